Source: an optimization exercise on an open RTL-to-GDS flow (aim: small area, a short achievable clock period and few clock cycles). Production flows keep margins and buffers that such runs may drop. RTL that was checked went through simulation tests only; none was proved equivalent to the original. Runs are listed by start time; runs that overlapped did not see each other's results, and the first one shown may already differ from the original design. Not every run is shown, and edits may drop behaviour that the tests do not exercise. No functional check of the RTL was part of run 2. No activity file was given, so power comes from the tool's default toggle rates.

## flow/design.v

```verilog
module sfc (
    input  wire        clk,
    input  wire        rst,
    input  wire        h_valid,
    input  wire        h_write,
    input  wire [11:0] h_addr,
    input  wire [1:0]  h_size,      
    input  wire [31:0] h_wdata,
    output reg         h_ready,
    output reg  [31:0] h_rdata,
    output reg         h_err,
    output reg         tx_valid,
    output reg  [7:0]  tx_data,
    input  wire        tx_ready,
    input  wire        tx_err,
    input  wire [7:0]  tx_code,
    output wire        cs,
    output wire        disp
);
    localparam CMD_BYTE = 8'h80;
    function [7:0] rev8(input [7:0] b);
        integer i;
        begin
            for (i = 0; i < 8; i = i + 1) rev8[i] = b[7-i];
        end
    endfunction
    reg        v_r, w_r;
    reg [11:0] a_r;
    reg [1:0]  sz_r;
    reg [31:0] d_r;
    reg        compl_r;
    always @(posedge clk) begin
        w_r  <= h_write;
        a_r  <= h_addr;
        sz_r <= h_size;
        d_r  <= h_wdata;
        if (rst) begin
            v_r     <= 1'b0;
            compl_r <= 1'b0;
        end else begin
            v_r     <= h_valid;
            compl_r <= h_ready;
        end
    end
    reg [41:0] grid;
    reg [5:0]  seg;
    reg [1:0]  len;
    reg [2:0]  y;
    reg        rising;
    reg        finished;
    reg [31:0] tickcnt;
    reg        btn_prev;
    reg [5:0]  oam_count;
    reg        prev_valid;
    reg        drawn;
    reg [41:0] pg;           
    reg [5:0]  ps;
    reg [2:0]  py;
    reg        oam_ok;       
    reg        terr, cerr;
    reg [1:0]  ei_cause;
    reg [7:0]  ei_row;
    reg [4:0]  ei_byte;
    reg [7:0]  ei_tcode;
    reg        disp_en;
    reg        busy;
    assign cs   = busy;
    assign disp = disp_en;
    localparam OW = 53;      
    reg [48*OW-1:0] ring;
    reg [5:0]  ph;
    wire [OW-1:0] ea = ring[0*OW +: OW];
    wire [OW-1:0] eb = ring[24*OW +: OW];
    wire [5:0] ph_b = (ph < 6'd24) ? ph + 6'd24 : ph - 6'd24;
    reg        wa_lo, wa_hi, wb_lo, wb_hi;    
    reg [OW-1:0] wd;                          
    always @(posedge clk) begin
        ring <= {ring[0 +: OW], ring[OW +: 47*OW]};
        if (wa_lo) ring[47*OW +: 32]      <= wd[31:0];
        if (wa_hi) ring[47*OW+32 +: 21]   <= wd[52:32];
        if (wb_lo) ring[23*OW +: 32]      <= wd[31:0];
        if (wb_hi) ring[23*OW+32 +: 21]   <= wd[52:32];
    end
    always @(posedge clk) begin
        if (rst) ph <= 6'd0;
        else     ph <= (ph == 6'd47) ? 6'd0 : ph + 6'd1;
    end
    reg [4:0] clr_left;
    wire clearing = (clr_left != 5'd0);
    always @(posedge clk) begin
        if (rst)           clr_left <= 5'd24;
        else if (clearing) clr_left <= clr_left - 5'd1;
    end
    localparam A_CMD = 12'h000, A_STATUS = 12'h004, A_ERRINFO = 12'h008,
               A_CTRL = 12'h00C, A_GRID_LO = 12'h010, A_GRID_HI = 12'h014,
               A_SIMSTAT = 12'h018, A_TICKCNT = 12'h01C, A_OAM_COUNT = 12'h020;
    wire       is_oam   = (a_r >= 12'h100) && (a_r <= 12'h27F);
    wire [5:0] oam_k    = a_r[8:3] - 6'h20;
    wire       mapped   = (a_r <= A_OAM_COUNT) || is_oam;
    wire       bad      = (sz_r != 2'd2) || (a_r[1:0] != 2'b00) || !mapped;
    reg  p2;                                   
    wire act = v_r && !h_ready && !compl_r;
    reg  mat;                                  
    wire obusy = mat || clearing;
    wire [3:0] op  = d_r[3:0];
    wire       btn = d_r[8];
    wire wr_cmd   = w_r && (a_r == A_CMD);
    wire wr_cnt   = w_r && (a_r == A_OAM_COUNT);
    wire wr_oam   = w_r && is_oam;
    wire guarded  = wr_cmd || wr_cnt || wr_oam;
    wire at_a     = (ph == oam_k);
    wire at_b     = (ph_b == oam_k);
    reg  fin;
    always @* begin
        fin = 1'b1;
        if (p2) fin = 1'b1;
        else if (bad) fin = 1'b1;
        else if (!w_r) begin
            if (is_oam)                   fin = !obusy && at_a;
            else if (a_r == A_OAM_COUNT)  fin = !obusy;
        end else if (guarded && busy) fin = 1'b1;
        else if (guarded && obusy) fin = 1'b0;
        else if (wr_oam) fin = at_a || at_b;
        else if (wr_cmd && !op[3] && (op == 4'h6 || op == 4'h7)) fin = 1'b0;   
    end
    wire go       = act && !p2;                        
    wire good_w   = go && !bad && w_r;
    wire busy_wr  = good_w && guarded && busy;
    wire cmd_ok   = good_w && wr_cmd && !busy && !obusy;
    wire cmd_resv = cmd_ok && op[3];
    wire do_press = cmd_ok && (op == 4'h1);
    wire do_tick  = cmd_ok && (op == 4'h2);
    wire do_init  = cmd_ok && (op == 4'h3);
    wire do_build = cmd_ok && (op == 4'h4);
    wire do_comp  = cmd_ok && (op == 4'h5);
    wire do_frame = cmd_ok && (op == 4'h6);
    wire do_period= cmd_ok && (op == 4'h7);
    wire do_cnt   = good_w && wr_cnt && !busy && !obusy;
    wire do_oamw  = good_w && wr_oam && !busy && !obusy && (at_a || at_b);
    wire edge_det = !btn_prev && btn;
    reg [41:0] t_grid;
    reg [5:0]  t_seg;
    reg [1:0]  t_len;
    reg [2:0]  t_y;
    reg        t_rising;
    reg        t_finished;
    reg [31:0] t_tickcnt;
    reg        t_rin;
    reg [3:0]  t_ynext;
    reg [5:0]  t_below;
    reg        t_gap, t_done;
    reg [2:0]  t_dst;
    integer    tx, ti;
    always @* begin
        t_rin      = rising | (do_period & edge_det);
        t_grid     = grid;
        t_seg      = seg;
        t_len      = len;
        t_y        = y;
        t_rising   = t_rin;
        t_finished = finished;
        t_tickcnt  = tickcnt;
        t_ynext    = 4'd0;
        t_below    = 6'd0;
        t_gap      = 1'b0;
        t_done     = 1'b0;
        t_dst      = 3'd0;
        if (finished) begin
            if (t_rin) begin
                t_grid     = 42'd0;
                t_seg      = 6'b000111;
                t_len      = 2'd3;
                t_y        = 3'd0;
                t_rising   = 1'b0;
                t_finished = 1'b0;
                t_tickcnt  = 32'd0;
            end
        end else begin
            t_tickcnt = tickcnt + 32'd1;
            if (t_rin) begin
                t_below = (y == 3'd0) ? 6'b111111 : grid[(y - 3'd1) * 6 +: 6];
                for (tx = 0; tx < 6; tx = tx + 1) begin
                    if (seg[tx]) begin
                        if (t_below[tx]) t_grid[y * 6 + tx] = 1'b1;
                        else             t_len = t_len - 2'd1;
                    end
                end
                t_ynext = {1'b0, y} + 4'd1;
                if (t_len == 2'd0 || t_ynext == 4'd7) begin
                    t_y        = 3'd0;
                    t_rising   = 1'b0;
                    t_finished = 1'b1;
                    t_seg      = 6'd0;
                    t_done     = 1'b1;
                end else begin
                    t_y   = t_ynext[2:0];
                    t_seg = (6'd1 << t_len) - 6'd1;
                end
            end
            if (!t_done) begin
                t_rising = 1'b0;
                if (t_tickcnt[2:0] == 3'd0) begin
                    for (ti = 0; ti <= 6; ti = ti + 1) begin
                        if (!t_done) begin
                            if (!t_gap) begin
                                if (!t_seg[ti % 6]) t_gap = 1'b1;
                            end else if (t_seg[ti % 6]) begin
                                t_seg[ti % 6] = 1'b0;
                                t_dst = ((ti % 6) + t_len) % 6;
                                t_seg[t_dst] = 1'b1;
                                t_done = 1'b1;
                            end
                        end
                    end
                end
            end
        end
    end
    always @(posedge clk) begin
        if (rst) begin
            grid     <= 42'd0;
            seg      <= 6'b000111;
            len      <= 2'd3;
            y        <= 3'd0;
            rising   <= 1'b0;
            finished <= 1'b0;
            tickcnt  <= 32'd0;
            btn_prev <= 1'b0;
        end else begin
            if (do_period) btn_prev <= btn;
            if (do_init) begin
                grid     <= 42'd0;
                seg      <= 6'b000111;
                len      <= 2'd3;
                y        <= 3'd0;
                rising   <= 1'b0;
                finished <= 1'b0;
                tickcnt  <= 32'd0;
            end else if (do_press) begin
                rising <= 1'b1;
            end else if (do_tick || do_period) begin
                grid     <= t_grid;
                seg      <= t_seg;
                len      <= t_len;
                y        <= t_y;
                rising   <= t_rising;
                finished <= t_finished;
                tickcnt  <= t_tickcnt;
            end
        end
    end
    reg [41:0] sy;
    always @* begin
        sy = 42'd0;
        case (y)
            3'd0: sy[0  +: 6] = seg;
            3'd1: sy[6  +: 6] = seg;
            3'd2: sy[12 +: 6] = seg;
            3'd3: sy[18 +: 6] = seg;
            3'd4: sy[24 +: 6] = seg;
            3'd5: sy[30 +: 6] = seg;
            default: sy[36 +: 6] = seg;
        endcase
    end
    reg [41:0] sy_pre;       
    integer pi;
    always @* begin
        sy_pre[0] = sy[0];
        for (pi = 1; pi < 42; pi = pi + 1) sy_pre[pi] = sy_pre[pi-1] | sy[pi];
    end
    wire        c_inc = ((grid & sy_pre) == 42'd0);
    wire [41:0] c_g   = c_inc ? (grid | sy) : grid;
    wire [5:0]  c_s   = c_inc ? 6'd0 : seg;
    wire [2:0]  c_y   = c_inc ? 3'd0 : y;
    wire        same  = prev_valid && (c_g == pg) && (c_s == ps) && (c_y == py);
    reg        mat_run;      
    reg        mat_pb;       
    reg [5:0]  bp;           
    reg [5:0]  bn;           
    wire [47:0] cells = {seg, grid};
    reg  [47:0] cand;
    integer ci;
    always @* begin
        for (ci = 0; ci < 48; ci = ci + 1) cand[ci] = cells[ci] && (ci >= bp);
    end
    wire [47:0] first = cand & (~cand + 48'd1);
    wire        bfound = (cand != 48'd0);
    reg  [5:0]  fpos;
    reg  [2:0]  frow, fcol;
    integer fi;
    always @* begin
        fpos = 6'd0; frow = 3'd0; fcol = 3'd0;
        for (fi = 0; fi < 48; fi = fi + 1) begin
            if (first[fi]) begin
                fpos = fi;
                if (fi < 42) begin frow = fi / 6; fcol = fi % 6; end
                else begin frow = y; fcol = fi - 42; end
            end
        end
    end
    wire [7:0]  bx = fcol * 8'd24;
    wire [2:0]  brow_inv = 3'd6 - frow;
    wire [7:0]  by = brow_inv * 8'd24;
    wire [OW-1:0] bobj = {8'd0, 8'd24, 5'd3, 8'd0, by, 8'd0, bx};
    wire mat_start;
    wire mat_align_a = (ph == 6'd0);
    wire mat_align_b = (ph == 6'd24);
    always @(posedge clk) begin
        if (rst) begin
            mat     <= 1'b0;
            mat_run <= 1'b0;
            mat_pb  <= 1'b0;
            bp      <= 6'd0;
            bn      <= 6'd0;
        end else if (mat_start) begin
            mat     <= 1'b1;
            mat_run <= 1'b0;
            bp      <= 6'd0;
            bn      <= 6'd0;
        end else if (mat) begin
            if (!mat_run) begin
                if (mat_align_a || mat_align_b) begin
                    mat_run <= 1'b1;
                    mat_pb  <= mat_align_b;
                    if (bfound) begin
                        bp <= fpos + 6'd1;
                        bn <= 6'd1;
                    end else mat <= 1'b0;
                end
            end else begin
                if (bfound) begin
                    bp <= fpos + 6'd1;
                    bn <= bn + 6'd1;
                end else mat <= 1'b0;
            end
        end
    end
    wire mat_wr  = mat && bfound && (mat_run || mat_align_a || mat_align_b);
    wire mat_wpb = mat_run ? mat_pb : mat_align_b;
    wire mat_end = mat && !bfound && (mat_run || mat_align_a || mat_align_b);
    wire [OW-1:0] hobj = {d_r[23:16], d_r[15:8], d_r[7:3], d_r[31:0]};
    always @* begin
        wa_lo = 1'b0; wa_hi = 1'b0; wb_lo = 1'b0; wb_hi = 1'b0;
        wd    = hobj;
        if (rst || clearing) begin
            wd = {OW{1'b0}};
            wa_lo = 1'b1; wa_hi = 1'b1; wb_lo = 1'b1; wb_hi = 1'b1;
        end else if (mat_wr) begin
            wd = bobj;
            if (mat_wpb) begin wb_lo = 1'b1; wb_hi = 1'b1; end
            else         begin wa_lo = 1'b1; wa_hi = 1'b1; end
        end else if (do_oamw) begin
            if (at_a) begin wa_lo = !a_r[2]; wa_hi = a_r[2]; end
            else      begin wb_lo = !a_r[2]; wb_hi = a_r[2]; end
        end
    end
    wire p2_redraw = p2 && !same;
    wire p2_same   = p2 && same;
    assign mat_start = do_build || p2_redraw || (p2_same && !oam_ok);
    wire start_snap = p2_redraw;
    wire start_gen  = do_comp;
    wire [31:0] status_word  = {26'd0, drawn, prev_valid, busy, cerr, terr, busy};
    wire [31:0] errinfo_word = {ei_tcode, 3'd0, ei_byte, ei_row, 4'd0, 2'd0, ei_cause};
    wire [31:0] simstat_word = {13'd0, btn_prev, finished, rising, 1'b0, y,
                                2'd0, len, 2'd0, seg};
    reg  [31:0] rd_word;
    always @* begin
        if (is_oam) begin
            if (a_r[2] == 1'b0) rd_word = ea[31:0];
            else                rd_word = {8'd0, ea[52:45], ea[44:37], ea[36:32], 3'b000};
        end else begin
            case (a_r)
                A_STATUS:    rd_word = status_word;
                A_ERRINFO:   rd_word = errinfo_word;
                A_CTRL:      rd_word = {31'd0, disp_en};
                A_GRID_LO:   rd_word = grid[31:0];
                A_GRID_HI:   rd_word = {22'd0, grid[41:32]};
                A_SIMSTAT:   rd_word = simstat_word;
                A_TICKCNT:   rd_word = tickcnt;
                A_OAM_COUNT: rd_word = {26'd0, oam_count};
                default:     rd_word = 32'd0;
            endcase
        end
    end
    wire done_acc = act && fin;
    always @(posedge clk) begin
        h_rdata <= rd_word;
        if (rst) begin
            h_ready <= 1'b0;
            h_err   <= 1'b0;
            p2      <= 1'b0;
        end else begin
            h_ready <= done_acc;
            h_err   <= done_acc && !p2 && bad;
            if (p2) p2 <= 1'b0;
            else if (do_frame || do_period) p2 <= 1'b1;
        end
    end
    always @(posedge clk) begin
        if (rst) begin
            oam_count  <= 6'd0;
            prev_valid <= 1'b0;
            drawn      <= 1'b0;
            oam_ok     <= 1'b0;
        end else begin
            if (do_cnt) begin
                oam_count <= (d_r > 32'd48) ? 6'd48 : d_r[5:0];
                oam_ok    <= 1'b0;
            end
            if (do_oamw || do_build) oam_ok <= 1'b0;
            if (mat_end) oam_count <= bn;
            if (p2_redraw) begin
                pg         <= c_g;
                ps         <= c_s;
                py         <= c_y;
                prev_valid <= 1'b1;
                drawn      <= 1'b1;
                oam_ok     <= 1'b1;
            end else if (p2_same) begin
                drawn      <= 1'b0;
                oam_ok     <= 1'b1;
            end
        end
    end
    reg        gen;           
    reg        acc_run;
    reg [4:0]  wc;
    reg [7:0]  wrow;
    reg        a_full, b_full;
    reg [143:0] abuf, bbuf;
    function [11:0] qr(input [4:0] w8);      
        case (w8)
            5'd0: qr = {7'd0, 5'd0};
            5'd1: qr = {7'd72, 5'd0};
            5'd2: qr = {7'd36, 5'd0};
            5'd3: qr = {7'd24, 5'd0};
            5'd4: qr = {7'd18, 5'd0};
            5'd5: qr = {7'd14, 5'd2};
            5'd6: qr = {7'd12, 5'd0};
            5'd7: qr = {7'd10, 5'd2};
            5'd8: qr = {7'd9, 5'd0};
            5'd9: qr = {7'd8, 5'd0};
            5'd10: qr = {7'd7, 5'd2};
            5'd11: qr = {7'd6, 5'd6};
            5'd12: qr = {7'd6, 5'd0};
            5'd13: qr = {7'd5, 5'd7};
            5'd14: qr = {7'd5, 5'd2};
            5'd15: qr = {7'd4, 5'd12};
            5'd16: qr = {7'd4, 5'd8};
            5'd17: qr = {7'd4, 5'd4};
            5'd18: qr = {7'd4, 5'd0};
            5'd19: qr = {7'd3, 5'd15};
            5'd20: qr = {7'd3, 5'd12};
            5'd21: qr = {7'd3, 5'd9};
            5'd22: qr = {7'd3, 5'd6};
            5'd23: qr = {7'd3, 5'd3};
            5'd24: qr = {7'd3, 5'd0};
            5'd25: qr = {7'd2, 5'd22};
            5'd26: qr = {7'd2, 5'd20};
            5'd27: qr = {7'd2, 5'd18};
            5'd28: qr = {7'd2, 5'd16};
            5'd29: qr = {7'd2, 5'd14};
            5'd30: qr = {7'd2, 5'd12};
            5'd31: qr = {7'd2, 5'd10};
            default: qr = 12'd0;
        endcase
    endfunction
    function [14:0] span(input [OW-1:0] e, input [5:0] idx, input [5:0] cnt,
                         input [7:0] row);
        reg [15:0] ox, oy;
        reg [4:0]  w8, xb, f;
        reg [7:0]  oh, oa, dy;
        reg [6:0]  q;
        reg [4:0]  r;
        reg [5:0]  xe;
        reg        v, full;
        begin
            ox = e[15:0]; oy = e[31:16]; w8 = e[36:32]; oh = e[44:37]; oa = e[52:45];
            {q, r} = qr(w8);
            dy   = row - oy[7:0];
            full = ({1'b0, dy} < {2'b00, q});
            v    = (idx < cnt) && (oa == 8'd0) && (w8 != 5'd0) &&
                   (ox[15:8] == 8'd0) && (ox[7:0] < 8'd144) &&
                   (oy[15:8] == 8'd0) && (row >= oy[7:0]) && (dy < oh) &&
                   (full || ({1'b0, dy} == {2'b00, q} && r != 5'd0));
            f    = full ? w8 : r;
            xb   = ox[7:3];
            xe   = {1'b0, xb} + {1'b0, f};
            span = {v, xb, ox[2:0], xe};
        end
    endfunction
    function [143:0] smask(input [14:0] sp);
        reg       v;
        reg [4:0] xb;
        reg [2:0] s;
        reg [5:0] xe;
        reg [7:0] lo;
        integer b;
        begin
            {v, xb, s, xe} = sp;
            lo = 8'hFF >> s;
            for (b = 0; b < 18; b = b + 1) begin
                if (!v)                        smask[b*8 +: 8] = 8'h00;
                else if (b == xb)              smask[b*8 +: 8] = lo;
                else if (b > xb && b < xe)     smask[b*8 +: 8] = 8'hFF;
                else if (b == xe)              smask[b*8 +: 8] = ~lo;
                else                           smask[b*8 +: 8] = 8'h00;
            end
        end
    endfunction
    wire [14:0]  sp_a = span(ea, ph,   oam_count, wrow);
    wire [14:0]  sp_b = span(eb, ph_b, oam_count, wrow);
    wire [143:0] m_ab = acc_run ? (smask(sp_a) | smask(sp_b)) : 144'd0;
    wire         w_last = acc_run && (wc == 5'd23);
    wire         xfer_now  = w_last && !a_full;
    wire         xfer_late = b_full && !a_full;
    wire         xfer = xfer_now || xfer_late;
    reg        pact;
    reg [7:0]  prow;
    reg [4:0]  ppos;
    wire       fire = tx_valid && tx_ready;
    wire       pslot = !tx_valid || tx_ready;
    wire       pdata = (ppos >= 5'd2);
    wire       avail = !pdata || !gen || a_full;
    wire       push  = busy && pact && pslot && avail;
    wire       prow_last = (prow == 8'd167);
    wire       ppos_last = (ppos == 5'd19);
    wire       abort = fire && tx_err;
    reg [2:0] s_row;
    always @* begin
        if      (prow < 8'd24)  s_row = 3'd6;
        else if (prow < 8'd48)  s_row = 3'd5;
        else if (prow < 8'd72)  s_row = 3'd4;
        else if (prow < 8'd96)  s_row = 3'd3;
        else if (prow < 8'd120) s_row = 3'd2;
        else if (prow < 8'd144) s_row = 3'd1;
        else                    s_row = 3'd0;
    end
    wire [4:0] bc = ppos - 5'd2;
    reg  [2:0] s_col;
    always @* begin
        if      (bc < 5'd3)  s_col = 3'd0;
        else if (bc < 5'd6)  s_col = 3'd1;
        else if (bc < 5'd9)  s_col = 3'd2;
        else if (bc < 5'd12) s_col = 3'd3;
        else if (bc < 5'd15) s_col = 3'd4;
        else                 s_col = 3'd5;
    end
    wire [5:0] s_rowbits = pg[s_row * 6 +: 6] | ((py == s_row) ? ps : 6'd0);
    wire       s_fill = s_rowbits[s_col];
    wire [7:0] a_byte = abuf[bc * 8 +: 8];
    wire [7:0] pbyte = (ppos == 5'd0) ? CMD_BYTE :
                       (ppos == 5'd1) ? rev8(prow) :
                       gen ? ~a_byte : {8{~s_fill}};
    always @(posedge clk) begin
        if (rst) begin
            busy     <= 1'b0;
            pact     <= 1'b0;
            gen      <= 1'b0;
            prow     <= 8'd0;
            ppos     <= 5'd0;
            tx_valid <= 1'b0;
            tx_data  <= 8'd0;
            acc_run  <= 1'b0;
            wc       <= 5'd0;
            wrow     <= 8'd0;
            a_full   <= 1'b0;
            b_full   <= 1'b0;
        end else if (start_snap || start_gen) begin
            busy     <= 1'b1;
            pact     <= 1'b1;
            gen      <= start_gen;
            prow     <= 8'd0;
            ppos     <= 5'd1;
            tx_valid <= 1'b1;
            tx_data  <= CMD_BYTE;
            acc_run  <= start_gen;
            wc       <= 5'd0;
            wrow     <= 8'd0;
            a_full   <= 1'b0;
            b_full   <= 1'b0;
        end else if (abort) begin
            busy     <= 1'b0;
            pact     <= 1'b0;
            tx_valid <= 1'b0;
            acc_run  <= 1'b0;
            a_full   <= 1'b0;
            b_full   <= 1'b0;
        end else begin
            if (fire && !pact) busy <= 1'b0;
            if (push) begin
                tx_valid <= 1'b1;
                tx_data  <= pbyte;
                if (!ppos_last) ppos <= ppos + 5'd1;
                else begin
                    ppos <= 5'd0;
                    prow <= prow + 8'd1;
                    if (prow_last) pact <= 1'b0;
                end
            end else if (fire) begin
                tx_valid <= 1'b0;
            end
            if (push && ppos_last && gen) a_full <= 1'b0;
            if (xfer) a_full <= 1'b1;
            if (acc_run) begin
                if (wc == 5'd23) begin
                    wc <= 5'd0;
                    if (a_full) begin
                        b_full  <= 1'b1;
                        acc_run <= 1'b0;
                    end else if (wrow == 8'd167) begin
                        acc_run <= 1'b0;
                    end else begin
                        wrow <= wrow + 8'd1;
                    end
                end else begin
                    wc <= wc + 5'd1;
                end
            end else if (xfer_late) begin
                b_full <= 1'b0;
                if (wrow != 8'd167) begin
                    acc_run <= 1'b1;
                    wrow    <= wrow + 8'd1;
                end
            end
        end
    end
    always @(posedge clk) begin
        if (start_gen || xfer) bbuf <= 144'd0;
        else                   bbuf <= bbuf | m_ab;
        if (xfer) abuf <= bbuf | m_ab;
    end
    wire [7:0] c_row  = (ppos == 5'd0) ? prow - 8'd1 : prow;
    wire [4:0] c_byte = (ppos == 5'd0) ? 5'd19 : ppos - 5'd1;
    always @(posedge clk) begin
        if (rst) begin
            terr     <= 1'b0;
            cerr     <= 1'b0;
            ei_cause <= 2'd0;
            ei_row   <= 8'd0;
            ei_byte  <= 5'd0;
            ei_tcode <= 8'd0;
            disp_en  <= 1'b0;
        end else begin
            if (good_w && a_r == A_STATUS) begin
                if (d_r[1]) terr <= 1'b0;
                if (d_r[2]) cerr <= 1'b0;
            end
            if (good_w && a_r == A_CTRL) disp_en <= d_r[0];
            if (busy_wr || cmd_resv) begin
                cerr     <= 1'b1;
                ei_cause <= busy_wr ? 2'd2 : 2'd3;
                ei_row   <= 8'd0;
                ei_byte  <= 5'd0;
                ei_tcode <= 8'd0;
            end
            if (busy && abort) begin
                terr     <= 1'b1;
                ei_cause <= 2'd1;
                ei_row   <= c_row;
                ei_byte  <= c_byte;
                ei_tcode <= tx_code;
            end
        end
    end
endmodule
```

## flow/run.sh

```bash
#!/bin/bash
# synth_recipe.tcl (not shown) runs the flow's synth.tcl, then flattens the netlist and writes it again
# the make line also repeats each setting of config.mk as NAME=value (left out here)
make -C /OpenROAD-flow-scripts/flow DESIGN_CONFIG=/design/flow/config.mk WORK_HOME=/design/flow/orfs CLKGATE_MAP_FILE= SYNTH_SCRIPT=/design/flow/synth_recipe.tcl finish
```

## flow/config.mk

```make
export PLATFORM = sky130hd
export DESIGN_NAME = sfc
export DESIGN_NICKNAME = sfc
export VERILOG_FILES = /design/flow/design.v
export SDC_FILE = /design/flow/constraint.sdc
export NUM_CORES = 8
export LEC_CHECK = 0
export CAP_MARGIN = 20
export CELL_PAD_IN_SITES_DETAIL_PLACEMENT = 1
export CELL_PAD_IN_SITES_GLOBAL_PLACEMENT = 2
export CORE_MARGIN = 2
export CORE_UTILIZATION = 30
export GPL_ROUTABILITY_DRIVEN = 1
export PLACE_DENSITY = 0.55
export SLEW_MARGIN = 20
```

## flow/constraint.sdc

```tcl
create_clock -name core_clock -period 15.0 [get_ports {clk}]
set_input_delay 3.0000 -clock core_clock [delete_from_list [all_inputs] [get_ports {clk}]]
set_output_delay 3.0000 -clock core_clock [all_outputs]
set_load 0.01 [all_outputs]
```

==> flow_summary.yaml, run 1 <==
min_path:
  min_path_type: "reg2reg"
yosys:
  yosysWarningCount: 1
  synth-main-ff-cell: "dfxtp_1"
  netlist_area_um2: 93500
  synth_enable_flop_cells: 195
  synth.distinct_cells: 98
  synth.yosys.seq_area_share: 0.702
  synth.avg_cell_area_um2: 11.9
  ys_seq_elements: 3181
  async_reset_ff_frac: 0
  synthesis.instances: 7868
worst_setup_path:
  worst_ep_required_time_ns: 15.84
  path_max_fanout: 16
  timing.critical_path.from_type: "register"
  r2r_slack_ns: 5.71
  timing.critical_path.to_type: "register"
  crit_arrival_ns: 10.13
  setup.worst_path.class: "reg2reg"
timing:
  timing_max_transition_violations_final: 0
  finalCritPeriodShare: 0.619
  unrepaired_setup_endpoints_after_global_routing: "no"
  hold_ws_ns: 0.279
  finalSetupViolCount: 0
  finalClockSkew_ns: 0.150
  finalCriticalPeriod_ns: 9.29
  summed_negative_setup_slack_over_all_endpoints_ns: 0
  timing.fmax_mhz: 108
  worst-slew-pin-transition_ns: 1.16
  worst_slew_margin_rel: 0.221
  timing.final.hold_violations: 0
clock_tree:
  cts_max_path_buffers: 4
  post_cts.resized_instances: 0
  clkLatencyLatePin_ns: 0.99
  clock_sink_count: 3181
  clockRootBuffer: "clkbuf_16"
  buffers_inserted_during_post_cts_setup_optimization: 0
  cts_buffers: 328
  cts_tree: "done"
  cts.htree.levels: 5
  cts.clk_slew.worst_paths_ns: 0.07
  holdBufCountCts: 0
cells_and_area:
  final_common_cell: "dfxtp_1"
  drive_gt1_frac: 0.103
  fillers: 32940
  area_growth_syn_to_layout_pct: 18.5
  commonest_non_fill_non_tap_cells_in_the_layout: "dfxtp_1 (2980), nand2_1 (556), nor2_1 (544), o22ai_1 (355), o21ai_0 (347)"
  nets: 8263
die:
  boundaryPins: 105
  fp.dieArea_um2: 316000
  core_area_um2: 309000
  fp-row-count: 204
  die_height_um: 562
  initial_utilization: 0.302
  die-width_um: 562
detailed_routing:
  ant_nets: 0
  dr_total_vias: 59925
  drt_first_iter_violations: 4004
  firstDrtPassIters: 6
  drc: 0
  route.detailed.wl_per_inst_um: 24.5
  routed_wirelength_mm: 304
  via_per_inst: 4.82
flow_run:
  maxCapViolations: 0
grt:
  grt_first_pass_wirelength_mm: 441
  grt_usage: 0.189
  grt.overflow.total: 0
  vias_in_the_first_global_route: 61609
  grt_max_degree: 146
  grt_antenna_before_repair: 28
pwr:
  leakage_nw: 42.6
  total_power_w: 0.0170
  p_per_area_nw_per_um2: 153
  vdd.ir_drop.worst_mv: 0.118
placed_design:
  hpwlAfterDp_mm: 209
  placement.io_buffers: 104
  gp_routability_congestion: 0.856
status:
  outcome: "complete, no violations"
-- cell families after synthesis --
logic type	after synthesis	share of synthesized area
compound gates	1668	0.116
xor+xnor	109	0.0105
fa+ha+maj	149	0.0206
buf+inv	633	0.0257
flops	3181	0.702
mux	191	0.0261
simple gates	1937	0.0987
-- worst max-delay path, cell delays in order, from the launching register on --
cell	delay (ns)
dfxtp_1	0.76
inv_1	0.51
ha_1	0.61
xor2_1	0.30
fa_1	1.06
mux4_2	0.60
a221oi_1	0.32
a211oi_1	0.11
a311oi_1	0.85
and2_1	0.35
o21a_1	0.16
o22ai_1	0.08
a211oi_1	0.45
xnor2_1	0.15
a21oi_1	0.54
inv_1	0.21
ha_1	0.38
a32o_1	0.27
a221o_1	0.34
and2_1	0.24
nand2_1	0.09
o22ai_1	0.16
and2_1	0.23
a31o_2	0.24
a21o_1	0.15
-- state kept, by name, indices dropped and copies added, names as in the netlist, 8 cells and up, named ones only --
register,flops
grid,42
abuf,144
bbuf,144
a_r,12
tickcnt,32
wrow,8
ei_tcode,8
d_r,32
prow,8
ring,2544
h_rdata,32
tx_data,8
ei_row,8
pg,42
-- worst paths after layout --
path | from | end | depth (start not counted)
max | y[1]$_SDFFE_PP0P_ | seg[2]$_SDFFE_PP1P_ | 24
min | ring[941]$_DFF_P_ | ring[888]$_DFF_P_ | 0
max reg2reg | y[1]$_SDFFE_PP0P_ | seg[2]$_SDFFE_PP1P_ | 24
min reg2reg | ring[941]$_DFF_P_ | ring[888]$_DFF_P_ | 0
-- final cells by class --
cell class                      count  area (um^2)  share of cell area
Sequential cell                  3181        65600               0.592
Tap cell                         4120         5150              0.0465
Inverter                          228          856             0.00772
Clock buffer                      461         9460              0.0854
Antenna cell                        3         7.51           0.0000677
Clock inverter                    132         1720              0.0156
Multi-Input combinational cell   4054        25700               0.232
Timing Repair Buffer              263         2260              0.0204
-- cells in the mapped netlist (41+ instances only) --
library cell     n  area [um^2]
o21ai_0        348         1740
dfxtp_1       2986        59800
ha_1           138         1730
o22ai_1        355         2220
nand2_1        560         2100
xnor2_1         62          543
a21oi_1        295         1480
nor4_1          50          313
mux2i_1        118         1180
o211ai_1        41          308
nand2b_1        46          288
nand4_1         57          357
a21o_1         173         1300
xor2_1          45          394
nor2b_1        210         1310
nor2_1         554         2080
nand3_1        152          761
clkbuf_1       361         1360
nor3_1          97          485
inv_1          222          833
edfxtp_1       195         5860
-- per-stage QoR --
stage / setup WS (ns) / std cells / utilization / area [um^2]
2_1_floorplan: 7.01 / 7868 / - / 93500
6_report: 5.71 / 12442 / 0.358 / 111000
5_1_grt: 5.11 / 12442 / 0.358 / 111000
3_3_place_gp: 5.84 / 11842 / 0.322 / 99600
4_1_cts: 5.73 / 12436 / 0.358 / 111000
3_5_place_dp: 5.80 / 11843 / 0.322 / 99600
-- layer usage --
metal,wire (um),global-route usage
met1,141000,0.256
met4,10700,0.0671
met3,13500,0.0266
met2,139000,0.306
met5,41,0
-- power breakdown --
group	total [W]	switching (W)	leakage [nW]	internal, W
Clock	0.00825	0.00342	5.49	0.00483
Sequential	0.00860	0.0000301	25.9	0.00857
Combinational	0.000127	0.0000790	11.1	0.0000475
Total	0.0170	0.00353	42.6	0.0134
Testbench counts, summed over its fixed seeds: cycles 365,394.
==> run 2, diff against run 1 <==
--- a/flow/design.v
+++ b/flow/design.v
@@ -25,14 +25,34 @@
         end
     endfunction
-    reg        v_r, w_r;
-    reg [11:0] a_r;
-    reg [1:0]  sz_r;
+    localparam A_CMD = 12'h000, A_STATUS = 12'h004, A_ERRINFO = 12'h008,
+               A_CTRL = 12'h00C, A_GRID_LO = 12'h010, A_GRID_HI = 12'h014,
+               A_SIMSTAT = 12'h018, A_TICKCNT = 12'h01C, A_OAM_COUNT = 12'h020;
+    wire       i_oam    = (h_addr >= 12'h100) && (h_addr <= 12'h27F);
+    wire       i_bad    = (h_size != 2'd2) || (h_addr[1:0] != 2'b00) ||
+                          !((h_addr <= A_OAM_COUNT) || i_oam);
+    reg        v_r, w_r, bad_r, oam_r, word_r;
+    reg [5:0]  k_r;
+    reg        s_cmd, s_status, s_errinfo, s_ctrl, s_glo, s_ghi, s_simstat,
+               s_tick, s_cnt;
     reg [31:0] d_r;
+    reg        big_r;           
     reg        compl_r;
     always @(posedge clk) begin
-        w_r  <= h_write;
-        a_r  <= h_addr;
-        sz_r <= h_size;
-        d_r  <= h_wdata;
+        w_r       <= h_write;
+        bad_r     <= i_bad;
+        oam_r     <= i_oam;
+        word_r    <= h_addr[2];
+        k_r       <= h_addr[8:3] - 6'h20;
+        s_cmd     <= (h_addr == A_CMD);
+        s_status  <= (h_addr == A_STATUS);
+        s_errinfo <= (h_addr == A_ERRINFO);
+        s_ctrl    <= (h_addr == A_CTRL);
+        s_glo     <= (h_addr == A_GRID_LO);
+        s_ghi     <= (h_addr == A_GRID_HI);
+        s_simstat <= (h_addr == A_SIMSTAT);
+        s_tick    <= (h_addr == A_TICKCNT);
+        s_cnt     <= (h_addr == A_OAM_COUNT);
+        d_r       <= h_wdata;
+        big_r     <= (h_wdata > 32'd48);
         if (rst) begin
             v_r     <= 1'b0;
@@ -72,5 +92,5 @@
     wire [OW-1:0] ea = ring[0*OW +: OW];
     wire [OW-1:0] eb = ring[24*OW +: OW];
-    wire [5:0] ph_b = (ph < 6'd24) ? ph + 6'd24 : ph - 6'd24;
+    reg  [5:0] ph_b;         
     reg        wa_lo, wa_hi, wb_lo, wb_hi;    
     reg [OW-1:0] wd;                          
@@ -83,21 +103,27 @@
     end
     always @(posedge clk) begin
-        if (rst) ph <= 6'd0;
-        else     ph <= (ph == 6'd47) ? 6'd0 : ph + 6'd1;
+        if (rst) begin
+            ph   <= 6'd0;
+            ph_b <= 6'd24;
+        end else begin
+            ph   <= (ph   == 6'd47) ? 6'd0 : ph + 6'd1;
+            ph_b <= (ph_b == 6'd47) ? 6'd0 : ph_b + 6'd1;
+        end
     end
     reg [4:0] clr_left;
-    wire clearing = (clr_left != 5'd0);
+    reg       clearing;
     always @(posedge clk) begin
-        if (rst)           clr_left <= 5'd24;
-        else if (clearing) clr_left <= clr_left - 5'd1;
+        if (rst) begin
+            clr_left <= 5'd23;
+            clearing <= 1'b1;
+        end else if (clearing) begin
+            clr_left <= clr_left - 5'd1;
+            if (clr_left == 5'd0) clearing <= 1'b0;
+        end
     end
-    localparam A_CMD = 12'h000, A_STATUS = 12'h004, A_ERRINFO = 12'h008,
-               A_CTRL = 12'h00C, A_GRID_LO = 12'h010, A_GRID_HI = 12'h014,
-               A_SIMSTAT = 12'h018, A_TICKCNT = 12'h01C, A_OAM_COUNT = 12'h020;
-    wire       is_oam   = (a_r >= 12'h100) && (a_r <= 12'h27F);
-    wire [5:0] oam_k    = a_r[8:3] - 6'h20;
-    wire       mapped   = (a_r <= A_OAM_COUNT) || is_oam;
-    wire       bad      = (sz_r != 2'd2) || (a_r[1:0] != 2'b00) || !mapped;
-    reg  p2;                                   
+    reg  st_t2;              
+    reg  st_p2;              
+    reg  st_per;             
+    reg  slide_pend;
     wire act = v_r && !h_ready && !compl_r;
     reg  mat;                                  
@@ -105,25 +131,27 @@
     wire [3:0] op  = d_r[3:0];
     wire       btn = d_r[8];
-    wire wr_cmd   = w_r && (a_r == A_CMD);
-    wire wr_cnt   = w_r && (a_r == A_OAM_COUNT);
-    wire wr_oam   = w_r && is_oam;
+    wire wr_cmd   = w_r && s_cmd;
+    wire wr_cnt   = w_r && s_cnt;
+    wire wr_oam   = w_r && oam_r;
     wire guarded  = wr_cmd || wr_cnt || wr_oam;
-    wire at_a     = (ph == oam_k);
-    wire at_b     = (ph_b == oam_k);
+    wire at_a     = (ph == k_r);
+    wire at_b     = (ph_b == k_r);
+    wire op_multi = !op[3] && (op[2:0] == 3'd2 || op[2:0] == 3'd6 || op[2:0] == 3'd7);
     reg  fin;
     always @* begin
         fin = 1'b1;
-        if (p2) fin = 1'b1;
-        else if (bad) fin = 1'b1;
+        if (st_t2) fin = !st_per;
+        else if (st_p2) fin = 1'b1;
+        else if (bad_r) fin = 1'b1;
         else if (!w_r) begin
-            if (is_oam)                   fin = !obusy && at_a;
-            else if (a_r == A_OAM_COUNT)  fin = !obusy;
+            if (oam_r)       fin = !obusy && at_a;
+            else if (s_cnt)  fin = !obusy;
         end else if (guarded && busy) fin = 1'b1;
         else if (guarded && obusy) fin = 1'b0;
         else if (wr_oam) fin = at_a || at_b;
-        else if (wr_cmd && !op[3] && (op == 4'h6 || op == 4'h7)) fin = 1'b0;   
+        else if (wr_cmd && op_multi) fin = 1'b0;
     end
-    wire go       = act && !p2;                        
-    wire good_w   = go && !bad && w_r;
+    wire go       = act && !st_t2 && !st_p2;           
+    wire good_w   = go && !bad_r && w_r;
     wire busy_wr  = good_w && guarded && busy;
     wire cmd_ok   = good_w && wr_cmd && !busy && !obusy;
@@ -139,95 +167,41 @@
     wire do_oamw  = good_w && wr_oam && !busy && !obusy && (at_a || at_b);
     wire edge_det = !btn_prev && btn;
-    reg [41:0] t_grid;
-    reg [5:0]  t_seg;
-    reg [1:0]  t_len;
-    reg [2:0]  t_y;
-    reg        t_rising;
-    reg        t_finished;
-    reg [31:0] t_tickcnt;
-    reg        t_rin;
-    reg [3:0]  t_ynext;
-    reg [5:0]  t_below;
-    reg        t_gap, t_done;
-    reg [2:0]  t_dst;
-    integer    tx, ti;
+    wire       t_rin = rising | (do_period & edge_det);
+    reg  [5:0] t_below;
     always @* begin
-        t_rin      = rising | (do_period & edge_det);
-        t_grid     = grid;
-        t_seg      = seg;
-        t_len      = len;
-        t_y        = y;
-        t_rising   = t_rin;
-        t_finished = finished;
-        t_tickcnt  = tickcnt;
-        t_ynext    = 4'd0;
-        t_below    = 6'd0;
-        t_gap      = 1'b0;
-        t_done     = 1'b0;
-        t_dst      = 3'd0;
-        if (finished) begin
-            if (t_rin) begin
-                t_grid     = 42'd0;
-                t_seg      = 6'b000111;
-                t_len      = 2'd3;
-                t_y        = 3'd0;
-                t_rising   = 1'b0;
-                t_finished = 1'b0;
-                t_tickcnt  = 32'd0;
-            end
-        end else begin
-            t_tickcnt = tickcnt + 32'd1;
-            if (t_rin) begin
-                t_below = (y == 3'd0) ? 6'b111111 : grid[(y - 3'd1) * 6 +: 6];
-                for (tx = 0; tx < 6; tx = tx + 1) begin
-                    if (seg[tx]) begin
-                        if (t_below[tx]) t_grid[y * 6 + tx] = 1'b1;
-                        else             t_len = t_len - 2'd1;
-                    end
-                end
-                t_ynext = {1'b0, y} + 4'd1;
-                if (t_len == 2'd0 || t_ynext == 4'd7) begin
-                    t_y        = 3'd0;
-                    t_rising   = 1'b0;
-                    t_finished = 1'b1;
-                    t_seg      = 6'd0;
-                    t_done     = 1'b1;
-                end else begin
-                    t_y   = t_ynext[2:0];
-                    t_seg = (6'd1 << t_len) - 6'd1;
-                end
-            end
-            if (!t_done) begin
-                t_rising = 1'b0;
-                if (t_tickcnt[2:0] == 3'd0) begin
-                    for (ti = 0; ti <= 6; ti = ti + 1) begin
-                        if (!t_done) begin
-                            if (!t_gap) begin
-                                if (!t_seg[ti % 6]) t_gap = 1'b1;
-                            end else if (t_seg[ti % 6]) begin
-                                t_seg[ti % 6] = 1'b0;
-                                t_dst = ((ti % 6) + t_len) % 6;
-                                t_seg[t_dst] = 1'b1;
-                                t_done = 1'b1;
-                            end
-                        end
-                    end
-                end
-            end
-        end
+        case (y)
+            3'd0: t_below = 6'b111111;
+            3'd1: t_below = grid[0  +: 6];
+            3'd2: t_below = grid[6  +: 6];
+            3'd3: t_below = grid[12 +: 6];
+            3'd4: t_below = grid[18 +: 6];
+            3'd5: t_below = grid[24 +: 6];
+            3'd6: t_below = grid[30 +: 6];
+            default: t_below = grid[36 +: 6];
+        endcase
     end
+    wire [5:0] t_att  = seg & t_below;
+    wire [5:0] t_lose = seg & ~t_below;
+    wire [2:0] t_nl   = t_lose[0] + t_lose[1] + t_lose[2] + t_lose[3] + t_lose[4] + t_lose[5];
+    wire [1:0] t_len  = len - t_nl[1:0];
+    wire       t_fin  = (t_len == 2'd0) || (y == 3'd6);
+    wire [5:0] t_full = (t_len == 2'd3) ? 6'b000111 :
+                        (t_len == 2'd2) ? 6'b000011 :
+                        (t_len == 2'd1) ? 6'b000001 : 6'b000000;
     always @(posedge clk) begin
         if (rst) begin
-            grid     <= 42'd0;
-            seg      <= 6'b000111;
-            len      <= 2'd3;
-            y        <= 3'd0;
-            rising   <= 1'b0;
-            finished <= 1'b0;
-            tickcnt  <= 32'd0;
-            btn_prev <= 1'b0;
+            grid       <= 42'd0;
+            seg        <= 6'b000111;
+            len        <= 2'd3;
+            y          <= 3'd0;
+            rising     <= 1'b0;
+            finished   <= 1'b0;
+            tickcnt    <= 32'd0;
+            btn_prev   <= 1'b0;
+            slide_pend <= 1'b0;
         end else begin
             if (do_period) btn_prev <= btn;
-            if (do_init) begin
+            slide_pend <= 1'b0;
+            if (do_init || ((do_tick || do_period) && finished && t_rin)) begin
                 grid     <= 42'd0;
                 seg      <= 6'b000111;
@@ -239,43 +213,87 @@
             end else if (do_press) begin
                 rising <= 1'b1;
-            end else if (do_tick || do_period) begin
-                grid     <= t_grid;
-                seg      <= t_seg;
-                len      <= t_len;
-                y        <= t_y;
-                rising   <= t_rising;
-                finished <= t_finished;
-                tickcnt  <= t_tickcnt;
+            end else if ((do_tick || do_period) && !finished) begin
+                tickcnt <= tickcnt + 32'd1;
+                rising  <= 1'b0;
+                if (t_rin) begin
+                    case (y)
+                        3'd0: grid[0  +: 6] <= grid[0  +: 6] | t_att;
+                        3'd1: grid[6  +: 6] <= grid[6  +: 6] | t_att;
+                        3'd2: grid[12 +: 6] <= grid[12 +: 6] | t_att;
+                        3'd3: grid[18 +: 6] <= grid[18 +: 6] | t_att;
+                        3'd4: grid[24 +: 6] <= grid[24 +: 6] | t_att;
+                        3'd5: grid[30 +: 6] <= grid[30 +: 6] | t_att;
+                        default: grid[36 +: 6] <= grid[36 +: 6] | t_att;
+                    endcase
+                    len <= t_len;
+                    if (t_fin) begin
+                        y        <= 3'd0;
+                        finished <= 1'b1;
+                        seg      <= 6'd0;
+                    end else begin
+                        y   <= y + 3'd1;
+                        seg <= t_full;
+                    end
+                end
+                slide_pend <= !(t_rin && t_fin) && (tickcnt[2:0] == 3'd7);
+            end else if (st_t2 && slide_pend) begin
+                seg <= s_seg;
+            end
+        end
+    end
+    reg [5:0] s_seg;
+    reg       s_gap, s_done;
+    integer   si;
+    always @* begin
+        s_seg  = seg;
+        s_gap  = 1'b0;
+        s_done = 1'b0;
+        for (si = 0; si <= 6; si = si + 1) begin
+            if (!s_done) begin
+                if (!s_gap) begin
+                    if (!seg[si % 6]) s_gap = 1'b1;
+                end else if (seg[si % 6]) begin
+                    s_seg[si % 6] = 1'b0;
+                    s_seg[((si % 6) + len) % 6] = 1'b1;
+                    s_done = 1'b1;
+                end
             end
         end
     end
     reg [41:0] sy;
+    reg [5:0]  g_row_y;
+    reg        g_above;
+    wire [6:0] rowany;
+    genvar gr;
+    generate
+        for (gr = 0; gr < 7; gr = gr + 1) begin : g_rowany
+            assign rowany[gr] = |grid[gr*6 +: 6];
+        end
+    endgenerate
     always @* begin
         sy = 42'd0;
         case (y)
-            3'd0: sy[0  +: 6] = seg;
-            3'd1: sy[6  +: 6] = seg;
-            3'd2: sy[12 +: 6] = seg;
-            3'd3: sy[18 +: 6] = seg;
-            3'd4: sy[24 +: 6] = seg;
-            3'd5: sy[30 +: 6] = seg;
-            default: sy[36 +: 6] = seg;
+            3'd0: begin sy[0  +: 6] = seg; g_row_y = grid[0  +: 6]; g_above = |rowany[6:1]; end
+            3'd1: begin sy[6  +: 6] = seg; g_row_y = grid[6  +: 6]; g_above = |rowany[6:2]; end
+            3'd2: begin sy[12 +: 6] = seg; g_row_y = grid[12 +: 6]; g_above = |rowany[6:3]; end
+            3'd3: begin sy[18 +: 6] = seg; g_row_y = grid[18 +: 6]; g_above = |rowany[6:4]; end
+            3'd4: begin sy[24 +: 6] = seg; g_row_y = grid[24 +: 6]; g_above = |rowany[6:5]; end
+            3'd5: begin sy[30 +: 6] = seg; g_row_y = grid[30 +: 6]; g_above = rowany[6]; end
+            default: begin sy[36 +: 6] = seg; g_row_y = grid[36 +: 6]; g_above = 1'b0; end
         endcase
     end
-    reg [41:0] sy_pre;       
-    integer pi;
-    always @* begin
-        sy_pre[0] = sy[0];
-        for (pi = 1; pi < 42; pi = pi + 1) sy_pre[pi] = sy_pre[pi-1] | sy[pi];
-    end
-    wire        c_inc = ((grid & sy_pre) == 42'd0);
+    wire [5:0]  seg_pre = {|seg[5:0], |seg[4:0], |seg[3:0], |seg[2:0], |seg[1:0], seg[0]};
+    wire        c_inc = (seg == 6'd0) || !(g_above || ((g_row_y & seg_pre) != 6'd0));
     wire [41:0] c_g   = c_inc ? (grid | sy) : grid;
     wire [5:0]  c_s   = c_inc ? 6'd0 : seg;
     wire [2:0]  c_y   = c_inc ? 3'd0 : y;
     wire        same  = prev_valid && (c_g == pg) && (c_s == ps) && (c_y == py);
+    reg        mat_gen;      
     reg        mat_run;      
     reg        mat_pb;       
-    reg [5:0]  bp;           
-    reg [5:0]  bn;           
+    reg        nx_v;         
+    reg  [8:0] nx_obj;       
+    reg  [5:0] bp;           
+    reg  [5:0] bn;           
     wire [47:0] cells = {seg, grid};
     reg  [47:0] cand;
@@ -284,5 +302,4 @@
         for (ci = 0; ci < 48; ci = ci + 1) cand[ci] = cells[ci] && (ci >= bp);
     end
-    wire [47:0] first = cand & (~cand + 48'd1);
     wire        bfound = (cand != 48'd0);
     reg  [5:0]  fpos;
@@ -291,6 +308,6 @@
     always @* begin
         fpos = 6'd0; frow = 3'd0; fcol = 3'd0;
-        for (fi = 0; fi < 48; fi = fi + 1) begin
-            if (first[fi]) begin
+        for (fi = 47; fi >= 0; fi = fi - 1) begin
+            if (cand[fi]) begin
                 fpos = fi;
                 if (fi < 42) begin frow = fi / 6; fcol = fi % 6; end
@@ -302,46 +319,48 @@
     wire [2:0]  brow_inv = 3'd6 - frow;
     wire [7:0]  by = brow_inv * 8'd24;
-    wire [OW-1:0] bobj = {8'd0, 8'd24, 5'd3, 8'd0, by, 8'd0, bx};
+    wire [OW-1:0] bobj = {8'd0, 8'd24, 5'd3, 8'd0, nx_obj[8:4], 3'd0, 9'd0, nx_obj[3:0], 3'd0};
     wire mat_start;
-    wire mat_align_a = (ph == 6'd0);
-    wire mat_align_b = (ph == 6'd24);
+    wire mat_align = (ph == 6'd0) || (ph == 6'd24);
+    wire mat_wr    = mat && nx_v && (mat_run || mat_align);
+    wire mat_wpb   = mat_run ? mat_pb : (ph == 6'd24);
+    wire mat_last  = mat && !mat_gen && !nx_v;
     always @(posedge clk) begin
         if (rst) begin
             mat     <= 1'b0;
+            mat_gen <= 1'b0;
             mat_run <= 1'b0;
             mat_pb  <= 1'b0;
+            nx_v    <= 1'b0;
             bp      <= 6'd0;
             bn      <= 6'd0;
         end else if (mat_start) begin
             mat     <= 1'b1;
+            mat_gen <= 1'b1;
             mat_run <= 1'b0;
+            nx_v    <= 1'b0;
             bp      <= 6'd0;
             bn      <= 6'd0;
         end else if (mat) begin
-            if (!mat_run) begin
-                if (mat_align_a || mat_align_b) begin
-                    mat_run <= 1'b1;
-                    mat_pb  <= mat_align_b;
-                    if (bfound) begin
-                        bp <= fpos + 6'd1;
-                        bn <= 6'd1;
-                    end else mat <= 1'b0;
-                end
-            end else begin
-                if (bfound) begin
-                    bp <= fpos + 6'd1;
-                    bn <= bn + 6'd1;
-                end else mat <= 1'b0;
+            if (mat_wr) begin
+                mat_run <= 1'b1;
+                mat_pb  <= mat_wpb;
+                bn      <= bn + 6'd1;
+            end
+            if (mat_gen && (!nx_v || mat_wr)) begin
+                nx_v   <= bfound;
+                nx_obj <= {by[7:3], bx[6:3]};
+                bp     <= fpos + 6'd1;
+                if (!bfound || fpos == 6'd47) mat_gen <= 1'b0;
+            end else if (mat_wr) begin
+                nx_v <= 1'b0;
             end
+            if (mat_last) mat <= 1'b0;
         end
     end
-    wire mat_wr  = mat && bfound && (mat_run || mat_align_a || mat_align_b);
-    wire mat_wpb = mat_run ? mat_pb : mat_align_b;
-    wire mat_end = mat && !bfound && (mat_run || mat_align_a || mat_align_b);
     wire [OW-1:0] hobj = {d_r[23:16], d_r[15:8], d_r[7:3], d_r[31:0]};
     always @* begin
         wa_lo = 1'b0; wa_hi = 1'b0; wb_lo = 1'b0; wb_hi = 1'b0;
         wd    = hobj;
-        if (rst || clearing) begin
+        if (clearing) begin
             wd = {OW{1'b0}};
             wa_lo = 1'b1; wa_hi = 1'b1; wb_lo = 1'b1; wb_hi = 1'b1;
@@ -351,10 +370,10 @@
             else         begin wa_lo = 1'b1; wa_hi = 1'b1; end
         end else if (do_oamw) begin
-            if (at_a) begin wa_lo = !a_r[2]; wa_hi = a_r[2]; end
-            else      begin wb_lo = !a_r[2]; wb_hi = a_r[2]; end
+            if (at_a) begin wa_lo = !word_r; wa_hi = word_r; end
+            else      begin wb_lo = !word_r; wb_hi = word_r; end
         end
     end
-    wire p2_redraw = p2 && !same;
-    wire p2_same   = p2 && same;
+    wire p2_redraw = st_p2 && !same;
+    wire p2_same   = st_p2 && same;
     assign mat_start = do_build || p2_redraw || (p2_same && !oam_ok);
     wire start_snap = p2_redraw;
@@ -364,23 +383,16 @@
     wire [31:0] simstat_word = {13'd0, btn_prev, finished, rising, 1'b0, y,
                                 2'd0, len, 2'd0, seg};
-    reg  [31:0] rd_word;
-    always @* begin
-        if (is_oam) begin
-            if (a_r[2] == 1'b0) rd_word = ea[31:0];
-            else                rd_word = {8'd0, ea[52:45], ea[44:37], ea[36:32], 3'b000};
-        end else begin
-            case (a_r)
-                A_STATUS:    rd_word = status_word;
-                A_ERRINFO:   rd_word = errinfo_word;
-                A_CTRL:      rd_word = {31'd0, disp_en};
-                A_GRID_LO:   rd_word = grid[31:0];
-                A_GRID_HI:   rd_word = {22'd0, grid[41:32]};
-                A_SIMSTAT:   rd_word = simstat_word;
-                A_TICKCNT:   rd_word = tickcnt;
-                A_OAM_COUNT: rd_word = {26'd0, oam_count};
-                default:     rd_word = 32'd0;
-            endcase
-        end
-    end
+    wire [31:0] oam_word     = word_r ? {8'd0, ea[52:45], ea[44:37], ea[36:32], 3'b000}
+                                      : ea[31:0];
+    wire [31:0] rd_word =
+        ({32{oam_r}}     & oam_word) |
+        ({32{s_status}}  & status_word) |
+        ({32{s_errinfo}} & errinfo_word) |
+        ({32{s_ctrl}}    & {31'd0, disp_en}) |
+        ({32{s_glo}}     & grid[31:0]) |
+        ({32{s_ghi}}     & {22'd0, grid[41:32]}) |
+        ({32{s_simstat}} & simstat_word) |
+        ({32{s_tick}}    & tickcnt) |
+        ({32{s_cnt}}     & {26'd0, oam_count});
     wire done_acc = act && fin;
     always @(posedge clk) begin
@@ -389,10 +401,13 @@
             h_ready <= 1'b0;
             h_err   <= 1'b0;
-            p2      <= 1'b0;
+            st_t2   <= 1'b0;
+            st_p2   <= 1'b0;
+            st_per  <= 1'b0;
         end else begin
             h_ready <= done_acc;
-            h_err   <= done_acc && !p2 && bad;
-            if (p2) p2 <= 1'b0;
-            else if (do_frame || do_period) p2 <= 1'b1;
+            h_err   <= done_acc && !st_t2 && !st_p2 && bad_r;
+            st_t2   <= do_tick || do_period;
+            st_per  <= do_period;
+            st_p2   <= do_frame || (st_t2 && st_per);
         end
     end
@@ -405,9 +420,9 @@
         end else begin
             if (do_cnt) begin
-                oam_count <= (d_r > 32'd48) ? 6'd48 : d_r[5:0];
+                oam_count <= big_r ? 6'd48 : d_r[5:0];
                 oam_ok    <= 1'b0;
             end
             if (do_oamw || do_build) oam_ok <= 1'b0;
-            if (mat_end) oam_count <= bn;
+            if (mat_last) oam_count <= bn;
             if (p2_redraw) begin
                 pg         <= c_g;
@@ -424,7 +439,9 @@
     end
     reg        gen;           
-    reg        acc_run;
+    reg        acc_run, acc_wait;
     reg [4:0]  wc;
     reg [7:0]  wrow;
+    reg        s1v, s1last;
+    reg [14:0] sp_a, sp_b;
     reg        a_full, b_full;
     reg [143:0] abuf, bbuf;
@@ -462,6 +479,5 @@
             5'd29: qr = {7'd2, 5'd14};
             5'd30: qr = {7'd2, 5'd12};
-            5'd31: qr = {7'd2, 5'd10};
-            default: qr = 12'd0;
+            default: qr = {7'd2, 5'd10};
         endcase
     endfunction
@@ -509,9 +525,10 @@
         end
     endfunction
-    wire [14:0]  sp_a = span(ea, ph,   oam_count, wrow);
-    wire [14:0]  sp_b = span(eb, ph_b, oam_count, wrow);
-    wire [143:0] m_ab = acc_run ? (smask(sp_a) | smask(sp_b)) : 144'd0;
-    wire         w_last = acc_run && (wc == 5'd23);
-    wire         xfer_now  = w_last && !a_full;
+    always @(posedge clk) begin
+        sp_a <= span(ea, ph,   oam_count, wrow);
+        sp_b <= span(eb, ph_b, oam_count, wrow);
+    end
+    wire [143:0] m_ab = s1v ? (smask(sp_a) | smask(sp_b)) : 144'd0;
+    wire         xfer_now  = s1last && !a_full;
     wire         xfer_late = b_full && !a_full;
     wire         xfer = xfer_now || xfer_late;
@@ -563,6 +580,9 @@
             tx_data  <= 8'd0;
             acc_run  <= 1'b0;
+            acc_wait <= 1'b0;
             wc       <= 5'd0;
             wrow     <= 8'd0;
+            s1v      <= 1'b0;
+            s1last   <= 1'b0;
             a_full   <= 1'b0;
             b_full   <= 1'b0;
@@ -576,6 +596,9 @@
             tx_data  <= CMD_BYTE;
             acc_run  <= start_gen;
+            acc_wait <= 1'b0;
             wc       <= 5'd0;
             wrow     <= 8'd0;
+            s1v      <= 1'b0;
+            s1last   <= 1'b0;
             a_full   <= 1'b0;
             b_full   <= 1'b0;
@@ -585,4 +608,7 @@
             tx_valid <= 1'b0;
             acc_run  <= 1'b0;
+            acc_wait <= 1'b0;
+            s1v      <= 1'b0;
+            s1last   <= 1'b0;
             a_full   <= 1'b0;
             b_full   <= 1'b0;
@@ -601,14 +627,16 @@
                 tx_valid <= 1'b0;
             end
+            s1v    <= acc_run;
+            s1last <= acc_run && (wc == 5'd23);
             if (push && ppos_last && gen) a_full <= 1'b0;
             if (xfer) a_full <= 1'b1;
+            if (s1last && a_full) b_full <= 1'b1;
+            if (xfer_late) b_full <= 1'b0;
             if (acc_run) begin
                 if (wc == 5'd23) begin
                     wc <= 5'd0;
-                    if (a_full) begin
-                        b_full  <= 1'b1;
-                        acc_run <= 1'b0;
-                    end else if (wrow == 8'd167) begin
-                        acc_run <= 1'b0;
+                    if (a_full || wrow == 8'd167) begin
+                        acc_run  <= 1'b0;
+                        acc_wait <= (wrow != 8'd167);
                     end else begin
                         wrow <= wrow + 8'd1;
@@ -617,10 +645,8 @@
                     wc <= wc + 5'd1;
                 end
-            end else if (xfer_late) begin
-                b_full <= 1'b0;
-                if (wrow != 8'd167) begin
-                    acc_run <= 1'b1;
-                    wrow    <= wrow + 8'd1;
-                end
+            end else if (acc_wait && xfer) begin
+                acc_wait <= 1'b0;
+                acc_run  <= 1'b1;
+                wrow     <= wrow + 8'd1;
             end
         end
@@ -643,9 +669,9 @@
             disp_en  <= 1'b0;
         end else begin
-            if (good_w && a_r == A_STATUS) begin
+            if (good_w && s_status) begin
                 if (d_r[1]) terr <= 1'b0;
                 if (d_r[2]) cerr <= 1'b0;
             end
-            if (good_w && a_r == A_CTRL) disp_en <= d_r[0];
+            if (good_w && s_ctrl) disp_en <= d_r[0];
             if (busy_wr || cmd_resv) begin
                 cerr     <= 1'b1;
==> flow/flow/run.sh (new file) <==
#!/bin/bash
set -euo pipefail
bash standard.sh SETUP_SLACK_MARGIN=10.5 finish > run_standard.log 2>&1
==> flow/standard.sh (new file) <==
#!/bin/bash
# synth_recipe.tcl (not shown) runs the flow's synth.tcl, then flattens the netlist and writes it again
# the make line also repeats each setting of config.mk as NAME=value (left out here)
make -C /OpenROAD-flow-scripts/flow DESIGN_CONFIG=/design/flow/config.mk WORK_HOME=/design/flow/orfs CLKGATE_MAP_FILE= SYNTH_SCRIPT=/design/flow/synth_recipe.tcl "${@:-finish}"
--- a/flow/config.mk
+++ b/flow/config.mk
@@ -10,6 +10,6 @@
 export CELL_PAD_IN_SITES_GLOBAL_PLACEMENT = 2
 export CORE_MARGIN = 2
-export CORE_UTILIZATION = 30
+export CORE_UTILIZATION = 55
 export GPL_ROUTABILITY_DRIVEN = 1
-export PLACE_DENSITY = 0.55
+export PLACE_DENSITY = 0.7
 export SLEW_MARGIN = 20
removed: flow/run.sh
==> run 2 against run 1 <==
Effect of this change:
- the flow now stops in global routing
- synthesized cell count decreased by 5.0%
- synthesized area decreased by 1.4%
==> flow_summary.yaml, run 2 <==
status:
  outcome: "aborted with a tool error"
  last-stage-reached: "global routing"
  error_message: "[ERROR GRT-0232] Routing congestion too high. Check the congestion heatmap in the GUI."
yosys:
  synth_common_cells: "dfxtp_1 (3036), o21ai_0 (488), nand2_1 (462)"
  synthesis.instances: 7473
  post-synth-top-count-cell: "dfxtp_1"
  ys_seq_elements: 3240
  yosysWarningCount: 1
  async_reset_ff_frac: 0
  synth.avg_cell_area_um2: 12.3
  post-synth-top-area-cell: "dfxtp_1"
  synth.top_cells.by_area: "dfxtp_1 (66%), edfxtp_1 (6.6%), o21ai_0 (2.7%)"
  netlist_area_um2: 92100
  synth.yosys.seq_area_share: 0.726
  synth_top_cell_area_share: 0.660
  synth-main-ff-cell: "dfxtp_1"
  synth.distinct_cells: 92
  synth_enable_flop_cells: 204
die:
  initial_utilization: 0.552
  boundaryPins: 105
  die_height_um: 413
  fp-row-count: 150
  die-width_um: 413
grt:
  grt_usage: 0.780
  grt_max_degree: 90
  grt_antenna_before_repair: 159
  grt.overflow.total: 174
placed_design:
  placed_cell_count: 9529
  gp_routability_congestion: 0.993
  placement.io_buffers: 104
  placement.cell_area_um2: 95600
  hpwlAfterDp_mm: 198
clock_tree:
  clockRootBuffer: "clkbuf_16"
  clock_sink_count: 3240
  cts_max_path_buffers: 4
  cts.htree.levels: 5
  holdBufCountCts: 0
  cts_buffers: 311
timing:
  worst-endpoint-pin-kind: "sequential cell input"
  repair-timing-grt-worst-ep: "sp_b[5]$_DFF_P_/D"
## run 2: changes by cell type after synthesis, sizes merged, moves of 57 or more
| cell | change |
|---|---|
| inv | -78 |
| nand2b | +66 |
| o21ai | +140 |
| nand2 | -98 |
| mux2i | -57 |
| o22ai | -232 |
| nor2 | -199 |
| a21oi | +148 |
## run 2: per-layer routing
metal / GRT overflow / global-route usage
met1: 6 / 0.786
met2: 68 / 0.903
met3: 16 / 0.670
met4: 80 / 0.751
met5: 4 / 0.473
## run 2: timing repair
| item | in CTS |
|---|---|
| setup endpoints to repair | 199 |
| gates cloned | 4 |
| gates resized for setup | 294 |
| pin swaps | 44 |
| setup buffers | 50 |
## run 2: kinds of logic after synthesis
kind of cell             count (synthesis)  synth area share
XOR/XNOR                               112            0.0106
flip-flops                            3240             0.726
buffers and inverters                  510            0.0211
AND/OR/NAND/NOR                       1643            0.0882
adder cells (fa/ha/maj)                128            0.0182
multiplexers                           144            0.0209
AO/OA/AOI/OAI                         1695             0.115
other                                    1         0.0000407
## run 2: power by group through the flow
stage / Combinational [W] / Clock, W / Sequential, W
floorplan: 0.0000276 / 0 / 0.00888
global placement: 0.0000567 / 0 / 0.00889
detailed placement: 0.0000583 / 0 / 0.00889
CTS: 0.0000656 / 0.00847 / 0.00869
## run 2: worst max path at each step
stage                                  start                  end  slack, ns  cells past startpoint
after floorplan                          rst      pg[0]$_DFFE_PP_      10.41                      4
after global placement     y[0]$_SDFFE_PP0P_     pg[20]$_DFFE_PP_       9.29                     14
after detailed placement   y[0]$_SDFFE_PP0P_     pg[34]$_DFFE_PP_       9.26                     14
after CTS                 bp[4]$_SDFFE_PP0P_  nx_obj[7]$_DFFE_PP_      10.31                     12
## run 2: per-stage QoR
step	total power, W	worst slack [ns]
2_1_floorplan	0.00891	10.41
3_3_place_gp	0.00895	9.29
3_5_place_dp	0.00895	9.26
4_1_cts	0.0172	10.31
==> run 3, diff against run 2 <==
--- a/flow/design.v
+++ b/flow/design.v
@@ -31,36 +31,17 @@
     wire       i_bad    = (h_size != 2'd2) || (h_addr[1:0] != 2'b00) ||
                           !((h_addr <= A_OAM_COUNT) || i_oam);
-    reg        v_r, w_r, bad_r, oam_r, word_r;
-    reg [5:0]  k_r;
-    reg        s_cmd, s_status, s_errinfo, s_ctrl, s_glo, s_ghi, s_simstat,
-               s_tick, s_cnt;
-    reg [31:0] d_r;
-    reg        big_r;           
-    reg        compl_r;
-    always @(posedge clk) begin
-        w_r       <= h_write;
-        bad_r     <= i_bad;
-        oam_r     <= i_oam;
-        word_r    <= h_addr[2];
-        k_r       <= h_addr[8:3] - 6'h20;
-        s_cmd     <= (h_addr == A_CMD);
-        s_status  <= (h_addr == A_STATUS);
-        s_errinfo <= (h_addr == A_ERRINFO);
-        s_ctrl    <= (h_addr == A_CTRL);
-        s_glo     <= (h_addr == A_GRID_LO);
-        s_ghi     <= (h_addr == A_GRID_HI);
-        s_simstat <= (h_addr == A_SIMSTAT);
-        s_tick    <= (h_addr == A_TICKCNT);
-        s_cnt     <= (h_addr == A_OAM_COUNT);
-        d_r       <= h_wdata;
-        big_r     <= (h_wdata > 32'd48);
-        if (rst) begin
-            v_r     <= 1'b0;
-            compl_r <= 1'b0;
-        end else begin
-            v_r     <= h_valid;
-            compl_r <= h_ready;
-        end
-    end
+    wire       i_word   = h_addr[2];
+    wire       s_cmd     = (h_addr == A_CMD);
+    wire       s_status  = (h_addr == A_STATUS);
+    wire       s_errinfo = (h_addr == A_ERRINFO);
+    wire       s_ctrl    = (h_addr == A_CTRL);
+    wire       s_glo     = (h_addr == A_GRID_LO);
+    wire       s_ghi     = (h_addr == A_GRID_HI);
+    wire       s_simstat = (h_addr == A_SIMSTAT);
+    wire       s_tick    = (h_addr == A_TICKCNT);
+    wire       s_cnt     = (h_addr == A_OAM_COUNT);
+    function [5:0] p32(input [5:0] p);
+        p32 = {~p[5], p[4:0]};
+    endfunction
     reg [41:0] grid;
     reg [5:0]  seg;
@@ -93,4 +74,6 @@
     wire [OW-1:0] eb = ring[24*OW +: OW];
     reg  [5:0] ph_b;         
+    reg  [5:0] ph_ah;        
+    reg  [5:0] ph_bh;        
     reg        wa_lo, wa_hi, wb_lo, wb_hi;    
     reg [OW-1:0] wd;                          
@@ -98,15 +81,19 @@
         ring <= {ring[0 +: OW], ring[OW +: 47*OW]};
         if (wa_lo) ring[47*OW +: 32]      <= wd[31:0];
-        if (wa_hi) ring[47*OW+32 +: 21]   <= wd[52:32];
         if (wb_lo) ring[23*OW +: 32]      <= wd[31:0];
-        if (wb_hi) ring[23*OW+32 +: 21]   <= wd[52:32];
+        if (wa_hi) ring[45*OW+32 +: 21]   <= wd[52:32];
+        if (wb_hi) ring[21*OW+32 +: 21]   <= wd[52:32];
     end
     always @(posedge clk) begin
         if (rst) begin
             ph   <= 6'd0;
-            ph_b <= 6'd24;
+            ph_b  <= 6'd24;
+            ph_ah <= 6'd46;
+            ph_bh <= 6'd22;
         end else begin
-            ph   <= (ph   == 6'd47) ? 6'd0 : ph + 6'd1;
-            ph_b <= (ph_b == 6'd47) ? 6'd0 : ph_b + 6'd1;
+            ph    <= (ph    == 6'd47) ? 6'd0 : ph + 6'd1;
+            ph_b  <= (ph_b  == 6'd47) ? 6'd0 : ph_b + 6'd1;
+            ph_ah <= (ph_ah == 6'd47) ? 6'd0 : ph_ah + 6'd1;
+            ph_bh <= (ph_bh == 6'd47) ? 6'd0 : ph_bh + 6'd1;
         end
     end
@@ -122,49 +109,55 @@
         end
     end
+    reg  st_cmd;             
+    reg  st_t1;              
     reg  st_t2;              
     reg  st_p2;              
     reg  st_per;             
+    reg  [3:0] op_r;
+    reg  btn_r;
     reg  slide_pend;
-    wire act = v_r && !h_ready && !compl_r;
+    wire st_any = st_t1 || st_t2 || st_p2;
+    wire act = h_valid && !h_ready && !st_any;
     reg  mat;                                  
     wire obusy = mat || clearing;
-    wire [3:0] op  = d_r[3:0];
-    wire       btn = d_r[8];
-    wire wr_cmd   = w_r && s_cmd;
-    wire wr_cnt   = w_r && s_cnt;
-    wire wr_oam   = w_r && oam_r;
+    wire [3:0] i_op   = h_wdata[3:0];
+    wire wr_cmd   = h_write && s_cmd;
+    wire wr_cnt   = h_write && s_cnt;
+    wire wr_oam   = h_write && i_oam;
     wire guarded  = wr_cmd || wr_cnt || wr_oam;
-    wire at_a     = (ph == k_r);
-    wire at_b     = (ph_b == k_r);
-    wire op_multi = !op[3] && (op[2:0] == 3'd2 || op[2:0] == 3'd6 || op[2:0] == 3'd7);
+    wire at_a     = (h_addr[8:3] == p32(ph));
+    wire at_b     = (h_addr[8:3] == p32(ph_b));
+    wire at_ah    = (h_addr[8:3] == p32(ph_ah));
+    wire at_bh    = (h_addr[8:3] == p32(ph_bh));
+    wire at_w     = i_word ? (at_ah || at_bh) : (at_a || at_b);
+    wire op_multi = (i_op == 4'h2) || (i_op == 4'h6) || (i_op == 4'h7);
     reg  fin;
     always @* begin
         fin = 1'b1;
-        if (st_t2) fin = !st_per;
-        else if (st_p2) fin = 1'b1;
-        else if (bad_r) fin = 1'b1;
-        else if (!w_r) begin
-            if (oam_r)       fin = !obusy && at_a;
+        if (i_bad) fin = 1'b1;
+        else if (!h_write) begin
+            if (i_oam)       fin = !obusy && at_a;
             else if (s_cnt)  fin = !obusy;
         end else if (guarded && busy) fin = 1'b1;
         else if (guarded && obusy) fin = 1'b0;
-        else if (wr_oam) fin = at_a || at_b;
+        else if (wr_oam) fin = at_w;
         else if (wr_cmd && op_multi) fin = 1'b0;
     end
-    wire go       = act && !st_t2 && !st_p2;           
-    wire good_w   = go && !bad_r && w_r;
+    wire acc      = act && fin;
+    wire good_w   = acc && !i_bad && h_write;
     wire busy_wr  = good_w && guarded && busy;
-    wire cmd_ok   = good_w && wr_cmd && !busy && !obusy;
-    wire cmd_resv = cmd_ok && op[3];
-    wire do_press = cmd_ok && (op == 4'h1);
-    wire do_tick  = cmd_ok && (op == 4'h2);
-    wire do_init  = cmd_ok && (op == 4'h3);
-    wire do_build = cmd_ok && (op == 4'h4);
-    wire do_comp  = cmd_ok && (op == 4'h5);
-    wire do_frame = cmd_ok && (op == 4'h6);
-    wire do_period= cmd_ok && (op == 4'h7);
-    wire do_cnt   = good_w && wr_cnt && !busy && !obusy;
-    wire do_oamw  = good_w && wr_oam && !busy && !obusy && (at_a || at_b);
-    wire edge_det = !btn_prev && btn;
+    wire cmd_go   = good_w && wr_cmd && !busy;          
+    wire multi_go = act && !i_bad && wr_cmd && !busy && !obusy && op_multi;
+    wire do_cnt   = good_w && wr_cnt && !busy;
+    wire do_oamw  = good_w && wr_oam && !busy;
+    wire cmd_resv  = st_cmd && op_r[3];
+    wire do_press  = st_cmd && (op_r == 4'h1);
+    wire do_init   = st_cmd && (op_r == 4'h3);
+    wire do_build  = st_cmd && (op_r == 4'h4);
+    wire do_comp   = st_cmd && (op_r == 4'h5);
+    wire do_tick   = st_t1;
+    wire do_period = st_t1 && st_per;
+    wire btn       = btn_r;
+    wire edge_det  = !btn_prev && btn;
     wire       t_rin = rising | (do_period & edge_det);
     reg  [5:0] t_below;
@@ -203,5 +196,5 @@
             if (do_period) btn_prev <= btn;
             slide_pend <= 1'b0;
-            if (do_init || ((do_tick || do_period) && finished && t_rin)) begin
+            if (do_init || (do_tick && finished && t_rin)) begin
                 grid     <= 42'd0;
                 seg      <= 6'b000111;
@@ -213,5 +206,5 @@
             end else if (do_press) begin
                 rising <= 1'b1;
-            end else if ((do_tick || do_period) && !finished) begin
+            end else if (do_tick && !finished) begin
                 tickcnt <= tickcnt + 32'd1;
                 rising  <= 1'b0;
@@ -294,29 +287,70 @@
     reg        nx_v;         
     reg  [8:0] nx_obj;       
-    reg  [5:0] bp;           
     reg  [5:0] bn;           
-    wire [47:0] cells = {seg, grid};
-    reg  [47:0] cand;
-    integer ci;
-    always @* begin
-        for (ci = 0; ci < 48; ci = ci + 1) cand[ci] = cells[ci] && (ci >= bp);
-    end
-    wire        bfound = (cand != 48'd0);
-    reg  [5:0]  fpos;
-    reg  [2:0]  frow, fcol;
-    integer fi;
-    always @* begin
-        fpos = 6'd0; frow = 3'd0; fcol = 3'd0;
-        for (fi = 47; fi >= 0; fi = fi - 1) begin
-            if (cand[fi]) begin
-                fpos = fi;
-                if (fi < 42) begin frow = fi / 6; fcol = fi % 6; end
-                else begin frow = y; fcol = fi - 42; end
-            end
-        end
+    reg  [7:0] rg;           
+    reg  [2:0] cg;           
+    reg  [5:0] lm;           
+    reg  [1:0] hd_v, hd_pb;  
+    reg        nb_v;         
+    reg  [5:0] nb_bits;      
+    reg  [2:0] nb_g;         
+    wire [7:0] ne = {seg != 6'd0, rowany};
+    reg  [2:0] ng;           
+    always @* begin
+        casez (rg)
+            8'b???????1: ng = 3'd0;
+            8'b??????10: ng = 3'd1;
+            8'b?????100: ng = 3'd2;
+            8'b????1000: ng = 3'd3;
+            8'b???10000: ng = 3'd4;
+            8'b??100000: ng = 3'd5;
+            8'b?1000000: ng = 3'd6;
+            default:     ng = 3'd7;
+        endcase
+    end
+    reg  [5:0] ng_bits;
+    always @* begin
+        case (ng)
+            3'd0: ng_bits = grid[0  +: 6];
+            3'd1: ng_bits = grid[6  +: 6];
+            3'd2: ng_bits = grid[12 +: 6];
+            3'd3: ng_bits = grid[18 +: 6];
+            3'd4: ng_bits = grid[24 +: 6];
+            3'd5: ng_bits = grid[30 +: 6];
+            3'd6: ng_bits = grid[36 +: 6];
+            default: ng_bits = seg;
+        endcase
+    end
+    wire       lm_any  = (lm != 6'd0);
+    wire [5:0] g_src   = lm_any ? lm : nb_bits;
+    wire [2:0] g_grp   = lm_any ? cg : nb_g;
+    wire       g_have  = lm_any || nb_v;
+    wire       g_done  = !lm_any && !nb_v && (rg == 8'd0);
+    wire       g_step  = mat_gen && (!nx_v || mat_wr);
+    wire [5:0] g_low   = g_src & (~g_src + 6'd1);
+    wire [2:0] frow    = (g_grp == 3'd7) ? y : g_grp;
+    reg  [3:0] fx;           
+    always @* begin
+        case (g_low)
+            6'b000001: fx = 4'd0;
+            6'b000010: fx = 4'd3;
+            6'b000100: fx = 4'd6;
+            6'b001000: fx = 4'd9;
+            6'b010000: fx = 4'd12;
+            default:   fx = 4'd15;
+        endcase
+    end
+    reg  [4:0] fy;           
+    always @* begin
+        case (frow)
+            3'd0: fy = 5'd18;
+            3'd1: fy = 5'd15;
+            3'd2: fy = 5'd12;
+            3'd3: fy = 5'd9;
+            3'd4: fy = 5'd6;
+            3'd5: fy = 5'd3;
+            default: fy = 5'd0;
+        endcase
     end
-    wire [7:0]  bx = fcol * 8'd24;
-    wire [2:0]  brow_inv = 3'd6 - frow;
-    wire [7:0]  by = brow_inv * 8'd24;
     wire [OW-1:0] bobj = {8'd0, 8'd24, 5'd3, 8'd0, nx_obj[8:4], 3'd0, 9'd0, nx_obj[3:0], 3'd0};
     wire mat_start;
@@ -324,5 +358,5 @@
     wire mat_wr    = mat && nx_v && (mat_run || mat_align);
     wire mat_wpb   = mat_run ? mat_pb : (ph == 6'd24);
-    wire mat_last  = mat && !mat_gen && !nx_v;
+    wire mat_last  = mat && !mat_gen && !nx_v && (hd_v[0] == 1'b0);
     always @(posedge clk) begin
         if (rst) begin
@@ -332,31 +366,46 @@
             mat_pb  <= 1'b0;
             nx_v    <= 1'b0;
-            bp      <= 6'd0;
-            bn      <= 6'd0;
-        end else if (mat_start) begin
-            mat     <= 1'b1;
-            mat_gen <= 1'b1;
-            mat_run <= 1'b0;
-            nx_v    <= 1'b0;
-            bp      <= 6'd0;
             bn      <= 6'd0;
-        end else if (mat) begin
-            if (mat_wr) begin
-                mat_run <= 1'b1;
-                mat_pb  <= mat_wpb;
-                bn      <= bn + 6'd1;
-            end
-            if (mat_gen && (!nx_v || mat_wr)) begin
-                nx_v   <= bfound;
-                nx_obj <= {by[7:3], bx[6:3]};
-                bp     <= fpos + 6'd1;
-                if (!bfound || fpos == 6'd47) mat_gen <= 1'b0;
-            end else if (mat_wr) begin
-                nx_v <= 1'b0;
+            hd_v    <= 2'd0;
+        end else begin
+            hd_v  <= {hd_v[0], mat_wr};
+            hd_pb <= {hd_pb[0], mat_wpb};
+            if (mat_start) begin
+                mat     <= 1'b1;
+                mat_gen <= 1'b1;
+                mat_run <= 1'b0;
+                nx_v    <= 1'b0;
+                bn      <= 6'd0;
+                rg      <= ne;
+                lm      <= 6'd0;
+                nb_v    <= 1'b0;
+            end else if (mat) begin
+                if (mat_wr) begin
+                    mat_run <= 1'b1;
+                    mat_pb  <= mat_wpb;
+                    bn      <= bn + 6'd1;
+                end
+                if (g_step) begin
+                    nx_v <= g_have;
+                    if (g_have) begin
+                        nx_obj <= {fy, fx};
+                        lm     <= g_src & ~g_low;
+                        cg     <= g_grp;
+                    end
+                    if (g_done) mat_gen <= 1'b0;
+                end else if (mat_wr) begin
+                    nx_v <= 1'b0;
+                end
+                if (!nb_v || (g_step && !lm_any)) begin
+                    nb_v    <= (rg != 8'd0);
+                    nb_bits <= ng_bits;
+                    nb_g    <= ng;
+                    if (rg != 8'd0) rg[ng] <= 1'b0;
+                end
+                if (mat_last) mat <= 1'b0;
             end
-            if (mat_last) mat <= 1'b0;
         end
     end
-    wire [OW-1:0] hobj = {d_r[23:16], d_r[15:8], d_r[7:3], d_r[31:0]};
+    wire [OW-1:0] hobj = {h_wdata[23:16], h_wdata[15:8], h_wdata[7:3], h_wdata[31:0]};
     always @* begin
         wa_lo = 1'b0; wa_hi = 1'b0; wb_lo = 1'b0; wb_hi = 1'b0;
@@ -365,11 +414,13 @@
             wd = {OW{1'b0}};
             wa_lo = 1'b1; wa_hi = 1'b1; wb_lo = 1'b1; wb_hi = 1'b1;
-        end else if (mat_wr) begin
+        end else if (mat) begin
             wd = bobj;
-            if (mat_wpb) begin wb_lo = 1'b1; wb_hi = 1'b1; end
-            else         begin wa_lo = 1'b1; wa_hi = 1'b1; end
+            wa_lo = mat_wr && !mat_wpb;
+            wb_lo = mat_wr && mat_wpb;
+            wa_hi = hd_v[1] && !hd_pb[1];
+            wb_hi = hd_v[1] && hd_pb[1];
         end else if (do_oamw) begin
-            if (at_a) begin wa_lo = !word_r; wa_hi = word_r; end
-            else      begin wb_lo = !word_r; wb_hi = word_r; end
+            if (i_word) begin wa_hi = at_ah; wb_hi = !at_ah; end
+            else        begin wa_lo = at_a;  wb_lo = !at_a;  end
         end
     end
@@ -383,8 +434,8 @@
     wire [31:0] simstat_word = {13'd0, btn_prev, finished, rising, 1'b0, y,
                                 2'd0, len, 2'd0, seg};
-    wire [31:0] oam_word     = word_r ? {8'd0, ea[52:45], ea[44:37], ea[36:32], 3'b000}
+    wire [31:0] oam_word     = i_word ? {8'd0, ea[52:45], ea[44:37], ea[36:32], 3'b000}
                                       : ea[31:0];
     wire [31:0] rd_word =
-        ({32{oam_r}}     & oam_word) |
+        ({32{i_oam}}     & oam_word) |
         ({32{s_status}}  & status_word) |
         ({32{s_errinfo}} & errinfo_word) |
@@ -395,19 +446,28 @@
         ({32{s_tick}}    & tickcnt) |
         ({32{s_cnt}}     & {26'd0, oam_count});
-    wire done_acc = act && fin;
     always @(posedge clk) begin
         h_rdata <= rd_word;
+        if (multi_go) begin
+            op_r  <= i_op;
+            btn_r <= h_wdata[8];
+        end else if (cmd_go) begin
+            op_r  <= i_op;
+        end
         if (rst) begin
             h_ready <= 1'b0;
             h_err   <= 1'b0;
+            st_cmd  <= 1'b0;
+            st_t1   <= 1'b0;
             st_t2   <= 1'b0;
             st_p2   <= 1'b0;
             st_per  <= 1'b0;
         end else begin
-            h_ready <= done_acc;
-            h_err   <= done_acc && !st_t2 && !st_p2 && bad_r;
-            st_t2   <= do_tick || do_period;
-            st_per  <= do_period;
-            st_p2   <= do_frame || (st_t2 && st_per);
+            h_ready <= acc || (st_t2 && !st_per) || st_p2;
+            h_err   <= acc && i_bad;
+            st_cmd  <= cmd_go;
+            st_t1   <= multi_go && (i_op != 4'h6);
+            if (multi_go) st_per <= (i_op == 4'h7);
+            st_t2   <= st_t1;
+            st_p2   <= (multi_go && (i_op == 4'h6)) || (st_t2 && st_per);
         end
     end
@@ -420,5 +480,5 @@
         end else begin
             if (do_cnt) begin
-                oam_count <= big_r ? 6'd48 : d_r[5:0];
+                oam_count <= (h_wdata > 32'd48) ? 6'd48 : h_wdata[5:0];
                 oam_ok    <= 1'b0;
             end
@@ -485,23 +545,26 @@
                          input [7:0] row);
         reg [15:0] ox, oy;
-        reg [4:0]  w8, xb, f;
-        reg [7:0]  oh, oa, dy;
+        reg [4:0]  w8, xb;
+        reg [7:0]  oh, oa;
         reg [6:0]  q;
         reg [4:0]  r;
-        reg [5:0]  xe;
-        reg        v, full;
+        reg [8:0]  oyq, oyh;
+        reg [5:0]  xe_w, xe_r;
+        reg        v, full, part;
         begin
             ox = e[15:0]; oy = e[31:16]; w8 = e[36:32]; oh = e[44:37]; oa = e[52:45];
             {q, r} = qr(w8);
-            dy   = row - oy[7:0];
-            full = ({1'b0, dy} < {2'b00, q});
+            oyq  = {1'b0, oy[7:0]} + {2'b00, q};
+            oyh  = {1'b0, oy[7:0]} + {1'b0, oh};
+            full = ({1'b0, row} < oyq);
+            part = ({1'b0, row} == oyq) && (r != 5'd0);
             v    = (idx < cnt) && (oa == 8'd0) && (w8 != 5'd0) &&
                    (ox[15:8] == 8'd0) && (ox[7:0] < 8'd144) &&
-                   (oy[15:8] == 8'd0) && (row >= oy[7:0]) && (dy < oh) &&
-                   (full || ({1'b0, dy} == {2'b00, q} && r != 5'd0));
-            f    = full ? w8 : r;
+                   (oy[15:8] == 8'd0) && (row >= oy[7:0]) &&
+                   ({1'b0, row} < oyh) && (full || part);
             xb   = ox[7:3];
-            xe   = {1'b0, xb} + {1'b0, f};
-            span = {v, xb, ox[2:0], xe};
+            xe_w = {1'b0, xb} + {1'b0, w8};
+            xe_r = {1'b0, xb} + {1'b0, r};
+            span = {v, xb, ox[2:0], full ? xe_w : xe_r};
         end
     endfunction
@@ -512,14 +575,14 @@
         reg [5:0] xe;
         reg [7:0] lo;
-        integer b;
+        reg       p, q;
+        integer b, j;
         begin
             {v, xb, s, xe} = sp;
             lo = 8'hFF >> s;
             for (b = 0; b < 18; b = b + 1) begin
-                if (!v)                        smask[b*8 +: 8] = 8'h00;
-                else if (b == xb)              smask[b*8 +: 8] = lo;
-                else if (b > xb && b < xe)     smask[b*8 +: 8] = 8'hFF;
-                else if (b == xe)              smask[b*8 +: 8] = ~lo;
-                else                           smask[b*8 +: 8] = 8'h00;
+                p = v && (b >= xb) && (b < xe);
+                q = v && (b > xb) && (b <= xe);
+                for (j = 0; j < 8; j = j + 1)
+                    smask[b*8 + j] = lo[j] ? p : q;
             end
         end
@@ -670,8 +733,8 @@
         end else begin
             if (good_w && s_status) begin
-                if (d_r[1]) terr <= 1'b0;
-                if (d_r[2]) cerr <= 1'b0;
+                if (h_wdata[1]) terr <= 1'b0;
+                if (h_wdata[2]) cerr <= 1'b0;
             end
-            if (good_w && s_ctrl) disp_en <= d_r[0];
+            if (good_w && s_ctrl) disp_en <= h_wdata[0];
             if (busy_wr || cmd_resv) begin
                 cerr     <= 1'b1;
--- a/flow/config.mk
+++ b/flow/config.mk
@@ -10,6 +10,8 @@
 export CELL_PAD_IN_SITES_GLOBAL_PLACEMENT = 2
 export CORE_MARGIN = 2
-export CORE_UTILIZATION = 55
+export CORE_UTILIZATION = 50
+export CTS_CLUSTER_DIAMETER = 100
+export CTS_CLUSTER_SIZE = 30
 export GPL_ROUTABILITY_DRIVEN = 1
-export PLACE_DENSITY = 0.7
+export PLACE_DENSITY = 0.65
 export SLEW_MARGIN = 20
==> run 3 against run 2 <==
Effect of this change:
- the run now finishes clean
- synthesized area is 1.0% lower
- synthesized cell count is 5.8% lower
==> flow_summary.yaml, run 3 <==
yosys:
  async_reset_ff_frac: 0
  synth_top_cell_area_share: 0.657
  synth.top_cells.by_area: "dfxtp_1 (66%), edfxtp_1 (7.8%), ha_1 (2.1%)"
  netlist_area_um2: 91200
  yosysWarningCount: 1
  ys_seq_elements: 3229
  post-synth-top-count-cell: "dfxtp_1"
  synth_enable_flop_cells: 237
  post-synth-top-area-cell: "dfxtp_1"
  synth_common_cells: "dfxtp_1 (2992), nand2_1 (418), nor2_1 (297)"
  synth-main-ff-cell: "dfxtp_1"
  synth.avg_cell_area_um2: 13.0
  synth.distinct_cells: 106
  synth.yosys.seq_area_share: 0.735
  synthesis.instances: 7039
cells_and_area:
  final_common_cell: "dfxtp_1"
  area_growth_syn_to_layout_pct: 12.1
  commonest_non_fill_non_tap_cells_in_the_layout: "dfxtp_1 (2947), nand2_1 (415), nor2_1 (270), edfxtp_1 (237), a21oi_1 (234)"
  fillers: 17281
  largest_reg_flops: 2544
  nets: 7407
  drive_gt1_frac: 0.121
  largestRegisters: "ring (2544), abuf (144), bbuf (144)"
  largest_register_by_flop_count: "ring"
min_path:
  timing.hold.worst_path_depth: 0
  holdCritStartpoint: "ring[90]$_DFF_P_"
  min_path_type: "reg2reg"
timing:
  timing.final.hold_violations: 0
  summed_negative_setup_slack_over_all_endpoints_ns: 0
  worst_slew_margin_rel: 0.0708
  finalWorstSetupSlack_ns: 9.69
  timing.fmax_mhz: 188
  finalSetupViolCount: 0
  finalCriticalPeriod_ns: 5.31
  unrepaired_setup_endpoints_after_global_routing: "yes"
  timing_max_transition_violations_final: 0
  finalCritPeriodShare: 0.354
  worst-slew-pin-transition_ns: 1.39
  hold_ws_ns: 0.312
  finalClockSkew_ns: 0.0616
detailed_routing:
  routed_wirelength_mm: 262
  ant_nets: 0
  firstDrtPassIters: 6
  dr_total_vias: 53233
  route.detailed.wl_per_inst_um: 27.3
  drt_first_iter_violations: 4085
  via_per_inst: 5.54
  drc: 0
grt:
  grt_antenna_before_repair: 26
  grt_first_pass_wirelength_mm: 379
  grt_usage: 0.278
  grt_busiest_layer: "met2"
  vias_in_the_first_global_route: 54836
  grt.met1_usage: 0.375
  gr-usage-met3: 0.0340
  grtUsageMet2: 0.460
  grt.overflow.total: 0
  grt_max_degree: 147
flow_run:
  maxCapViolations: 0
worst_setup_path:
  timing.critical_path.to_type: "register"
  cpPeakStageDelay_ns: 0.54
  cp_slowest_cell: "or4b_4"
  cp_cell_sequence: "buf_6, nor2b_4, o21a_4, buf_12, o221a_4, o31ai_4, or4b_4, or4_4, or2_4, buf_12, and2_4, mux2_4"
  worst_ep_required_time_ns: 15.73
  worstReg2RegStart: "y[0]$_SDFFE_PP0P_"
  crit_arrival_ns: 6.04
  cpMostUsedCell: "buf_12"
  cp_startpoint: "h_addr[8]"
  path_max_fanout: 7
  setup.worst_path.class: "in2reg"
  worst-r2r-cell-count: 20
  timing.critical_path.from_type: "input pin"
clock_tree:
  cts_buffers: 132
  clock_sink_count: 3229
  clkLatencyLatePin_ns: 0.85
  cts.clk_slew.worst_paths_ns: 0.11
  cts_tree: "done"
  holdBufCountCts: 0
  cts.htree.levels: 4
  cts_max_path_buffers: 3
  clockRootBuffer: "clkbuf_16"
pwr:
  p_per_area_nw_per_um2: 130
  vdd.ir_drop.worst_mv: 0.150
  leakage_nw: 39.9
die:
  core_area_um2: 181000
  fp-row-count: 156
  die_height_um: 431
  die-width_um: 431
  initial_utilization: 0.504
  boundaryPins: 105
  fp.dieArea_um2: 186000
placed_design:
  gp_routability_congestion: 0.941
  worst_slack_placed_ns: 7.53
  placement.io_buffers: 104
  hpwlAfterDp_mm: 167
status:
  outcome: "complete, no violations"
==> run 3: logic make-up (layout without fill, tap and decap cells) <==
| family | Yosys count | in the layout | share of synthesized area |
|---|---|---|---|
| simple gates | 1489 | 1492 | 0.0821 |
| compound gates | 1347 | 1347 | 0.100 |
| mux | 173 | 173 | 0.0244 |
| flops | 3229 | 3229 | 0.735 |
| buf+inv | 496 | 676 | 0.0219 |
| other cells | 1 | 14 | 0.0000411 |
| fa+ha+maj | 164 | 164 | 0.0233 |
| xor+xnor | 140 | 140 | 0.0134 |
==> run 3: report_power, final <==
group          total [W]  internal, W  switching, W
clock            0.00445      0.00178       0.00267
sequential       0.00868      0.00866     0.0000174
combinational   0.000131    0.0000626     0.0000689
total             0.0133       0.0105       0.00276
==> run 3: cell type report <==
type,instances,area [um^2],share of cell area
multi-input combinational,3319,23700,0.232
clock buffer,146,3460,0.0339
inverter,153,596,0.00583
sequential,3229,67100,0.656
antenna,11,27.5,0.000269
timing repair buffer,348,3820,0.0373
tap,2370,2970,0.0290
clock inverter,29,574,0.00562
==> run 3: final timing paths <==
path                               to  slack (ns)
hold reg to reg      ring[37]$_DFF_P_        0.31
hold / removal       ring[37]$_DFF_P_        0.31
setup / recovery   ring[2497]$_DFF_P_        9.69
setup reg to reg  seg[1]$_SDFFE_PP1P_       10.55
==> run 3: layer usage <==
layer	up-vias	routed length (um)
met1	26847	115000
met4	6	10400
met3	452	11900
met5	-	41
li1	24456	-
met2	1472	124000
==> run 3: timing repair <==
item,CTS,global route
cloned,22,3
setup endpoints to repair,397,351
pin swaps,41,36
setup buffers,74,40
gates resized for setup,508,188
==> run 3: per-stage QoR <==
step                      total power (W)  std cells  utilization  area (um^2)
after floorplan                   0.00893       7041            -        91400
final                              0.0133       9605        0.565       102000
after global routing               0.0137       9595        0.565       102000
after CTS                          0.0134       9549        0.558       101000
after detailed placement          0.00898       9278        0.524        94800
after global placement            0.00897       9278        0.524        94800
==> run 3: worst max-delay path: cells and delay by family <==
kind / cells / cell delay [ns]
buffers and inverters: 3 / 0.42
and+or+nand+nor: 5 / 1.60
muxes: 1 / 0.30
AOI/OAI and AO/OA: 3 / 0.69
Testbench counts for the RTL of run 3, summed over its fixed seeds: cycles 359,409.
==> run 4, diff against run 3 <==
--- a/flow/design.v
+++ b/flow/design.v
@@ -28,7 +28,9 @@
                A_CTRL = 12'h00C, A_GRID_LO = 12'h010, A_GRID_HI = 12'h014,
                A_SIMSTAT = 12'h018, A_TICKCNT = 12'h01C, A_OAM_COUNT = 12'h020;
-    wire       i_oam    = (h_addr >= 12'h100) && (h_addr <= 12'h27F);
-    wire       i_bad    = (h_size != 2'd2) || (h_addr[1:0] != 2'b00) ||
-                          !((h_addr <= A_OAM_COUNT) || i_oam);
+    wire       i_ok     = (h_size == 2'd2) && (h_addr[1:0] == 2'b00);
+    wire       i_oam    = (h_addr[11:10] == 2'b00) &&
+                          ((h_addr[9:8] == 2'b01) || (h_addr[9:7] == 3'b100));   
+    wire       i_low    = (h_addr[11:6] == 6'd0) && (h_addr[5:0] <= 6'h20);    
+    wire       i_bad    = !i_ok || !(i_low || i_oam);
     wire       i_word   = h_addr[2];
     wire       s_cmd     = (h_addr == A_CMD);
@@ -98,14 +100,8 @@
         end
     end
-    reg [4:0] clr_left;
     reg       clearing;
     always @(posedge clk) begin
-        if (rst) begin
-            clr_left <= 5'd23;
-            clearing <= 1'b1;
-        end else if (clearing) begin
-            clr_left <= clr_left - 5'd1;
-            if (clr_left == 5'd0) clearing <= 1'b0;
-        end
+        if (rst)                            clearing <= 1'b1;
+        else if (clearing && ph == 6'd23)   clearing <= 1'b0;
     end
     reg  st_cmd;             
@@ -113,9 +109,11 @@
     reg  st_t2;              
     reg  st_p2;              
+    reg  st_p3;              
+    reg  same_r;
     reg  st_per;             
     reg  [3:0] op_r;
     reg  btn_r;
     reg  slide_pend;
-    wire st_any = st_t1 || st_t2 || st_p2;
+    wire st_any = st_t1 || st_t2 || st_p2 || st_p3;
     wire act = h_valid && !h_ready && !st_any;
     reg  mat;                                  
@@ -132,23 +130,20 @@
     wire at_w     = i_word ? (at_ah || at_bh) : (at_a || at_b);
     wire op_multi = (i_op == 4'h2) || (i_op == 4'h6) || (i_op == 4'h7);
-    reg  fin;
-    always @* begin
-        fin = 1'b1;
-        if (i_bad) fin = 1'b1;
-        else if (!h_write) begin
-            if (i_oam)       fin = !obusy && at_a;
-            else if (s_cnt)  fin = !obusy;
-        end else if (guarded && busy) fin = 1'b1;
-        else if (guarded && obusy) fin = 1'b0;
-        else if (wr_oam) fin = at_w;
-        else if (wr_cmd && op_multi) fin = 1'b0;
-    end
-    wire acc      = act && fin;
-    wire good_w   = acc && !i_bad && h_write;
-    wire busy_wr  = good_w && guarded && busy;
-    wire cmd_go   = good_w && wr_cmd && !busy;          
-    wire multi_go = act && !i_bad && wr_cmd && !busy && !obusy && op_multi;
-    wire do_cnt   = good_w && wr_cnt && !busy;
-    wire do_oamw  = good_w && wr_oam && !busy;
+    wire w_ok     = act && h_write && i_ok;            
+    wire free     = !busy && !obusy;
+    wire g_cmd    = w_ok && s_cmd;
+    wire g_cnt    = w_ok && s_cnt;
+    wire g_oam    = w_ok && i_oam;
+    wire busy_wr  = (g_cmd || g_cnt || g_oam) && busy;
+    wire cmd_go   = g_cmd && free && !op_multi;        
+    wire multi_go = g_cmd && free && op_multi;
+    wire do_cnt   = g_cnt && free;
+    wire do_oamw  = g_oam && free && at_w;
+    wire good_w   = w_ok && !i_bad;                    
+    wire rd_done  = act && !h_write && i_ok &&
+                    ((i_low && !s_cnt) || (!obusy && (s_cnt || (i_oam && at_a))));
+    wire w_plain  = w_ok && i_low && !s_cmd && !s_cnt;  
+    wire acc      = (act && i_bad) || rd_done || w_plain || busy_wr ||
+                    cmd_go || do_cnt || do_oamw;
     wire cmd_resv  = st_cmd && op_r[3];
     wire do_press  = st_cmd && (op_r == 4'h1);
@@ -425,6 +420,6 @@
         end
     end
-    wire p2_redraw = st_p2 && !same;
-    wire p2_same   = st_p2 && same;
+    wire p2_redraw = st_p3 && !same_r;
+    wire p2_same   = st_p3 && same_r;
     assign mat_start = do_build || p2_redraw || (p2_same && !oam_ok);
     wire start_snap = p2_redraw;
@@ -461,7 +456,8 @@
             st_t2   <= 1'b0;
             st_p2   <= 1'b0;
+            st_p3   <= 1'b0;
             st_per  <= 1'b0;
         end else begin
-            h_ready <= acc || (st_t2 && !st_per) || st_p2;
+            h_ready <= acc || (st_t2 && !st_per) || st_p3;
             h_err   <= acc && i_bad;
             st_cmd  <= cmd_go;
@@ -470,4 +466,6 @@
             st_t2   <= st_t1;
             st_p2   <= (multi_go && (i_op == 4'h6)) || (st_t2 && st_per);
+            st_p3   <= st_p2;
+            same_r  <= same;
         end
     end
--- a/flow/config.mk
+++ b/flow/config.mk
@@ -12,5 +12,5 @@
 export CORE_UTILIZATION = 50
 export CTS_CLUSTER_DIAMETER = 100
-export CTS_CLUSTER_SIZE = 30
+export CTS_CLUSTER_SIZE = 24
 export GPL_ROUTABILITY_DRIVEN = 1
 export PLACE_DENSITY = 0.65
==> run 4 against run 3 <==
Effect of this change:
- non-clock buffer count is 65 lower
- flip-flop and latch count fell by 3
- final area fell by 2.0%
==> flow_summary.yaml, run 4 <==
yosys:
  post-synth-top-area-cell: "dfxtp_1"
  synth_enable_flop_cells: 238
  synth.avg_cell_area_um2: 13.0
  synth.top_cells.by_area: "dfxtp_1 (66%), edfxtp_1 (7.9%), ha_1 (2.1%)"
  synthesis.instances: 6940
  synth_common_cells: "dfxtp_1 (2988), nand2_1 (417), nor2_1 (344)"
  netlist_area_um2: 90400
  synth-main-ff-cell: "dfxtp_1"
  synth_top_cell_area_share: 0.662
  post-synth-top-count-cell: "dfxtp_1"
  ys_seq_elements: 3226
  synth.yosys.seq_area_share: 0.741
  async_reset_ff_frac: 0
  synth.distinct_cells: 94
  yosysWarningCount: 1
timing:
  finalCritPeriodShare: 0.305
  finalCriticalPeriod_ns: 4.58
  timing.final.hold_violations: 0
  unrepaired_setup_endpoints_after_global_routing: "yes"
  timing_max_transition_violations_final: 0
  timing.fmax_mhz: 218
  worst_slew_margin_rel: 0.208
  finalSetupViolCount: 0
  summed_negative_setup_slack_over_all_endpoints_ns: 0
  worst-slew-pin-transition_ns: 1.19
  finalClockSkew_ns: 0.0645
cells_and_area:
  commonest_non_fill_non_tap_cells_in_the_layout: "dfxtp_1 (2939), nand2_1 (407), nor2_1 (321), a21oi_1 (268), edfxtp_1 (238)"
  largest_register_by_flop_count: "ring"
  drive_gt1_frac: 0.106
  largestRegisters: "ring (2544), abuf (144), bbuf (144)"
  largest_reg_flops: 2544
  final_common_cell: "dfxtp_1"
  nets: 7291
  area_growth_syn_to_layout_pct: 10.9
grt:
  grt_usage: 0.274
  grt_antenna_before_repair: 21
  grt.overflow.total: 0
  grt_first_pass_wirelength_mm: 371
  grt_max_degree: 82
  vias_in_the_first_global_route: 54294
detailed_routing:
  drt_first_iter_violations: 4179
  routed_wirelength_mm: 255
  firstDrtPassIters: 8
  dr_total_vias: 52204
  ant_nets: 0
  via_per_inst: 5.50
  route.detailed.wl_per_inst_um: 26.9
  drc: 0
worst_setup_path:
  worst_ep_required_time_ns: 15.72
  crit_arrival_ns: 5.30
  worst-r2r-cell-count: 18
  cp_cell_sequence: "buf_12, or4b_4, nor3_4, nand3_4, nor4_4, and2_4, and3_4, buf_6, a31oi_4, buf_12, mux2_2"
  timing.critical_path.to_type: "register"
  path_max_fanout: 21
  worst-path-buf-inv: 3
  reg2reg_to: "slide_pend$_SDFF_PP0_"
  r2r_slack_ns: 10.56
  cp_slowest_cell: "or4b_4"
  timing.critical_path.from_type: "input pin"
  cpPeakStageDelay_ns: 0.49
  worstReg2RegStart: "y[1]$_SDFFE_PP0P_"
  timing.critical_path.max_delay_family: "simple AND/OR/NAND/NOR gates"
  setup.worst_path.class: "in2reg"
  cpMostUsedCell: "buf_12"
clock_tree:
  clock_sink_count: 3226
  cts_max_path_buffers: 3
  cts_buffers: 156
  clockRootBuffer: "clkbuf_16"
  cts.htree.levels: 4
  cts_tree: "done"
  cts.clk_slew.worst_paths_ns: 0.12
  clkLatencyLatePin_ns: 0.88
placed_design:
  placement.io_buffers: 104
  hpwlAfterDp_mm: 170
  gp_routability_congestion: 0.907
min_path:
  timing.hold.worst_path_depth: 0
  whs_endpoint: "ring[1504]$_DFF_P_"
  holdCritStartpoint: "ring[1557]$_DFF_P_"
  min_path_type: "reg2reg"
die:
  boundaryPins: 105
  initial_utilization: 0.502
  fp.dieArea_um2: 184000
  core_area_um2: 180000
  fp-row-count: 156
  die_height_um: 429
  die-width_um: 429
status:
  outcome: "complete, no violations"
flow_run:
  maxCapViolations: 0
==> run 4: routing by layer <==
layer | vias to the layer above | wire length, um | GRT usage
li1 | 24004 | - | -
met1 | 26327 | 108000 | 0.351
met2 | 1356 | 122000 | 0.459
met3 | 515 | 11500 | 0.0375
met4 | 2 | 12700 | 0.127
met5 | - | 21 | 0
==> run 4: repair_timing <==
action	CTS	global route
resized for setup	385	88
pin swaps	14	18
hold endpoints to repair	0	0
hold buffers	0	0
cloned	5	3
setup buffers	30	29
setup endpoints to repair	259	159
==> run 4: area by class of cell <==
type / instances / area, um^2
Clock buffer: 183 / 4080
Inverter: 174 / 672
Timing Repair Buffer: 283 / 2530
Multi-Input combinational cell: 3227 / 22400
Clock inverter: 21 / 388
Sequential cell: 3226 / 67100
Tap cell: 2370 / 2970
Antenna cell: 6 / 15.0
Fill cell: 17488 / 80000
==> run 4: worst register-to-register path, stage by stage (launching register included) <==
cell and delay, ns:
dfxtp_4 0.38, buf_8 0.14, ha_2 0.19, ha_4 0.19, buf_12 0.15, nor4_4 0.37, a2111oi_1 0.08, a21oi_1 0.25
nor2_1 0.09, fa_1 0.51, inv_1 0.05, fa_1 0.50, inv_1 0.06, fa_2 0.36, xnor2_2 0.16, xnor2_2 0.17
a22o_4 0.30, nor2b_1 0.16, nor4b_1 0.25
==> run 4: worst max path at each step <==
stage                      start                     to  depth (start not counted)
6_report                 h_valid     ring[1162]$_DFF_P_                         11
5_1_grt                  h_valid     ring[1227]$_DFF_P_                         11
4_1_cts        y[1]$_SDFFE_PP0P_  slide_pend$_SDFF_PP0_                         18
3_5_place_dp           h_addr[8]     ring[1234]$_DFF_P_                          9
3_3_place_gp           h_addr[8]     ring[1234]$_DFF_P_                          9
2_1_floorplan            h_valid     ring[1234]$_DFF_P_                         10
==> run 4: kinds of logic (layout without fill, tap and decap cells) <==
group,Yosys count,after routing,synth area share
simple gates,1461,1463,0.0795
fa+ha+maj,163,163,0.0234
compound gates,1273,1274,0.0951
other cells,1,9,0.0000415
xor+xnor,126,126,0.0122
buf+inv,492,661,0.0210
flops,3226,3226,0.741
mux,198,198,0.0277
==> run 4: metrics by stage <==
stage	utilization	hold WS, ns	std cells	setup slack (ns)	cell area [um^2]
6_report	0.556	0.290	9490	10.42	100000
5_1_grt	0.556	0.302	9486	10.39	100000
4_1_cts	0.553	0.303	9448	10.48	99600
3_5_place_dp	0.524	0.313	9209	7.65	94400
3_3_place_gp	0.524	0.309	9208	7.83	94300
2_1_floorplan	-	0.310	6942	9.90	90700
Testbench counts for the RTL of run 4, summed over its fixed seeds: cycles 359,656.
Power of run 4 is not shown: the default activity estimate is doubtful for this run.
==> run 5, diff against run 4 <==
--- a/flow/design.v
+++ b/flow/design.v
@@ -78,4 +78,8 @@
     reg  [5:0] ph_ah;        
     reg  [5:0] ph_bh;        
+    wire [5:0] ph_n    = (ph    == 6'd47) ? 6'd0 : ph + 6'd1;
+    wire [5:0] ph_b_n  = (ph_b  == 6'd47) ? 6'd0 : ph_b + 6'd1;
+    wire [5:0] ph_ah_n = (ph_ah == 6'd47) ? 6'd0 : ph_ah + 6'd1;
+    wire [5:0] ph_bh_n = (ph_bh == 6'd47) ? 6'd0 : ph_bh + 6'd1;
     reg        wa_lo, wa_hi, wb_lo, wb_hi;    
     reg [OW-1:0] wd;                          
@@ -94,8 +98,8 @@
             ph_bh <= 6'd22;
         end else begin
-            ph    <= (ph    == 6'd47) ? 6'd0 : ph + 6'd1;
-            ph_b  <= (ph_b  == 6'd47) ? 6'd0 : ph_b + 6'd1;
-            ph_ah <= (ph_ah == 6'd47) ? 6'd0 : ph_ah + 6'd1;
-            ph_bh <= (ph_bh == 6'd47) ? 6'd0 : ph_bh + 6'd1;
+            ph    <= ph_n;
+            ph_b  <= ph_b_n;
+            ph_ah <= ph_ah_n;
+            ph_bh <= ph_bh_n;
         end
     end
@@ -115,4 +119,6 @@
     reg  btn_r;
     reg  slide_pend;
+    reg  wq_a, wq_b, wq_ah, wq_bh;             
+    reg  wp_cnt, wp_st, wp_ctrl, wp_berr;      
     wire st_any = st_t1 || st_t2 || st_p2 || st_p3;
     wire act = h_valid && !h_ready && !st_any;
@@ -124,9 +130,9 @@
     wire wr_oam   = h_write && i_oam;
     wire guarded  = wr_cmd || wr_cnt || wr_oam;
-    wire at_a     = (h_addr[8:3] == p32(ph));
-    wire at_b     = (h_addr[8:3] == p32(ph_b));
-    wire at_ah    = (h_addr[8:3] == p32(ph_ah));
-    wire at_bh    = (h_addr[8:3] == p32(ph_bh));
-    wire at_w     = i_word ? (at_ah || at_bh) : (at_a || at_b);
+    wire at_a     = (h_addr[8:3] == p32(ph));          
+    wire nx_a     = (h_addr[8:3] == p32(ph_n));        
+    wire nx_b     = (h_addr[8:3] == p32(ph_b_n));
+    wire nx_ah    = (h_addr[8:3] == p32(ph_ah_n));
+    wire nx_bh    = (h_addr[8:3] == p32(ph_bh_n));
     wire op_multi = (i_op == 4'h2) || (i_op == 4'h6) || (i_op == 4'h7);
     wire w_ok     = act && h_write && i_ok;            
@@ -138,12 +144,17 @@
     wire cmd_go   = g_cmd && free && !op_multi;        
     wire multi_go = g_cmd && free && op_multi;
-    wire do_cnt   = g_cnt && free;
-    wire do_oamw  = g_oam && free && at_w;
-    wire good_w   = w_ok && !i_bad;                    
+    wire q_cnt    = g_cnt && free;
+    wire q_oam    = g_oam && free;
+    wire q_a      = q_oam && !i_word && nx_a;
+    wire q_b      = q_oam && !i_word && nx_b;
+    wire q_ah     = q_oam && i_word && nx_ah;
+    wire q_bh     = q_oam && i_word && nx_bh;
+    wire do_cnt   = wp_cnt;
+    wire do_oamw  = wq_a || wq_b || wq_ah || wq_bh;
     wire rd_done  = act && !h_write && i_ok &&
                     ((i_low && !s_cnt) || (!obusy && (s_cnt || (i_oam && at_a))));
     wire w_plain  = w_ok && i_low && !s_cmd && !s_cnt;  
     wire acc      = (act && i_bad) || rd_done || w_plain || busy_wr ||
-                    cmd_go || do_cnt || do_oamw;
+                    cmd_go || q_cnt || q_a || q_b || q_ah || q_bh;
     wire cmd_resv  = st_cmd && op_r[3];
     wire do_press  = st_cmd && (op_r == 4'h1);
@@ -353,5 +364,5 @@
     wire mat_wr    = mat && nx_v && (mat_run || mat_align);
     wire mat_wpb   = mat_run ? mat_pb : (ph == 6'd24);
-    wire mat_last  = mat && !mat_gen && !nx_v && (hd_v[0] == 1'b0);
+    wire mat_last  = mat && !mat_gen && !nx_v && !hd_v[0];
     always @(posedge clk) begin
         if (rst) begin
@@ -415,7 +426,7 @@
             wa_hi = hd_v[1] && !hd_pb[1];
             wb_hi = hd_v[1] && hd_pb[1];
-        end else if (do_oamw) begin
-            if (i_word) begin wa_hi = at_ah; wb_hi = !at_ah; end
-            else        begin wa_lo = at_a;  wb_lo = !at_a;  end
+        end else begin
+            wa_lo = wq_a;  wb_lo = wq_b;
+            wa_hi = wq_ah; wb_hi = wq_bh;
         end
     end
@@ -457,8 +468,24 @@
             st_p2   <= 1'b0;
             st_p3   <= 1'b0;
+            wq_a    <= 1'b0;
+            wq_b    <= 1'b0;
+            wq_ah   <= 1'b0;
+            wq_bh   <= 1'b0;
+            wp_cnt  <= 1'b0;
+            wp_st   <= 1'b0;
+            wp_ctrl <= 1'b0;
+            wp_berr <= 1'b0;
             st_per  <= 1'b0;
         end else begin
             h_ready <= acc || (st_t2 && !st_per) || st_p3;
-            h_err   <= acc && i_bad;
+            h_err   <= act && i_bad;
+            wq_a    <= q_a;
+            wq_b    <= q_b;
+            wq_ah   <= q_ah;
+            wq_bh   <= q_bh;
+            wp_cnt  <= q_cnt;
+            wp_st   <= w_plain && s_status;
+            wp_ctrl <= w_plain && s_ctrl;
+            wp_berr <= busy_wr;
             st_cmd  <= cmd_go;
             st_t1   <= multi_go && (i_op != 4'h6);
@@ -730,12 +757,12 @@
             disp_en  <= 1'b0;
         end else begin
-            if (good_w && s_status) begin
+            if (wp_st) begin
                 if (h_wdata[1]) terr <= 1'b0;
                 if (h_wdata[2]) cerr <= 1'b0;
             end
-            if (good_w && s_ctrl) disp_en <= h_wdata[0];
-            if (busy_wr || cmd_resv) begin
+            if (wp_ctrl) disp_en <= h_wdata[0];
+            if (wp_berr || cmd_resv) begin
                 cerr     <= 1'b1;
-                ei_cause <= busy_wr ? 2'd2 : 2'd3;
+                ei_cause <= wp_berr ? 2'd2 : 2'd3;
                 ei_row   <= 8'd0;
                 ei_byte  <= 5'd0;
==> flow/flow/run.sh (replaced) <==
#!/bin/bash
set -euo pipefail
bash standard.sh SETUP_SLACK_MARGIN=10.7 finish > run_standard.log 2>&1
==> run 5 against run 4 <==
Effect of this change:
- critical path type is now reg2out
- clock skew is 0.015 ns lower
- highest routed layer unchanged
- flip-flop and latch count up 8
- clock-buffer cell count is 5 lower
- routed wire length shrank 5.5%
- synthesized area is 0.16% higher
- worst setup slack gained 0.19 ns
- non-clock buffer count down 2
- first-iteration DRC count rose by 2.3%
- largest cell class unchanged
- worst hold slack better by 0.0072 ns
==> flow_summary.yaml, run 5 <==
grt:
  grt_first_pass_wirelength_mm: 354
  grt_usage: 0.257
  vias_in_the_first_global_route: 53461
  grt_max_degree: 147
  grt.overflow.total: 0
  grt_antenna_before_repair: 22
timing:
  summed_negative_setup_slack_over_all_endpoints_ns: 0
  timing.final.hold_violations: 0
  timing.fmax_mhz: 228
  finalSetupViolCount: 0
  unrepaired_setup_endpoints_after_global_routing: "yes"
  finalCriticalPeriod_ns: 4.39
  finalClockSkew_ns: 0.0493
  worst_slew_margin_rel: 0.170
  timing_max_transition_violations_final: 0
  finalCritPeriodShare: 0.292
  finalWorstSetupSlack_ns: 10.61
  worst-slew-pin-transition_ns: 1.25
yosys:
  async_reset_ff_frac: 0
  post-synth-top-area-cell: "dfxtp_1"
  ys_seq_elements: 3234
  post-synth-top-count-cell: "dfxtp_1"
  synthesis.instances: 7004
  yosysWarningCount: 1
  synth.top_cells.by_area: "dfxtp_1 (66%), edfxtp_1 (7.9%), ha_1 (2.1%)"
  synth_common_cells: "dfxtp_1 (2996), nand2_1 (470), nor2_1 (334)"
  synth.avg_cell_area_um2: 12.9
  netlist_area_um2: 90500
  synth.yosys.seq_area_share: 0.742
  synth_top_cell_area_share: 0.663
  synth-main-ff-cell: "dfxtp_1"
  synth.distinct_cells: 97
  synth_enable_flop_cells: 238
die:
  core_area_um2: 180000
  fp-row-count: 156
  die_height_um: 429
  initial_utilization: 0.502
  die-width_um: 429
  boundaryPins: 105
  fp.dieArea_um2: 184000
placed_design:
  hpwlAfterDp_mm: 160
  worst_slack_placed_ns: 8.98
  placement.io_buffers: 104
  gp_routability_congestion: 0.935
worst_setup_path:
  path_max_fanout: 1
  worst_ep_required_time_ns: 12.00
  timing.critical_path.to_type: "primary output"
  crit_arrival_ns: 1.39
  cp_slowest_cell: "dfxtp_4"
  cp_cell_sequence: "buf_6"
  worst-r2r-cell-count: 19
  timing.critical_path.from_type: "register"
  timing.critical_path.max_delay_family: "flip-flops"
  crit_cells: 1
  worst-path-buf-inv: 1
  setup.worst_path.class: "reg2out"
  cpPeakStageDelay_ns: 0.42
flow_run:
  maxCapViolations: 0
clock_tree:
  cts_max_path_buffers: 3
  clkLatencyLatePin_ns: 0.85
  holdBufCountCts: 0
  clock_sink_count: 3234
  cts.htree.levels: 4
  cts_buffers: 155
  cts_tree: "done"
  cts.clk_slew.worst_paths_ns: 0.10
  clockRootBuffer: "clkbuf_16"
pwr:
  p_per_area_nw_per_um2: 134
  leakage_nw: 39.2
  vdd.ir_drop.worst_mv: 0.129
min_path:
  timing.hold.worst_path_depth: 0
  min_path_type: "reg2reg"
detailed_routing:
  route.detailed.wl_per_inst_um: 25.2
  maxUsedRoutingLayer: "met5"
  routed_wirelength_mm: 241
  drt_first_iter_violations: 4274
  met3_length_mm: 11.5
  met1_length_mm: 107
  via_per_inst: 5.48
  firstDrtPassIters: 8
  ant_nets: 0
  wl_met2_mm: 114
  drc: 0
  dr_total_vias: 52385
cells_and_area:
  largest_register_by_flop_count: "ring"
  drive_gt1_frac: 0.0984
  largest_reg_flops: 2544
  largestRegisters: "ring (2544), abuf (144), bbuf (144)"
  commonest_non_fill_non_tap_cells_in_the_layout: "dfxtp_1 (2941), nand2_1 (465), nor2_1 (314), o21ai_0 (266), a21oi_1 (265)"
  area_growth_syn_to_layout_pct: 10.8
  nets: 7348
  final_common_cell: "dfxtp_1"
status:
  outcome: "complete, no violations"
-- run 5: cell count changes after synthesis, sizes merged, moves of 12 or more --
cell / previous run / this run
o21ai: 230 / 296
mux2: 98 / 40
nand2: 419 / 470
nand2b: 97 / 59
o211ai: 26 / 60
nor4: 43 / 61
o22ai: 72 / 56
nor2b: 182 / 197
a222oi: 43 / 29
a21o: 144 / 157
mux2i: 68 / 81
and2: 36 / 24
o21a: 6 / 18
-- run 5: layout make-up --
type	instances	area (um^2)
Sequential cell	3234	67300
Multi-Input combinational cell	3288	22400
Antenna cell	21	52.6
Inverter	164	626
Fill cell	17447	80100
Tap cell	2370	2970
Clock inverter	19	349
Timing Repair Buffer	281	2620
Clock buffer	178	4020
-- run 5: routing by layer --
metal	GRT usage	up-vias
met5	0	-
met4	0.0948	4
li1	-	24247
met1	0.349	26375
met2	0.421	1343
met3	0.0346	416
-- run 5: stage by stage --
stage	total power (W)	cell area, um^2	hold WS, ns	std cells	utilization
floorplan	0.00895	91000	0.310	7006	-
global placement	0.00901	94500	0.310	9269	0.524
detailed placement	0.00901	94500	0.313	9270	0.524
CTS	0.0135	99700	0.289	9511	0.553
global route	0.0139	100000	0.302	9547	0.556
finish	0.0134	100000	0.297	9555	0.556
-- run 5: worst paths after layout --
check                                            to           startpoint  slack, ns
worst max register to register  seg[0]$_SDFFE_PP1P_    y[1]$_SDFFE_PP0P_      10.67
worst max-delay path                    h_rdata[15]  h_rdata[15]$_DFF_P_      10.61
worst min-delay path             ring[1486]$_DFF_P_   ring[1539]$_DFF_P_       0.30
worst min register to register   ring[1486]$_DFF_P_   ring[1539]$_DFF_P_       0.30
-- run 5: repair_timing --
action / in CTS / in global routing
resized for setup: 382 / 81
pin swaps: 27 / 39
setup buffers: 42 / 22
cloned: 2 / 1
endpoints found under the setup margin: 209 / 105
-- run 5: cells by family after synthesis --
logic type | share of synthesized area
adder cells (fa/ha/maj) | 0.0235
XOR/XNOR | 0.0126
AO/OA/AOI/OAI | 0.0988
other | 0.0000414
buffers and inverters | 0.0214
flip-flops | 0.742
AND/OR/NAND/NOR | 0.0801
multiplexers | 0.0219
-- run 5: power by group --
group          leakage [nW]  internal, W  switching [W]  total, W
logic                  11.1    0.0000468      0.0000781  0.000125
clock network          2.12      0.00195        0.00265   0.00460
registers              26.0      0.00867      0.0000114   0.00868
Testbench counts for the RTL of run 5, summed over its fixed seeds: cycles 359,655.
==> run 6, diff against run 5 <==
--- a/flow/design.v
+++ b/flow/design.v
@@ -121,6 +121,8 @@
     reg  wq_a, wq_b, wq_ah, wq_bh;             
     reg  wp_cnt, wp_st, wp_ctrl, wp_berr;      
+    reg  rq_oam, rq_w;                         
+    reg  [5:0] rq_k;                           
     wire st_any = st_t1 || st_t2 || st_p2 || st_p3;
-    wire act = h_valid && !h_ready && !st_any;
+    wire act = h_valid && !h_ready && !st_any && !rq_oam;
     reg  mat;                                  
     wire obusy = mat || clearing;
@@ -130,5 +132,4 @@
     wire wr_oam   = h_write && i_oam;
     wire guarded  = wr_cmd || wr_cnt || wr_oam;
-    wire at_a     = (h_addr[8:3] == p32(ph));          
     wire nx_a     = (h_addr[8:3] == p32(ph_n));        
     wire nx_b     = (h_addr[8:3] == p32(ph_b_n));
@@ -153,5 +154,7 @@
     wire do_oamw  = wq_a || wq_b || wq_ah || wq_bh;
     wire rd_done  = act && !h_write && i_ok &&
-                    ((i_low && !s_cnt) || (!obusy && (s_cnt || (i_oam && at_a))));
+                    ((i_low && !s_cnt) || (!obusy && s_cnt));
+    wire rq_go    = act && !h_write && i_ok && i_oam;
+    wire rq_fin   = rq_oam && !obusy && (rq_k == p32(ph));
     wire w_plain  = w_ok && i_low && !s_cmd && !s_cnt;  
     wire acc      = (act && i_bad) || rd_done || w_plain || busy_wr ||
@@ -180,8 +183,14 @@
         endcase
     end
-    wire [5:0] t_att  = seg & t_below;
     wire [5:0] t_lose = seg & ~t_below;
     wire [2:0] t_nl   = t_lose[0] + t_lose[1] + t_lose[2] + t_lose[3] + t_lose[4] + t_lose[5];
-    wire [1:0] t_len  = len - t_nl[1:0];
+    reg  [5:0] below_r;
+    reg  [1:0] nl_r;
+    always @(posedge clk) begin
+        below_r <= t_below;
+        nl_r    <= t_nl[1:0];
+    end
+    wire [5:0] t_att  = seg & below_r;
+    wire [1:0] t_len  = len - nl_r;
     wire       t_fin  = (t_len == 2'd0) || (y == 3'd6);
     wire [5:0] t_full = (t_len == 2'd3) ? 6'b000111 :
@@ -440,8 +449,7 @@
     wire [31:0] simstat_word = {13'd0, btn_prev, finished, rising, 1'b0, y,
                                 2'd0, len, 2'd0, seg};
-    wire [31:0] oam_word     = i_word ? {8'd0, ea[52:45], ea[44:37], ea[36:32], 3'b000}
-                                      : ea[31:0];
+    wire [31:0] oam_word     = rq_w ? {8'd0, ea[52:45], ea[44:37], ea[36:32], 3'b000}
+                                    : ea[31:0];
     wire [31:0] rd_word =
-        ({32{i_oam}}     & oam_word) |
         ({32{s_status}}  & status_word) |
         ({32{s_errinfo}} & errinfo_word) |
@@ -453,5 +461,9 @@
         ({32{s_cnt}}     & {26'd0, oam_count});
     always @(posedge clk) begin
-        h_rdata <= rd_word;
+        h_rdata <= rq_oam ? oam_word : rd_word;
+        if (rq_go) begin
+            rq_k <= h_addr[8:3];
+            rq_w <= i_word;
+        end
         if (multi_go) begin
             op_r  <= i_op;
@@ -477,6 +489,9 @@
             wp_berr <= 1'b0;
             st_per  <= 1'b0;
+            rq_oam  <= 1'b0;
         end else begin
-            h_ready <= acc || (st_t2 && !st_per) || st_p3;
+            h_ready <= acc || rq_fin || (st_t2 && !st_per) || st_p3;
+            if (rq_go) rq_oam <= 1'b1;
+            else if (rq_fin) rq_oam <= 1'b0;
             h_err   <= act && i_bad;
             wq_a    <= q_a;
==> flow/flow/run.sh (replaced) <==
#!/bin/bash
set -euo pipefail
bash standard.sh SETUP_SLACK_MARGIN=10.7 "BUFFER_PORTS_ARGS=-buffer_cell sky130_fd_sc_hd__buf_4" finish > run_standard.log 2>&1
==> run 6 against run 5 <==
Effect of this change:
- global-route usage grew 0.61 points
- utilization fell by 0.24 points
- still clean
- clock power about the same
- synthesized cell count is 0.79% higher
- sequential share of layout area rose by 0.46 points
- final area is 0.11% lower
- critical path depth unchanged
- maximum frequency hardly changed
- total power increased by 0.33%
==> flow_summary.yaml, run 6 <==
die:
  core_area_um2: 181000
  die_height_um: 431
  fp-row-count: 156
  boundaryPins: 105
  initial_utilization: 0.504
  die-width_um: 431
  fp.dieArea_um2: 186000
pwr:
  vdd.ir_drop.worst_mv: 0.123
  p_per_area_nw_per_um2: 134
  leakage_nw: 39.1
grt:
  grt.overflow.total: 0
  grt_max_degree: 146
  grt_first_pass_wirelength_mm: 363
  grt_antenna_before_repair: 19
  vias_in_the_first_global_route: 54300
  grt_usage: 0.263
worst_setup_path:
  worst-r2r-cell-count: 12
  timing.critical_path.to_type: "primary output"
  worst-path-buf-inv: 1
  crit_cells: 1
  r2r_slack_ns: 10.76
  cpPeakStageDelay_ns: 0.41
  reg2reg_to: "same_r$_DFFE_PN_"
  timing.critical_path.from_type: "register"
  crit_arrival_ns: 1.38
  worstReg2RegStart: "y[0]$_SDFFE_PP0P_"
  timing.critical_path.max_delay_family: "flip-flops"
  cp-endpoint: "h_rdata[8]"
  setup.worst_path.class: "reg2out"
  cp_cell_sequence: "buf_6"
  cp_slowest_cell: "dfxtp_4"
  worst_ep_required_time_ns: 12.00
  path_max_fanout: 1
  cp_startpoint: "h_rdata[8]$_DFF_P_"
clock_tree:
  cts_tree: "done"
  cts.htree.levels: 4
  holdBufCountCts: 0
  cts_buffers: 155
  clock_sink_count: 3250
  clockRootBuffer: "clkbuf_16"
  cts.clk_slew.worst_paths_ns: 0.11
  clkLatencyLatePin_ns: 0.86
  cts_max_path_buffers: 3
detailed_routing:
  firstDrtPassIters: 8
  routed_wirelength_mm: 246
  route.detailed.wl_per_inst_um: 25.8
  via_per_inst: 5.50
  drt_first_iter_violations: 3948
  dr_total_vias: 52498
  drc: 0
  ant_nets: 0
yosys:
  netlist_area_um2: 91200
  post-synth-top-count-cell: "dfxtp_1"
  post-synth-top-area-cell: "dfxtp_1"
  synth.top_cells.by_area: "dfxtp_1 (66%), edfxtp_1 (8.1%), ha_1 (2.1%)"
  synth_top_cell_area_share: 0.660
  synthesis.instances: 7059
  synth_common_cells: "dfxtp_1 (3005), nand2_1 (472), a21oi_1 (319)"
  synth-main-ff-cell: "dfxtp_1"
  yosysWarningCount: 1
  synth.distinct_cells: 90
  synth.yosys.seq_area_share: 0.741
  synth_enable_flop_cells: 245
  async_reset_ff_frac: 0
  ys_seq_elements: 3250
  synth.avg_cell_area_um2: 12.9
cells_and_area:
  area_growth_syn_to_layout_pct: 9.88
  commonest_non_fill_non_tap_cells_in_the_layout: "dfxtp_1 (2949), nand2_1 (467), a21oi_1 (303), nor2_1 (300), o21ai_0 (296)"
  largest_register_by_flop_count: "ring"
  summed_area_of_non_filler_cells_in_the_final_layout_um2: 100000
  final_common_cell: "dfxtp_1"
  nets: 7351
  largestRegisters: "ring (2544), abuf (144), bbuf (144)"
  drive_gt1_frac: 0.0993
  finalNonFillerCells: 9553
  largest_reg_flops: 2544
min_path:
  min_path_type: "reg2reg"
timing:
  worst-slew-pin-transition_ns: 1.22
  timing_max_transition_violations_final: 0
  worst_slew_margin_rel: 0.189
  finalClockSkew_ns: 0.0609
  timing.fmax_mhz: 228
  hold_ws_ns: 0.303
  timing.final.hold_violations: 0
  finalCritPeriodShare: 0.292
  finalSetupViolCount: 0
  summed_negative_setup_slack_over_all_endpoints_ns: 0
  unrepaired_setup_endpoints_after_global_routing: "yes"
  finalCriticalPeriod_ns: 4.38
status:
  outcome: "complete, no violations"
placed_design:
  placed_cell_count: 9304
  placement.cell_area_um2: 94900
  hpwlAfterDp_mm: 167
  placement.io_buffers: 104
  gp_routability_congestion: 0.951
flow_run:
  maxCapViolations: 0
==> run 6: cell types whose count changed after synthesis, sizes merged, moves of 13 or more <==
cell	change
a22oi	-45
a21oi	+40
nand2b	+23
o211ai	-22
xor2	+22
xnor2	-18
o221ai	+17
inv	-16
nor2	-15
a22o	+13
==> run 6: cell families after synthesis <==
logic type | Yosys count | synth area share
buffers and inverters | 484 | 0.0206
multiplexers | 174 | 0.0244
adder cells (fa/ha/maj) | 164 | 0.0232
XOR/XNOR | 134 | 0.0129
other | 1 | 0.0000411
AO/OA/AOI/OAI | 1376 | 0.0995
AND/OR/NAND/NOR | 1476 | 0.0789
flip-flops | 3250 | 0.741
==> run 6: per-layer routing <==
| layer | up-vias | part of all wire | global-route usage |
|---|---|---|---|
| li1 | 24287 | - | - |
| met1 | 26510 | 0.44 | 0.353 |
| met2 | 1276 | 0.47 | 0.429 |
| met3 | 425 | 0.044 | 0.0341 |
| met4 | 0 | 0.044 | 0.113 |
| met5 | - | 0 | 0 |
==> run 6: metrics by stage <==
step | setup WS, ns | util | power, W
final | 10.62 | 0.554 | 0.0134
after global routing | 10.57 | 0.554 | 0.0139
after CTS | 10.55 | 0.552 | 0.0136
after detailed placement | 9.27 | 0.524 | 0.00905
after global placement | 9.26 | 0.524 | 0.00904
after floorplan | 10.25 | - | 0.00900
==> run 6: final cells by class <==
class	count	area, um^2
diodes	13	32.5
well taps	2370	2970
inverters	149	563
multi-input cells	3328	22500
flip-flops and latches	3250	67700
clock buffers	181	4050
repair buffers	243	2060
fillers	17606	80800
clock inverters	19	325
==> run 6: worst min-delay path by stage <==
stage	startpoint	end	slack, ns	depth (start not counted)
after floorplan	ring[53]$_DFF_P_	ring[0]$_DFF_P_	0.31	0
after global placement	ring[922]$_DFF_P_	ring[869]$_DFF_P_	0.31	0
after detailed placement	ring[1178]$_DFF_P_	ring[1125]$_DFF_P_	0.31	0
after CTS	ring[1486]$_DFF_P_	ring[1433]$_DFF_P_	0.31	0
after global routing	ring[255]$_DFF_P_	ring[202]$_DFF_P_	0.32	0
final	ring[1486]$_DFF_P_	ring[1433]$_DFF_P_	0.30	0
==> run 6: what timing repair did <==
item,in CTS,in global routing
hold endpoints to repair,0,0
setup buffers,26,9
cloned,1,0
pin swaps,17,16
endpoints found under the setup margin,196,134
resized for setup,160,27
==> run 6: power breakdown <==
part | switching [W] | total (W) | internal, W
Clock | 0.00265 | 0.00460 | 0.00196
Combinational | 0.0000672 | 0.000115 | 0.0000475
Sequential | 0.0000145 | 0.00873 | 0.00871
Testbench counts for the RTL of run 6, summed over its fixed seeds: cycles 359,655.

## afterwards: timing with drivers on the ports
How much do the figures lean on ideal ports? The routed layouts below were timed once more, with nothing changed but the port constraints. Step 1 (the two cells are an assumption about what drives the block):
set clk [get_ports {clk}]
set_driving_cell -lib_cell sky130_fd_sc_hd__clkbuf_16 $clk
set_driving_cell -lib_cell sky130_fd_sc_hd__buf_2 [delete_from_list [all_inputs] $clk]
Step 2 also shifts input and output timing later by t, the mid clock arrival at the registers, as if the neighbouring blocks saw the same clock. Slacks: ideal ports / drivers / drivers and shift; pairs: ideal ports / drivers.
run | t, ns | setup slack, ns | hold WS [ns] | slew at the worst register clock pin (ns)
run 1 | 1.014 | 5.712 / 5.712 / 5.712 | 0.279 / 0.279 / 0.279 | 0.07 / 0.07
run 3 | 0.913 | 9.690 / 9.610 / 8.697 | 0.312 / 0.312 / 0.312 | 0.12 / 0.12
run 4 | 0.938 | 10.421 / 10.438 / 9.500 | 0.290 / 0.290 / 0.290 | 0.12 / 0.12
run 5 | 0.909 | 10.613 / 10.532 / 9.705 | 0.297 / 0.297 / 0.297 | 0.11 / 0.11
run 6 | 0.918 | 10.617 / 10.529 / 9.844 | 0.303 / 0.303 / 0.303 | 0.12 / 0.12
After both steps every run listed still meets setup and hold. The setup slack of run 3, which loses most, moves by -0.080 ns with the drivers and by -0.993 ns with both steps.
